What follows belongs to an exercise in optimizing a design on an open flow for small area, a short achievable clock period and few clock cycles; a production flow would make more cautious choices. RTL that was checked went through simulation tests only; none was proved equivalent to the original. The runs stand in the order in which they began. Some may have run side by side, so a run need not build on the results above it, and the first need not be the original design. The series may have gaps, and a smaller design here may also do less where the tests do not look. No functional check of the RTL was part of runs 1 and 2.

===== run.sh =====
#!/bin/bash
# synth_recipe.tcl (not shown) runs the flow's synth.tcl, then flattens the netlist and writes it again
# the make line also repeats each setting of config.mk as NAME=value (left out here)
make -C /OpenROAD-flow-scripts/flow DESIGN_CONFIG=/design/flow/config.mk WORK_HOME=/design/flow/orfs CLKGATE_MAP_FILE= SYNTH_SCRIPT=/design/flow/synth_recipe.tcl finish

===== config.mk =====
export PLATFORM = sky130hd
export DESIGN_NAME = r62_idcodec
export DESIGN_NICKNAME = r62_idcodec
export VERILOG_FILES = /design/flow/design.v
export SDC_FILE = /design/flow/constraint.sdc
export NUM_CORES = 4
export LEC_CHECK = 0
export CAP_MARGIN = 20
export CORE_MARGIN = 2
export CORE_UTILIZATION = 40
export SLEW_MARGIN = 20

===== constraint.sdc =====
create_clock -name core_clock -period 12.0 [get_ports {clk}]
set_input_delay 2.4000 -clock core_clock [delete_from_list [all_inputs] [get_ports {clk}]]
set_output_delay 2.4000 -clock core_clock [all_outputs]
set_load 0.01 [all_outputs]

===== design.v =====
module r62_idcodec (
    input  wire         clk,
    input  wire         rst,         
    input  wire         start,       
    input  wire         op,          
    input  wire [63:0]  now_ms,      
    input  wire [63:0]  ent_in,      
    input  wire [31:0]  len_in,      
    input  wire [175:0] text_in,     
    output wire         ready,
    output reg          done,
    output reg          gen_err,     
    output reg  [2:0]   pstat,       
    output wire [127:0] val_out,     
    output wire [175:0] text_out,    
    output reg  [63:0]  tsms_out,    
    output reg  [4:0]   errpos,      
    output reg  [7:0]   errchr       
);
    localparam [63:0] EPOCH_MS = 64'd1577836800000;   
    localparam [2:0] PS_OK       = 3'd1,
                     PS_BAD_LEN  = 3'd2,
                     PS_BAD_FMT  = 3'd3,
                     PS_DEC_ERR  = 3'd4,
                     PS_BAD_CRC  = 3'd5;
    localparam [2:0] S_IDLE  = 3'd0,
                     S_G_CRC = 3'd1,    
                     S_G_DIV = 3'd2,    
                     S_P_DEC = 3'd3,    
                     S_P_CRC = 3'd4;    
    reg [2:0]   state;
    reg [6:0]   cnt;       
    reg [4:0]   dcnt;      
    reg [127:0] val;       
    reg [127:0] dv;        
    reg [5:0]   rem;       
    reg [15:0]  crc;
    reg [175:0] text;      
    reg         ovf;       
    assign ready    = (state == S_IDLE);
    assign val_out  = val;
    assign text_out = text;
    function [6:0] digit_of;    
        input [7:0] c;
        reg   [7:0] d;
        begin
            if (c >= 8'h30 && c <= 8'h39)      begin d = c - 8'h30;          digit_of = {1'b0, d[5:0]}; end
            else if (c >= 8'h41 && c <= 8'h5A) begin d = c - 8'h41 + 8'd10; digit_of = {1'b0, d[5:0]}; end
            else if (c >= 8'h61 && c <= 8'h7A) begin d = c - 8'h61 + 8'd36; digit_of = {1'b0, d[5:0]}; end
            else                               begin d = 8'h00;              digit_of = 7'h40;          end
        end
    endfunction
    function [7:0] sym_of;
        input [5:0] d;
        begin
            if (d < 6'd10)      sym_of = 8'h30 + {2'b00, d};
            else if (d < 6'd36) sym_of = 8'h41 + {2'b00, d} - 8'd10;
            else                sym_of = 8'h61 + {2'b00, d} - 8'd36;
        end
    endfunction
    wire [64:0] elapsed   = {now_ms[63], now_ms} - {1'b0, EPOCH_MS};
    wire        ts_bad    = elapsed[64] | (|elapsed[63:48]);
    wire        crc_fb    = crc[15] ^ dv[127];
    wire [15:0] crc_next  = {crc[14:0], 1'b0} ^ (crc_fb ? 16'h1021 : 16'h0000);
    wire [6:0]  rem_sh    = {rem, dv[127]};
    wire        q_bit     = (rem_sh >= 7'd62);
    wire [6:0]  rem_sub   = rem_sh - 7'd62;
    wire [5:0]  rem_next  = q_bit ? rem_sub[5:0] : rem_sh[5:0];
    wire [6:0]   cur_dig  = digit_of(text[175:168]);
    wire [133:0] acc_next = {6'd0, val} * 134'd62 + {128'd0, cur_dig[5:0]};
    wire         ovf_next = ovf | (|acc_next[133:128]);
    always @(posedge clk) begin
        if (rst) begin
            state <= S_IDLE;
            done  <= 1'b0;
        end else begin
            done <= 1'b0;
            case (state)
            S_IDLE: begin
                if (start) begin
                    if (!op) begin
                        if (ts_bad) begin
                            gen_err <= 1'b1;
                            done    <= 1'b1;
                        end else begin
                            gen_err <= 1'b0;
                            val     <= {elapsed[47:0], ent_in, 16'h0000};
                            dv      <= {elapsed[47:0], ent_in, 16'h0000};
                            crc     <= 16'hFFFF;
                            cnt     <= 7'd0;
                            state   <= S_G_CRC;
                        end
                    end else begin
                        if (len_in != 32'd22) begin
                            pstat <= PS_BAD_LEN;
                            done  <= 1'b1;
                        end else begin
                            text  <= text_in;
                            val   <= 128'd0;
                            ovf   <= 1'b0;
                            dcnt  <= 5'd0;
                            state <= S_P_DEC;
                        end
                    end
                end
            end
            S_G_CRC: begin
                crc <= crc_next;
                dv  <= {dv[126:0], 1'b0};
                cnt <= cnt + 7'd1;
                if (cnt == 7'd111) begin
                    val   <= {val[127:16], crc_next};
                    dv    <= {val[127:16], crc_next};
                    rem   <= 6'd0;
                    cnt   <= 7'd0;
                    dcnt  <= 5'd0;
                    state <= S_G_DIV;
                end
            end
            S_G_DIV: begin
                rem <= rem_next;
                dv  <= {dv[126:0], q_bit};
                cnt <= cnt + 7'd1;
                if (cnt == 7'd127) begin
                    text <= {sym_of(rem_next), text[175:8]};
                    rem  <= 6'd0;
                    dcnt <= dcnt + 5'd1;
                    if (dcnt == 5'd21) begin
                        done  <= 1'b1;
                        state <= S_IDLE;
                    end
                end
            end
            S_P_DEC: begin
                if (cur_dig[6]) begin
                    errpos <= dcnt;
                    errchr <= text[175:168];
                    pstat  <= PS_BAD_FMT;
                    done   <= 1'b1;
                    state  <= S_IDLE;
                end else begin
                    val  <= acc_next[127:0];
                    ovf  <= ovf_next;
                    text <= {text[167:0], 8'h00};
                    dcnt <= dcnt + 5'd1;
                    if (dcnt == 5'd21) begin
                        if (ovf_next) begin
                            pstat <= PS_DEC_ERR;
                            done  <= 1'b1;
                            state <= S_IDLE;
                        end else begin
                            dv    <= acc_next[127:0];
                            crc   <= 16'hFFFF;
                            cnt   <= 7'd0;
                            state <= S_P_CRC;
                        end
                    end
                end
            end
            S_P_CRC: begin
                crc <= crc_next;
                dv  <= {dv[126:0], 1'b0};
                cnt <= cnt + 7'd1;
                if (cnt == 7'd111) begin
                    if (crc_next == val[15:0]) begin
                        pstat    <= PS_OK;
                        tsms_out <= {16'h0000, val[127:80]} + EPOCH_MS;
                    end else begin
                        pstat    <= PS_BAD_CRC;
                    end
                    done  <= 1'b1;
                    state <= S_IDLE;
                end
            end
            default: state <= S_IDLE;
            endcase
        end
    end
endmodule

==> results of run 1 <==
## registers in the layout, indices dropped and copies added, names as in the netlist, 5 cells and up
name,count
dv,128
val,128
errpos,5
tsms_out,49
errchr,8
crc,16
rem,6
cnt,7
dcnt,5
text,176
## cells in the mapped netlist (all sizes together) (49+ instances only)
library cell	count
inv	847
nand2	709
o21ai	551
edfxtp	533
fa	378
a21oi	324
nor2	299
ha	215
xnor2	182
mux2i	176
clkbuf	171
xor2	128
nand4	124
buf	111
nand3	103
nor3	103
a222oi	81
nor4	64
a21o	58
and4	49
## cell families after synthesis
kind of cell | after synthesis | synth area share, %
AO/OA/AOI/OAI | 1433 | 17.2
XOR/XNOR | 310 | 5.13
adder cells (fa/ha/maj) | 593 | 19.4
buffers and inverters | 1130 | 8.37
flip-flops | 537 | 30.4
multiplexers | 177 | 3.35
other | 1 | 0.00709
AND/OR/NAND/NOR | 1740 | 16.1
## layer usage
layer  track usage, %  wire (um)  up-vias
met2             52.2     104000     1970
li1                 -          -    21893
met1             42.1      91700    24195
met4             9.92       7740       30
met3             6.02      15900      328
met5                0        195        -
## critical path, cell delays in order, from the launching register on
cell	delay [ns]
sky130_fd_sc_hd__edfxtp_1	0.49
sky130_fd_sc_hd__inv_1	0.20
sky130_fd_sc_hd__fa_1	0.56
sky130_fd_sc_hd__inv_1	0.06
sky130_fd_sc_hd__fa_1	0.53
sky130_fd_sc_hd__inv_1	0.06
sky130_fd_sc_hd__fa_1	0.50
sky130_fd_sc_hd__inv_1	0.04
sky130_fd_sc_hd__ha_1	0.40
sky130_fd_sc_hd__nand2_1	0.22
sky130_fd_sc_hd__nor2_1	0.17
sky130_fd_sc_hd__a32oi_1	0.64
sky130_fd_sc_hd__a21oi_1	0.31
sky130_fd_sc_hd__nor4_2	1.02
sky130_fd_sc_hd__xor2_1	0.23
sky130_fd_sc_hd__or3_4	0.43
sky130_fd_sc_hd__or4_4	0.57
sky130_fd_sc_hd__nor4_2	0.64
sky130_fd_sc_hd__and4_1	0.53
sky130_fd_sc_hd__nand4_2	0.18
sky130_fd_sc_hd__or4_1	0.50
sky130_fd_sc_hd__a21o_1	0.22
sky130_fd_sc_hd__a2111oi_4	0.58
sky130_fd_sc_hd__nor2b_2	0.17
sky130_fd_sc_hd__a2111oi_4	1.00
## cell type report
type	count	area (um^2)
clock inverter	41	498
fill	12810	67600
antenna	7	17.5
clock buffer	80	1750
multi-input combinational	4268	32600
tap	1755	2200
inverter	848	3180
sequential	537	16100
timing repair buffer	762	7550
## per-stage QoR
stage	hold slack [ns]	util [%]
after floorplan	0.471	-
after global placement	0.516	46.9
after CTS	0.531	48.6
after detailed placement	0.492	46.9
final	0.524	48.6
after global routing	0.552	48.6
## worst paths after layout
kind	to	slack, ns
worst min register to register	errpos[1]	0.52
worst max register to register	crc[11]	1.33
worst min-delay path	errpos[1]	0.52
worst max-delay path	crc[11]	1.33
==> out/summary.log, run 1 <==
INFO  timing         setup_violating_endpoint_count_in_the_final_report=0
INFO  cts            cts.repair_timing.setup_buffer_count=0
INFO  setup_path     critPathArrivalTime=10.97ns
INFO  detailed_routing via_to_cell_ratio=5.83
INFO  worst_hold_path hold_crit_depth=0
INFO  detailed_routing drt_wl_total=220000um
INFO  logic_synthesis synth_sequential_area_ratio=30.4%
INFO  layout         instances_no_fill=8298
INFO  timing         time_the_final_worst_path_needs_with_i_o_delays_and_setup=10.67ns
INFO  logic_synthesis syn_area_per_cell=8.94um^2
INFO  setup_path     timing.critical_path.from_type=register
INFO  floorplan      core_area=131000um^2
INFO  placed_design  placed_cells_incl_taps=8170
INFO  worst_hold_path hold_start=dcnt[1]
INFO  setup_path     ff2ff_path_depth=24
INFO  floorplan      die_area=135000um^2
INFO  timing         setup_slack=1.33ns
INFO  layout         area_delta_synth_final=20.7%
INFO  global_route   grt_start_max_net_pins=174
INFO  layout         final_layout_size_suffix_gt1_share=3.69%
INFO  cts            postCtsResizedCells=0
INFO  layout         mostFrequentLayoutCell=sky130_fd_sc_hd__inv_1
INFO  timing         maxClockFrequency=93.7MHz
INFO  cts            cts.sinks=537
INFO  setup_path     endpoint_kind=register
INFO  placed_design  hpwl=180000um
INFO  global_route   first_global_vias=47499
INFO  worst_hold_path class_of_the_most_critical_hold_timing_path=register to register
INFO  detailed_routing drt_iter0_drc=4784
INFO  floorplan      floorplan.die.width=368um
INFO  logic_synthesis synthesis.instances=5921
INFO  global_route   globalRouteTotalUtil=31.7%
INFO  run_status     run_status=no timing/DRC/antenna violations
INFO  layout         layout_common_cells=847 x sky130_fd_sc_hd__inv_1, 711 x sky130_fd_sc_hd__clkdlybuf4s50_1, 707 x sky130_fd_sc_hd__nand2_1, 533 x sky130_fd_sc_hd__edfxtp_1, 509 x sky130_fd_sc_hd__o21ai_0
INFO  timing         slew_viol_final=0
INFO  detailed_routing routed_wl_per_cell=26.5um
INFO  setup_path     critPathLaunch=val[24]
INFO  cts            holdBufCountCts=0
INFO  detailed_routing vias=48416
INFO  flow_run       cap_viol_max_count=0
INFO  logic_synthesis yosysTopAreaCell=sky130_fd_sc_hd__edfxtp_1
INFO  setup_path     cp_max_fo=16
INFO  timing         setup_total_negative_slack=0ns
INFO  placed_design  buffer_ports.inserted=711
INFO  cts            cts_made_buffers=68
INFO  global_route   antenna_found_initial=27
INFO  floorplan      std_cell_rows=133
INFO  logic_synthesis ys_seq_elements=537
INFO  placed_design  gp_congestion=1.07
INFO  timing         rsz0062_at_grt=false
INFO  logic_synthesis yosysTopAreaCellShare=30.2%
INFO  detailed_routing drc=0
INFO  layout         final_area=63900um^2
INFO  logic_synthesis synth_top_flop_cell=sky130_fd_sc_hd__edfxtp_1
INFO  logic_synthesis ys_async_sr_fraction=0%
INFO  logic_synthesis yosysWarningCount=1
INFO  floorplan      i_o_pin_total=727
INFO  cts            ctsLongestPathBuffers=3
INFO  detailed_routing dr.pass1.iters=7
INFO  floorplan      floorplan.initialDensity=40.3%
INFO  floorplan      die_h=368um
INFO  setup_path     worst_ep_required_time=12.30ns
INFO  timing         fin_skew=0.0522ns
INFO  cts            buffer_type_at_the_clock_tree_root=sky130_fd_sc_hd__clkbuf_16
INFO  logic_synthesis mappedNetlistArea=52900um^2
INFO  cts            worstSkewPairLatency=0.72ns
INFO  timing         post-route-period-util=88.9%
INFO  setup_path     r2r_start=val[24]
INFO  detailed_routing postRouteAntennaNets=0
INFO  global_route   grt_first_pass_wirelength=322000um
INFO  timing         worst_slew_pin_slew=1.20ns
INFO  timing         finalHoldViolCount=0
INFO  logic_synthesis post_synth_main_area_contributors=sky130_fd_sc_hd__edfxtp_1 30%, sky130_fd_sc_hd__fa_1 14%, sky130_fd_sc_hd__inv_1 6.0%, sky130_fd_sc_hd__ha_1 5.1%, sky130_fd_sc_hd__nand2_1 5.0%
INFO  logic_synthesis synth_enable_flop_cells=533
INFO  cts            cts_tree=done
INFO  placed_design  dpl-instance-area=61600um^2
INFO  setup_path     worst-setup-path-type=register to register
INFO  cts            cts.reportedPaths.clkPinSlew=0.06ns
INFO  logic_synthesis yosysUniqueCellTypes=108
INFO  timing         timing.max_slew.rel_slack=19.3%
INFO  global_route   globalRouteOverflowTotal=0
INFO  layout         design.final.nets=7418
INFO  cts            cts_max_level=3
INFO  placed_design  dpl_worst_slack=1.64ns
Power of run 1 is not shown: the default activity estimate is doubtful for this run.
==> run 2: changes to the inputs <==
==> design.v (replaced) <==
module r62_idcodec (
    input  wire         clk,
    input  wire         rst,         
    input  wire         start,       
    input  wire         op,          
    input  wire [63:0]  now_ms,      
    input  wire [63:0]  ent_in,      
    input  wire [31:0]  len_in,      
    input  wire [175:0] text_in,     
    output wire         ready,
    output reg          done,
    output reg          gen_err,     
    output wire [2:0]   pstat,       
    output wire [127:0] val_out,     
    output wire [175:0] text_out,    
    output wire [63:0]  tsms_out,    
    output reg  [4:0]   errpos,      
    output reg  [7:0]   errchr       
);
    localparam [63:0] EPOCH_MS = 64'd1577836800000;   
    localparam [15:0] CRC_RES  = 16'h84CF;            
    localparam integer K     = 8;           
    localparam integer NSTEP = 128 / K;
    localparam integer NDATA = 112 / K;     
    localparam integer CW    = $clog2(NSTEP);
    localparam [2:0] PS_OK       = 3'd1,
                     PS_BAD_LEN  = 3'd2,
                     PS_BAD_FMT  = 3'd3,
                     PS_DEC_ERR  = 3'd4,
                     PS_BAD_CRC  = 3'd5;
    localparam [1:0] S_IDLE = 2'd0,
                     S_GEN  = 2'd1,
                     S_PAR  = 2'd2;
    reg [1:0]   state;
    reg [CW-1:0] cnt;
    reg [127:0] val;
    reg [131:0] dig;       
    reg [15:0]  crc;       
    reg [2:0]   pk;        
    assign ready   = (state == S_IDLE);
    assign val_out = val;
    function [6:0] digit_of;    
        input [7:0] c;
        reg   [7:0] d;
        begin
            if (c >= 8'h30 && c <= 8'h39)      begin d = c - 8'h30;          digit_of = {1'b0, d[5:0]}; end
            else if (c >= 8'h41 && c <= 8'h5A) begin d = c - 8'h41 + 8'd10; digit_of = {1'b0, d[5:0]}; end
            else if (c >= 8'h61 && c <= 8'h7A) begin d = c - 8'h61 + 8'd36; digit_of = {1'b0, d[5:0]}; end
            else                               begin d = 8'h00;              digit_of = 7'h40;          end
        end
    endfunction
    function [7:0] sym_of;
        input [5:0] d;
        begin
            if (d < 6'd10)      sym_of = 8'h30 + {2'b00, d};
            else if (d < 6'd36) sym_of = 8'h41 + {2'b00, d} - 8'd10;
            else                sym_of = 8'h61 + {2'b00, d} - 8'd36;
        end
    endfunction
    wire [64:0] elapsed = {now_ms[63], now_ms} - {1'b0, EPOCH_MS};
    wire        ts_bad  = elapsed[64] | (|elapsed[63:48]);
    wire        len_bad = (len_in != 32'd22);
    reg  [131:0] in_dig;
    reg  [21:0]  in_inv;
    reg  [6:0]   dc;
    reg          found;
    reg  [4:0]   in_pos;
    reg  [7:0]   in_chr;
    integer      i;
    always @* begin
        found  = 1'b0;
        in_pos = 5'd0;
        in_chr = 8'd0;
        for (i = 0; i < 22; i = i + 1) begin
            dc = digit_of(text_in[175-8*i -: 8]);
            in_dig[131-6*i -: 6] = dc[5:0];
            in_inv[i] = dc[6];
            if (dc[6] && !found) begin
                found  = 1'b1;
                in_pos = i;
                in_chr = text_in[175-8*i -: 8];
            end
        end
    end
    wire [K-1:0] feed = (cnt < NDATA) ? val[127 -: K] : crc[15 -: K];
    reg [15:0]  g_crc;
    reg [131:0] g_dig;
    reg [131:0] gd;
    reg         cy, ge;
    reg [5:0]   d;
    integer     b, j;
    always @* begin
        g_crc = crc;
        gd    = dig;
        for (b = K - 1; b >= 0; b = b - 1) begin
            g_crc = {g_crc[14:0], 1'b0} ^ ((g_crc[15] ^ feed[b]) ? 16'h1021 : 16'h0000);
            cy = feed[b];
            for (j = 21; j >= 0; j = j - 1) begin
                d  = gd[131-6*j -: 6];
                ge = d[5] | (&d[4:0]);                  
                d  = ge ? (d + 6'd1) : d;               
                gd[131-6*j -: 6] = {d[4:0], cy};
                cy = ge;
            end
        end
        g_dig = gd;
    end
    reg [15:0]  p_crc;
    reg [131:0] p_dig;
    reg [K-1:0] p_bits;
    reg [131:0] pd;
    reg         br, nb;
    reg [5:0]   e;
    integer     c, m;
    always @* begin
        p_crc = crc;
        pd    = dig;
        for (c = 0; c < K; c = c + 1) begin
            br = 1'b0;
            for (m = 0; m < 22; m = m + 1) begin
                e  = pd[131-6*m -: 6];
                nb = e[0];
                pd[131-6*m -: 6] = br ? ({1'b0, e[5:1]} + 6'd31) : {1'b0, e[5:1]};
                br = nb;
            end
            p_bits[c] = br;
            p_crc = p_crc ^ {15'd0, br};
            p_crc = p_crc[0] ? ({1'b0, p_crc[15:1]} ^ 16'h8810) : {1'b0, p_crc[15:1]};
        end
        p_dig = pd;
    end
    wire ovf = |dig;
    assign pstat    = (pk != 3'd0) ? pk : ovf ? PS_DEC_ERR :
                      (crc == CRC_RES) ? PS_OK : PS_BAD_CRC;
    assign tsms_out = {16'h0000, val[127:80]} + EPOCH_MS;
    genvar t;
    generate
        for (t = 0; t < 22; t = t + 1) begin : g_txt
            assign text_out[175-8*t -: 8] = sym_of(dig[131-6*t -: 6]);
        end
    endgenerate
    always @(posedge clk) begin
        if (rst) begin
            state <= S_IDLE;
            done  <= 1'b0;
        end else begin
            done <= 1'b0;
            case (state)
            S_IDLE: begin
                val     <= {elapsed[47:0], ent_in, 16'h0000};
                dig     <= op ? in_dig : 132'd0;
                crc     <= op ? 16'h0000 : 16'hFFFF;
                cnt     <= {CW{1'b0}};
                gen_err <= ts_bad;
                pk      <= len_bad ? PS_BAD_LEN : (|in_inv) ? PS_BAD_FMT : 3'd0;
                errpos  <= in_pos;
                errchr  <= in_chr;
                if (start) begin
                    if (!op) begin
                        if (ts_bad) done  <= 1'b1;
                        else        state <= S_GEN;
                    end else begin
                        if (len_bad || (|in_inv)) done  <= 1'b1;
                        else                      state <= S_PAR;
                    end
                end
            end
            S_GEN: begin
                crc <= g_crc;
                dig <= g_dig;
                val <= {val[127-K:0], feed};
                cnt <= cnt + 1'b1;
                if (cnt == NSTEP - 1) begin
                    done  <= 1'b1;
                    state <= S_IDLE;
                end
            end
            S_PAR: begin
                crc <= p_crc;
                dig <= p_dig;
                val <= {p_bits[0 +: K] , val[127:K]};
                cnt <= cnt + 1'b1;
                if (cnt == NSTEP - 1) begin
                    done  <= 1'b1;
                    state <= S_IDLE;
                end
            end
            default: state <= S_IDLE;
            endcase
        end
    end
endmodule
==> run 2 against run 1 <==
  * Cell area increased by 51%
  * Largest cell class unchanged
  * Die area increased by 61%
  * Count of clock-buffer cells in the layout decreased by 28
  * Critical endpoint is now dig[123]
  * Global-route usage decreased by 1.8 points
  * Critical path depth increased by 3
  * First-iteration DRC count increased by 78%
==> out/summary.log, run 2 <==
INFO  setup_path     end_of_the_worst_register_to_register_path=dig[123]
INFO  detailed_routing drt_wl_total=346000um
INFO  timing         maxClockFrequency=108MHz
INFO  logic_synthesis yosysWarningCount=1
INFO  timing         finalHoldViolCount=0
INFO  cts            cts.repair_timing.setup_buffer_count=0
INFO  logic_synthesis synthesis.instances=11628
INFO  floorplan      std_cell_rows=169
INFO  floorplan      i_o_pin_total=727
INFO  cts            postCtsResizedCells=0
INFO  setup_path     worst-setup-path-type=register to register
INFO  detailed_routing postRouteAntennaNets=0
INFO  layout         area_delta_synth_final=12.5%
INFO  cts            cts.reportedPaths.clkPinSlew=0.06ns
INFO  setup_path     worst_ep_required_time=12.41ns
INFO  floorplan      core_area=212000um^2
INFO  cts            cts.sinks=299
INFO  floorplan      die_area=218000um^2
INFO  placed_design  gp_congestion=0.988
INFO  timing         time_the_final_worst_path_needs_with_i_o_delays_and_setup=9.28ns
INFO  timing         timing.max_slew.rel_slack=16.8%
INFO  setup_path     ff2ff_path_depth=27
INFO  logic_synthesis ys_seq_elements=299
INFO  floorplan      floorplan.die.width=466um
INFO  layout         multi_input_logic_area=72000um^2
INFO  global_route   antenna_found_initial=99
INFO  logic_synthesis synth_top_flop_cell=sky130_fd_sc_hd__edfxtp_1
INFO  logic_synthesis synth_sequential_area_ratio=10.5%
INFO  logic_synthesis commonest_cells_in_the_synthesized_netlist=1008 x sky130_fd_sc_hd__nand2_1, 813 x sky130_fd_sc_hd__nor2_1, 789 x sky130_fd_sc_hd__xnor2_1
INFO  floorplan      die_h=466um
INFO  setup_path     r2r_start=dig[121]
INFO  layout         layout_common_cells=1005 x sky130_fd_sc_hd__nand2_1, 812 x sky130_fd_sc_hd__nor2_1, 788 x sky130_fd_sc_hd__xnor2_1, 776 x sky130_fd_sc_hd__a21oi_1, 718 x sky130_fd_sc_hd__ha_1
INFO  logic_synthesis mappedNetlistArea=85600um^2
INFO  global_route   globalRouteOverflowTotal=0
INFO  detailed_routing via_to_cell_ratio=6.32
INFO  setup_path     regToRegSetupSlack=2.72ns
INFO  floorplan      floorplan.initialDensity=40.3%
INFO  logic_synthesis yosysTopAreaCell=sky130_fd_sc_hd__ha_1
INFO  setup_path     critPathLaunch=dig[121]
INFO  timing         post-route-period-util=77.3%
INFO  layout         largest_reg_flops=132
INFO  detailed_routing dr.pass1.iters=6
INFO  layout         register_area=8950um^2
INFO  setup_path     worst-path-stages=27
INFO  setup_path     path_buf_inv=2
INFO  logic_synthesis post_synth_main_area_contributors=sky130_fd_sc_hd__ha_1 11%, sky130_fd_sc_hd__edfxtp_1 10%, sky130_fd_sc_hd__xnor2_1 8.1%, sky130_fd_sc_hd__a21oi_1 4.5%, sky130_fd_sc_hd__nand2_1 4.4%
INFO  cts            cts_tree=done
INFO  cts            buffer_type_at_the_clock_tree_root=sky130_fd_sc_hd__clkbuf_16
INFO  global_route   first_global_vias=86127
INFO  detailed_routing drc=0
INFO  global_route   grt_start_max_net_pins=153
INFO  logic_synthesis yosysUniqueCellTypes=160
INFO  layout         fillCellCount=21332
INFO  run_status     run_status=no timing/DRC/antenna violations
INFO  placed_design  buffer_ports.inserted=689
INFO  flow_run       cap_viol_max_count=0
INFO  setup_path     worst_setup_path_endpoint=dig[123]
INFO  setup_path     cp_max_fo=12
INFO  cts            cts_made_buffers=46
INFO  cts            cts_max_level=2
INFO  setup_path     critPathArrivalTime=9.69ns
INFO  layout         top_register=dig
INFO  layout         registers_with_the_most_flip_flops=dig (132), val (128), crc (16)
INFO  logic_synthesis syn_area_per_cell=7.36um^2
INFO  layout         mostFrequentLayoutCell=sky130_fd_sc_hd__nand2_1
INFO  global_route   grt_first_pass_wirelength=519000um
INFO  logic_synthesis ys_async_sr_fraction=0%
INFO  worst_hold_path class_of_the_most_critical_hold_timing_path=register to register
INFO  placed_design  hpwl=282000um
INFO  timing         slew_viol_final=0
INFO  timing         rsz0062_at_grt=false
INFO  setup_path     timing.critical_path.from_type=register
INFO  cts            worstSkewPairLatency=0.68ns
INFO  timing         setup_violating_endpoint_count_in_the_final_report=0
INFO  layout         design.final.nets=13045
INFO  global_route   globalRouteTotalUtil=29.9%
INFO  detailed_routing drt_iter0_drc=8514
INFO  logic_synthesis synth_enable_flop_cells=296
INFO  timing         fin_skew=0.0440ns
INFO  timing         setup_total_negative_slack=0ns
INFO  logic_synthesis most_numerous_cell_in_the_yosys_netlist=sky130_fd_sc_hd__nand2_1
INFO  layout         final_layout_size_suffix_gt1_share=6.12%
INFO  setup_path     endpoint_kind=register
INFO  timing         worst_slew_pin_slew=1.25ns
INFO  setup_path     critical-path-top-delay-family=compound AO/OA/AOI/OAI gates
INFO  setup_path     cpPeakStageDelay=0.66ns
INFO  logic_synthesis yosysTopAreaCellShare=10.5%
INFO  detailed_routing routed_wl_per_cell=23.2um
INFO  detailed_routing vias=94233
INFO  cts            ctsLongestPathBuffers=3
INFO  cts            holdBufCountCts=0
INFO  setup_path     critPathSlowestCell=sky130_fd_sc_hd__a21oi_2
## run 2: worst min path at each step
| stage | end | from | cells past startpoint | slack [ns] |
|---|---|---|---|---|
| after global placement | state[0] | state[0] | 2 | 0.52 |
| after floorplan | state[0] | state[0] | 2 | 0.46 |
| after global routing | state[0] | state[0] | 2 | 0.57 |
| after CTS | state[0] | state[0] | 2 | 0.54 |
| after detailed placement | state[0] | state[0] | 2 | 0.53 |
| final | state[0] | state[0] | 2 | 0.54 |
## run 2: worst reg2reg max path: stages, from the launching register on
cell                       delay (ns)
sky130_fd_sc_hd__edfxtp_1        0.58
sky130_fd_sc_hd__ha_1            0.34
sky130_fd_sc_hd__and3_1          0.21
sky130_fd_sc_hd__ha_1            0.27
sky130_fd_sc_hd__o21ai_0         0.45
sky130_fd_sc_hd__o21ai_0         0.21
sky130_fd_sc_hd__a21o_1          0.27
sky130_fd_sc_hd__a21oi_2         0.66
sky130_fd_sc_hd__xnor2_1         0.29
sky130_fd_sc_hd__ha_1            0.24
sky130_fd_sc_hd__inv_1           0.10
sky130_fd_sc_hd__a21oi_1         0.22
sky130_fd_sc_hd__o311ai_1        0.17
sky130_fd_sc_hd__a22oi_1         0.51
sky130_fd_sc_hd__nor2_1          0.10
sky130_fd_sc_hd__a31oi_1         0.32
sky130_fd_sc_hd__a211oi_2        0.20
sky130_fd_sc_hd__nor2_1          0.62
sky130_fd_sc_hd__inv_1           0.47
sky130_fd_sc_hd__a221oi_1        0.66
sky130_fd_sc_hd__o221a_2         0.38
sky130_fd_sc_hd__nand2_1         0.12
sky130_fd_sc_hd__o21ai_2         0.52
sky130_fd_sc_hd__a31oi_1         0.33
sky130_fd_sc_hd__a31oi_1         0.45
sky130_fd_sc_hd__nor2b_1         0.12
sky130_fd_sc_hd__xnor2_1         0.15
sky130_fd_sc_hd__o21ai_1         0.07
## run 2: layout make-up
| cell class | count | share of cell area, % |
|---|---|---|
| well taps | 2821 | 3.67 |
| multi-input cells | 10174 | 74.8 |
| inverters | 711 | 2.77 |
| repair buffers | 752 | 7.67 |
| clock buffers | 52 | 1.22 |
| clock inverters | 30 | 0.306 |
| diodes | 82 | 0.213 |
| flip-flops and latches | 299 | 9.30 |
## run 2: cells by family (layout without fill, tap and decap cells)
group,Yosys count,in the layout,share of synthesized area (%)
and+or+nand+nor,3963,3963,23.9
buffers and inverters,1191,1545,5.69
xor gates and xnor gates,1170,1170,12.1
other,1,119,0.00438
muxes,331,331,4.04
AOI/OAI and AO/OA,3951,3951,33.2
adders and majority gates,722,722,10.6
DFF,299,299,10.5
## run 2: routing by layer
| metal | part of all wire, % | GRT usage (%) | vias up |
|---|---|---|---|
| li1 | - | - | 44922 |
| met1 | 42 | 38.2 | 45329 |
| met2 | 46 | 48.9 | 3369 |
| met3 | 5.7 | 3.08 | 593 |
| met4 | 6.2 | 17.1 | 20 |
| met5 | 0.039 | 0 | - |
## run 2: through the flow
step	std cells	setup WS (ns)	util [%]	area, um^2	hold WS [ns]
floorplan	11664	1.82	-	85700	0.460
global placement	14752	3.02	44.5	94500	0.521
detailed placement	14752	2.86	44.5	94500	0.534
CTS	14834	2.85	45.2	96000	0.542
global route	14896	2.15	45.3	96100	0.572
finish	14921	2.72	45.3	96200	0.540
Power of run 2 is not shown: the default activity estimate is doubtful for this run.
==> run 3: changes to the inputs <==
==> design.v (replaced) <==
module r62_idcodec (
    input  wire         clk,
    input  wire         rst,         
    input  wire         start,       
    input  wire         op,          
    input  wire [63:0]  now_ms,      
    input  wire [63:0]  ent_in,      
    input  wire [31:0]  len_in,      
    input  wire [175:0] text_in,     
    output wire         ready,
    output reg          done,
    output reg          gen_err,     
    output wire [2:0]   pstat,       
    output wire [127:0] val_out,     
    output wire [175:0] text_out,    
    output wire [63:0]  tsms_out,    
    output reg  [4:0]   errpos,      
    output reg  [7:0]   errchr       
);
    localparam [63:0] EPOCH_MS = 64'd1577836800000;   
    localparam [15:0] CRC_RES  = 16'h84CF;            
    localparam integer K     = 4;           
    localparam integer NSTEP = 128 / K;     
    localparam integer NDATA = 112 / K;     
    localparam integer TS0   = 80 / K;      
    localparam [2:0] PS_OK       = 3'd1,
                     PS_BAD_LEN  = 3'd2,
                     PS_BAD_FMT  = 3'd3,
                     PS_DEC_ERR  = 3'd4,
                     PS_BAD_CRC  = 3'd5;
    localparam [1:0] S_IDLE = 2'd0,
                     S_GEN  = 2'd1,
                     S_PREP = 2'd2,
                     S_PAR  = 2'd3;
    reg [1:0]   state;
    reg [4:0]   cnt;
    reg [127:0] val;
    reg [131:0] dig;       
    reg [15:0]  crc;       
    reg [2:0]   pk;        
    reg         tcy;       
    reg [11:0]  tcin;      
    reg         ovf;       
    reg         crc_ok;    
    assign ready   = (state == S_IDLE);
    assign val_out = val;
    function [6:0] digit_of;    
        input [7:0] c;
        reg   [7:0] d;
        begin
            if (c >= 8'h30 && c <= 8'h39)      begin d = c - 8'h30;          digit_of = {1'b0, d[5:0]}; end
            else if (c >= 8'h41 && c <= 8'h5A) begin d = c - 8'h41 + 8'd10; digit_of = {1'b0, d[5:0]}; end
            else if (c >= 8'h61 && c <= 8'h7A) begin d = c - 8'h61 + 8'd36; digit_of = {1'b0, d[5:0]}; end
            else                               begin d = 8'h00;              digit_of = 7'h40;          end
        end
    endfunction
    function [7:0] sym_of;
        input [5:0] d;
        begin
            if (d < 6'd10)      sym_of = 8'h30 + {2'b00, d};
            else if (d < 6'd36) sym_of = 8'h41 + {2'b00, d} - 8'd10;
            else                sym_of = 8'h61 + {2'b00, d} - 8'd36;
        end
    endfunction
    function [6:0] dbl;
        input [5:0] d;
        input       cin;
        reg         a1, a2, a3, a4, ge;
        begin
            a1  = d[1] & d[0];
            a2  = (d[2] & d[1]) & d[0];
            a3  = (d[3] & d[2]) & (d[1] & d[0]);
            a4  = (d[4] & d[3]) & ((d[2] & d[1]) & d[0]);
            ge  = d[5] | a4;                          
            dbl = {ge,
                   ge ? (d[4] ^ a3)   : d[4],
                   ge ? (d[3] ^ a2)   : d[3],
                   ge ? (d[2] ^ a1)   : d[2],
                   ge ? (d[1] ^ d[0]) : d[1],
                   ~(d[0] ^ ~ge),
                   cin};
        end
    endfunction
    function [5:0] hlv;
        input [5:0] d;
        input       p;
        reg   [4:0] x;
        reg         o1, o2, o3, o4;
        begin
            x   = d[5:1];
            o1  = x[1] | x[0];
            o2  = (x[2] | x[1]) | x[0];
            o3  = (x[3] | x[2]) | (x[1] | x[0]);
            o4  = (x[4] | x[3]) | ((x[2] | x[1]) | x[0]);
            hlv = {p & o4,
                   p ? ~(x[4] ^ o3)   : x[4],
                   p ? ~(x[3] ^ o2)   : x[3],
                   p ? ~(x[2] ^ o1)   : x[2],
                   p ? ~(x[1] ^ x[0]) : x[1],
                   x[0] ^ p};
        end
    endfunction
    wire [64:0] elapsed = {now_ms[63], now_ms} - {1'b0, EPOCH_MS};
    wire        ts_bad  = elapsed[64] | (|elapsed[63:48]);
    wire        len_bad = (len_in != 32'd22);
    wire [131:0] in_lo;
    wire [43:0]  in_hi;
    genvar t;
    generate
        for (t = 0; t < 22; t = t + 1) begin : g_in
            assign in_lo[131-6*t -: 6] = text_in[173-8*t -: 6];
            assign in_hi[43-2*t -: 2]  = text_in[175-8*t -: 2];
        end
    endgenerate
    wire [131:0] pr_dig;
    wire [21:0]  pr_inv;
    wire [175:0] pr_chr;
    generate
        for (t = 0; t < 22; t = t + 1) begin : g_pr
            wire [6:0] dc;
            assign pr_chr[175-8*t -: 8] = {val[43-2*t -: 2], dig[131-6*t -: 6]};
            assign dc = digit_of(pr_chr[175-8*t -: 8]);
            assign pr_dig[131-6*t -: 6] = dc[5:0];
            assign pr_inv[t] = dc[6];
        end
    endgenerate
    reg  [4:0] pr_pos;
    reg  [7:0] pr_c;
    reg        seen;
    integer    i;
    always @* begin
        pr_pos = 5'd0;
        pr_c   = 8'd0;
        seen   = 1'b0;
        for (i = 0; i < 22; i = i + 1) begin
            if (pr_inv[i] && !seen) begin
                pr_pos = i;
                pr_c   = pr_chr[175-8*i -: 8];
            end
            seen = seen | pr_inv[i];
        end
    end
    wire [K-1:0] feed = (cnt < NDATA) ? val[127 -: K] : crc[15 -: K];
    wire [131:0] gst [0:K];
    wire [22:0]  gcy [0:K-1];
    wire [15:0]  gcr [0:K];
    assign gst[0] = dig;
    assign gcr[0] = crc;
    genvar s;
    generate
        for (s = 0; s < K; s = s + 1) begin : g_gs
            assign gcy[s][22] = feed[K-1-s];
            assign gcr[s+1]   = {gcr[s][14:0], 1'b0} ^
                                ((gcr[s][15] ^ feed[K-1-s]) ? 16'h1021 : 16'h0000);
            for (t = 0; t < 22; t = t + 1) begin : g_gd
                wire [6:0] q;
                assign q = dbl(gst[s][131-6*t -: 6], gcy[s][t+1]);
                assign gst[s+1][131-6*t -: 6] = q[5:0];
                assign gcy[s][t] = q[6];
            end
        end
    endgenerate
    wire [131:0] pst [0:K];
    wire [22:0]  pbr [0:K-1];
    wire [15:0]  pcr [0:K];
    wire [K-1:0] pbit;
    assign pst[0] = dig;
    assign pcr[0] = crc;
    generate
        for (s = 0; s < K; s = s + 1) begin : g_ps
            wire [15:0] r;
            assign pbr[s][0] = 1'b0;
            for (t = 0; t < 22; t = t + 1) begin : g_pd
                assign pst[s+1][131-6*t -: 6] = hlv(pst[s][131-6*t -: 6], pbr[s][t]);
                assign pbr[s][t+1] = pst[s][131-6*t-5];
            end
            assign pbit[s]  = pbr[s][22];
            assign r        = pcr[s] ^ {15'd0, pbit[s]};
            assign pcr[s+1] = r[0] ? ({1'b0, r[15:1]} ^ 16'h8810) : {1'b0, r[15:1]};
        end
    endgenerate
    wire [3:0] ep_grp  = EPOCH_MS[4*(cnt - TS0) +: 4];
    wire       tc_in   = (cnt == TS0) ? 1'b0 : tcy;
    wire [4:0] tc_sum  = {1'b0, pbit} + {1'b0, ep_grp} + {4'd0, tc_in};
    assign pstat = (pk != 3'd0) ? pk : ovf ? PS_DEC_ERR :
                   crc_ok ? PS_OK : PS_BAD_CRC;
    generate
        for (t = 0; t < 12; t = t + 1) begin : g_ts
            wire [4:0] gs;
            assign gs = {1'b0, val[80+4*t +: 4]} + {1'b0, EPOCH_MS[4*t +: 4]} + {4'd0, tcin[t]};
            assign tsms_out[4*t +: 4] = gs[3:0];
            if (t == 11) begin : g_top
                assign tsms_out[48] = gs[4];
            end
        end
        for (t = 0; t < 22; t = t + 1) begin : g_txt
            assign text_out[175-8*t -: 8] = sym_of(dig[131-6*t -: 6]);
        end
    endgenerate
    assign tsms_out[63:49] = 15'd0;
    always @(posedge clk) begin
        if (rst) begin
            state <= S_IDLE;
            done  <= 1'b0;
        end else begin
            done <= 1'b0;
            case (state)
            S_IDLE: begin
                if (start) state <= op ? S_PREP : S_GEN;
            end
            S_GEN: begin
                if (gen_err || cnt == NSTEP - 1) begin
                    done  <= 1'b1;
                    state <= S_IDLE;
                end
            end
            S_PREP: begin
                if (pk != 3'd0 || (|pr_inv)) begin
                    done  <= 1'b1;
                    state <= S_IDLE;
                end else begin
                    state <= S_PAR;
                end
            end
            default: begin    
                if (cnt == NSTEP - 1) begin
                    done  <= 1'b1;
                    state <= S_IDLE;
                end
            end
            endcase
        end
    end
    always @(posedge clk) begin
        errpos <= pr_pos;
        errchr <= pr_c;
        tcy    <= tc_sum[4];
        tcin   <= {tc_in, tcin[11:1]};
        ovf    <= (|dig[131:6]) | (|dig[5:K]);
        crc_ok <= (pcr[K] == CRC_RES);
        case (state)
        S_IDLE: begin
            gen_err <= ts_bad;
            pk      <= len_bad ? PS_BAD_LEN : 3'd0;
            val     <= {elapsed[47:0], ent_in[63:28], op ? in_hi : {ent_in[27:0], 16'h0000}};
            dig     <= op ? in_lo : 132'd0;
            crc     <= 16'hFFFF;
            cnt     <= 5'd0;
        end
        S_GEN: begin
            crc <= gcr[K];
            dig <= gst[K];
            val <= {val[127-K:0], feed};
            cnt <= cnt + 5'd1;
        end
        S_PREP: begin
            if (pk == 3'd0 && (|pr_inv)) pk <= PS_BAD_FMT;
            crc <= 16'h0000;
            dig <= pr_dig;
            val <= {pbit, val[127:K]};    
            cnt <= 5'd0;
        end
        default: begin    
            crc <= pcr[K];
            dig <= pst[K];
            val <= {pbit, val[127:K]};
            cnt <= cnt + 5'd1;
        end
        endcase
    end
endmodule
==> run 3 against run 2 <==
  * Maximum frequency grew 37%
  * Core utilization grew 2.0 points
  * First-iteration DRC count shrank 9.5%
  * Clock skew grew 0.0076 ns
  * Count of clock-buffer cells in the layout grew 13
  * Sequential share of layout area grew 2.0 points
  * Setup slack gained 2.5 ns
  * Non-clock buffer count grew 31
  * Sequential cell count grew 16
  * Cell area shrank 34%
  * Largest cell class unchanged
==> out/summary.log, run 3 <==
INFO  run_status     run_status=no timing/DRC/antenna violations
INFO  timing         time_the_final_worst_path_needs_with_i_o_delays_and_setup=6.78ns
INFO  placed_design  buffer_ports.inserted=689
INFO  timing         fin_skew=0.0516ns
INFO  setup_path     endpoint_kind=output pin
INFO  layout         layout_common_cells=743 x sky130_fd_sc_hd__nand2_1, 688 x sky130_fd_sc_hd__clkdlybuf4s50_1, 543 x sky130_fd_sc_hd__a21oi_1, 511 x sky130_fd_sc_hd__o21ai_0, 483 x sky130_fd_sc_hd__nor2_1
INFO  cts            cts_max_level=2
INFO  logic_synthesis ys_async_sr_fraction=0%
INFO  cts            worstSkewPairLatency=0.70ns
INFO  floorplan      floorplan.die.width=373um
INFO  detailed_routing via_to_cell_ratio=6.46
INFO  layout         mostFrequentLayoutCell=sky130_fd_sc_hd__nand2_1
INFO  placed_design  dpl_worst_slack=5.96ns
INFO  floorplan      core_area=135000um^2
INFO  detailed_routing routed_wl_per_cell=26.8um
INFO  cts            postCtsResizedCells=0
INFO  setup_path     cp_max_fo=22
INFO  timing         slew_viol_final=0
INFO  worst_hold_path hold_crit_depth=0
INFO  detailed_routing drt_iter0_drc=7704
INFO  setup_path     path_buf_inv=2
INFO  floorplan      std_cell_rows=135
INFO  logic_synthesis post_synth_main_area_contributors=sky130_fd_sc_hd__ha_1 9.7%, sky130_fd_sc_hd__dfxtp_1 8.3%, sky130_fd_sc_hd__xnor2_1 7.0%, sky130_fd_sc_hd__nand2_1 5.1%, sky130_fd_sc_hd__edfxtp_1 5.0%
INFO  layout         largest_reg_flops=132
INFO  cts            cts.reportedPaths.clkPinSlew=0.07ns
INFO  logic_synthesis synth_top_flop_cell=sky130_fd_sc_hd__dfxtp_1
INFO  worst_hold_path min_to=tcin[7]
INFO  global_route   globalRouteOverflowTotal=0
INFO  timing         setup_violating_endpoint_count_in_the_final_report=0
INFO  setup_path     r2r_start=dig[36]
INFO  timing         rsz0062_at_grt=false
INFO  setup_path     regToRegSetupSlack=5.84ns
INFO  detailed_routing postRouteAntennaNets=0
INFO  timing         setup_total_negative_slack=0ns
INFO  worst_hold_path class_of_the_most_critical_hold_timing_path=register to register
INFO  layout         final_layout_size_suffix_gt1_share=6.05%
INFO  logic_synthesis yosysUniqueCellTypes=150
INFO  setup_path     critPathArrivalTime=4.38ns
INFO  floorplan      die_area=139000um^2
INFO  cts            holdBufCountCts=0
INFO  logic_synthesis synthesis.instances=7434
INFO  setup_path     critPathSlowestCell=sky130_fd_sc_hd__mux2i_1
INFO  floorplan      floorplan.initialDensity=40.2%
INFO  cts            cts.repair_timing.setup_buffer_count=0
INFO  cts            cts_tree=done
INFO  flow_run       cap_viol_max_count=0
INFO  timing         timing.max_slew.rel_slack=13.8%
INFO  logic_synthesis synth_sequential_area_ratio=13.3%
INFO  timing         post-route-period-util=56.5%
INFO  detailed_routing vias=62351
INFO  placed_design  hpwl=203000um
INFO  setup_path     cell_breakdown_of_the_critical_path=nor2_1 > inv_1 > a21oi_1 > a21oi_1 > o22a_1 > nor2_1 > xnor2_1 > mux2i_1 > clkdlybuf4s50_1
INFO  global_route   grt_start_max_net_pins=79
INFO  cts            cts_made_buffers=48
INFO  logic_synthesis commonest_cells_in_the_synthesized_netlist=743 x sky130_fd_sc_hd__nand2_1, 543 x sky130_fd_sc_hd__a21oi_1, 511 x sky130_fd_sc_hd__o21ai_0
INFO  timing         finalHoldViolCount=0
INFO  layout         registers_with_the_most_flip_flops=dig (132), val (128), crc (16)
INFO  setup_path     end_of_the_worst_register_to_register_path=errchr[4]
INFO  layout         design.final.nets=8589
INFO  worst_hold_path hold_start=tcin[8]
INFO  setup_path     worst_ep_required_time=9.60ns
INFO  setup_path     ff2ff_path_depth=13
INFO  timing         setup_slack=5.22ns
INFO  layout         area_delta_synth_final=17.6%
INFO  setup_path     timing.critical_path.from_type=register
INFO  global_route   antenna_found_initial=30
INFO  detailed_routing drt_wl_total=258000um
INFO  floorplan      i_o_pin_total=727
INFO  logic_synthesis ys_seq_elements=315
INFO  setup_path     worst-setup-path-type=register to output pin
INFO  timing         maxClockFrequency=148MHz
INFO  floorplan      die_h=373um
INFO  global_route   grt_first_pass_wirelength=372000um
INFO  detailed_routing drc=0
INFO  logic_synthesis most_numerous_cell_in_the_yosys_netlist=sky130_fd_sc_hd__nand2_1
INFO  timing         worst_slew_pin_slew=1.29ns
INFO  setup_path     critical-path-top-delay-family=buffers and inverters
INFO  logic_synthesis yosysTopAreaCell=sky130_fd_sc_hd__ha_1
INFO  logic_synthesis synth_enable_flop_cells=91
INFO  logic_synthesis yosysWarningCount=1
INFO  logic_synthesis mappedNetlistArea=54300um^2
INFO  cts            ctsLongestPathBuffers=3
INFO  placed_design  gp_congestion=1.01
INFO  cts            buffer_type_at_the_clock_tree_root=sky130_fd_sc_hd__clkbuf_16
INFO  detailed_routing dr.pass1.iters=7
INFO  global_route   globalRouteTotalUtil=35.1%
INFO  global_route   first_global_vias=56835
INFO  layout         top_register=dig
INFO  setup_path     cpPeakStageDelay=0.79ns
INFO  logic_synthesis yosysTopAreaCellShare=9.67%
INFO  logic_synthesis syn_area_per_cell=7.31um^2
INFO  cts            cts.sinks=315
-- run 3: layer usage --
metal / track usage [%] / part of all wire (%) / wire [um] / up-vias
met4: 18.0 / 5.9 / 15300 / 26
met3: 6.88 / 9.9 / 25500 / 565
met2: 55.7 / 44 / 114000 / 3293
met1: 45.1 / 40 / 103000 / 29942
met5: 0 / 0.075 / 194 / -
li1: - / - / - / 28525
-- run 3: cell families after synthesis --
| kind of cell | synth area share (%) |
|---|---|
| AO/OA/AOI/OAI | 32.7 |
| XOR/XNOR | 10.5 |
| adder cells (fa/ha/maj) | 9.67 |
| buffers and inverters | 6.96 |
| flip-flops | 13.3 |
| multiplexers | 4.11 |
| other | 0.00690 |
| AND/OR/NAND/NOR | 22.8 |
-- run 3: worst reg2reg max path, cell delays in order, from the launching register on --
cell                        delay, ns
sky130_fd_sc_hd__edfxtp_1        1.03
sky130_fd_sc_hd__clkinv_1        0.60
sky130_fd_sc_hd__ha_1            0.45
sky130_fd_sc_hd__nor4b_1         0.19
sky130_fd_sc_hd__a311o_1         0.42
sky130_fd_sc_hd__o2bb2ai_1       0.46
sky130_fd_sc_hd__o32ai_2         0.32
sky130_fd_sc_hd__nor3_4          0.25
sky130_fd_sc_hd__nand4_1         0.19
sky130_fd_sc_hd__nor2_1          0.59
sky130_fd_sc_hd__nand4_1         0.61
sky130_fd_sc_hd__o221ai_1        0.53
sky130_fd_sc_hd__a21oi_1         0.17
sky130_fd_sc_hd__o21bai_1        0.25
-- run 3: layout make-up --
class,count,area (um^2)
clock buffer,65,1450
tap,1781,2230
multi-input combinational,6263,43600
antenna,2,5.00
timing repair buffer,783,7590
clock inverter,24,263
sequential,315,7220
inverter,418,1570
fill,13543,71200
-- run 3: how the worst max path moves through the flow --
stage / from / to / slack, ns / cells after the start
floorplan: now_ms[43] / gen_err / 7.03 / 11
global placement: now_ms[11] / gen_err / 5.95 / 14
detailed placement: now_ms[11] / gen_err / 5.96 / 14
CTS: dig[98] / text_out[133] / 5.36 / 9
global route: dig[98] / text_out[133] / 5.14 / 9
finish: dig[98] / text_out[133] / 5.22 / 9
-- run 3: per-stage QoR --
step	cell area, um^2	std cells	hold slack [ns]	util, %
2_1_floorplan	54500	7470	0.331	-
3_5_place_dp	62200	9559	0.336	46.0
4_1_cts	63900	9648	0.350	47.3
5_1_grt	63900	9649	0.363	47.3
3_3_place_gp	62200	9559	0.341	46.0
6_report	63900	9651	0.349	47.3
Testbench counts for the RTL of run 3, summed over its fixed seeds: cycles 10,728.
Power of run 3 is not shown: the default activity estimate is doubtful for this run.
==> run 4: changes to the inputs <==
--- a/design.v
+++ b/design.v
@@ -47,10 +47,12 @@
     function [6:0] digit_of;    
         input [7:0] c;
-        reg   [7:0] d;
-        begin
-            if (c >= 8'h30 && c <= 8'h39)      begin d = c - 8'h30;          digit_of = {1'b0, d[5:0]}; end
-            else if (c >= 8'h41 && c <= 8'h5A) begin d = c - 8'h41 + 8'd10; digit_of = {1'b0, d[5:0]}; end
-            else if (c >= 8'h61 && c <= 8'h7A) begin d = c - 8'h61 + 8'd36; digit_of = {1'b0, d[5:0]}; end
-            else                               begin d = 8'h00;              digit_of = 7'h40;          end
+        begin
+            digit_of[6] = (c[7]) | (~c[6] & ~c[5]) | (~c[6] & ~c[4]) | (c[4] & c[3] & c[2]) | (c[4] & c[3] & c[1] & c[0]) | (~c[4] & ~c[3] & ~c[2] & ~c[1] & ~c[0]) | (~c[6] & c[3] & c[1]);
+            digit_of[0] = (c[6] & ~c[0]) | (~c[6] & c[0]);
+            digit_of[1] = (c[5] & c[1] & c[0]) | (~c[5] & ~c[1] & c[0]) | (~c[5] & c[1] & ~c[0]) | (c[6] & c[5] & ~c[1] & ~c[0]) | (~c[6] & c[1]);
+            digit_of[2] = (c[2] & ~c[1] & ~c[0]) | (c[6] & c[5] & ~c[2] & c[1]) | (c[6] & c[5] & ~c[2] & c[0]) | (~c[6] & c[2]) | (~c[5] & c[2] & ~c[0]) | (~c[5] & c[2] & ~c[1]) | (c[6] & ~c[2] & c[1] & c[0]);
+            digit_of[3] = (c[5] & c[3] & ~c[2]) | (~c[5] & ~c[3] & ~c[1]) | (~c[5] & ~c[3] & ~c[2]) | (c[6] & c[5] & ~c[3] & c[2] & c[1]) | (~c[5] & ~c[3] & ~c[0]) | (c[6] & ~c[3] & c[2] & ~c[1] & c[0]) | (c[5] & c[3] & ~c[1] & ~c[0]) | (~c[5] & c[3] & c[2] & c[1] & c[0]);
+            digit_of[4] = (c[6] & c[5] & c[4]) | (~c[5] & ~c[4] & c[3]) | (~c[5] & c[4] & ~c[3] & ~c[2]) | (c[3] & c[2] & c[0]) | (~c[5] & c[4] & ~c[3] & ~c[0]) | (c[3] & c[2] & c[1]) | (c[6] & c[4] & c[2] & ~c[1]) | (~c[5] & ~c[4] & c[2] & c[1] & c[0]);
+            digit_of[5] = (c[6] & c[5]) | (c[6] & c[4] & c[3]) | (~c[5] & c[4] & c[2] & c[1] & c[0]);
         end
     endfunction
@@ -58,7 +60,12 @@
         input [5:0] d;
         begin
-            if (d < 6'd10)      sym_of = 8'h30 + {2'b00, d};
-            else if (d < 6'd36) sym_of = 8'h41 + {2'b00, d} - 8'd10;
-            else                sym_of = 8'h61 + {2'b00, d} - 8'd36;
+            sym_of[0] = (d[4] & ~d[0]) | (d[5] & ~d[0]) | (~d[5] & ~d[4] & ~d[3] & d[0]) | (d[3] & d[1] & ~d[0]) | (d[3] & d[2] & ~d[0]) | (~d[5] & ~d[4] & ~d[2] & ~d[1] & d[0]);
+            sym_of[1] = (~d[5] & d[1] & d[0]) | (d[5] & d[3] & ~d[1] & d[0]) | (~d[5] & d[4] & ~d[1] & ~d[0]) | (d[5] & d[3] & d[1] & ~d[0]) | (d[5] & d[4] & ~d[1] & d[0]) | (d[5] & d[4] & d[1] & ~d[0]) | (~d[5] & ~d[4] & ~d[3] & d[1]) | (d[5] & d[2] & ~d[1] & d[0]) | (d[5] & d[2] & d[1] & ~d[0]) | (~d[5] & d[3] & d[2] & ~d[1] & ~d[0]) | (~d[4] & ~d[3] & ~d[2] & d[1] & d[0]) | (d[5] & ~d[4] & ~d[3] & ~d[2] & ~d[1] & ~d[0]);
+            sym_of[2] = (~d[5] & d[2] & d[0]) | (~d[5] & d[2] & d[1]) | (d[5] & d[3] & ~d[2] & ~d[1]) | (d[2] & d[1] & d[0]) | (d[5] & d[4] & ~d[2] & ~d[0]) | (d[4] & ~d[2] & ~d[1] & ~d[0]) | (d[5] & ~d[2] & ~d[1] & ~d[0]) | (~d[5] & ~d[4] & ~d[3] & d[2]) | (d[5] & d[3] & ~d[2] & ~d[0]) | (d[5] & d[4] & ~d[2] & ~d[1]);
+            sym_of[3] = (d[5] & d[3] & d[2]) | (~d[5] & d[4] & ~d[3] & d[0]) | (d[5] & d[3] & d[1] & d[0]) | (~d[5] & d[4] & ~d[3] & d[2]) | (d[5] & ~d[4] & ~d[3] & ~d[2] & d[1]) | (d[5] & d[4] & ~d[3] & ~d[2] & ~d[1]) | (~d[5] & ~d[4] & d[3] & ~d[2] & ~d[1]) | (d[4] & ~d[3] & ~d[2] & d[1] & ~d[0]) | (d[5] & ~d[3] & ~d[2] & ~d[1] & d[0]) | (~d[5] & d[3] & ~d[2] & ~d[1] & ~d[0]);
+            sym_of[4] = (~d[5] & ~d[4] & ~d[3]) | (d[4] & d[3] & d[0]) | (d[5] & d[4] & d[2]) | (~d[4] & ~d[3] & ~d[2]) | (d[4] & d[3] & d[1]) | (~d[5] & ~d[4] & ~d[2] & ~d[1]) | (d[5] & d[4] & d[3]) | (d[4] & d[3] & d[2]) | (d[5] & d[4] & d[1] & d[0]);
+            sym_of[5] = (d[5] & d[4]) | (d[5] & d[3]) | (~d[5] & ~d[4] & ~d[3]) | (d[5] & d[2]) | (~d[4] & d[3] & ~d[2] & ~d[1]);
+            sym_of[6] = (d[5]) | (d[4]) | (d[3] & d[2]) | (d[3] & d[1]);
+            sym_of[7] = 1'b0;
         end
     endfunction
==> flow/run.sh (new file) <==
#!/bin/bash
set -euo pipefail
export SETUP_SLACK_MARGIN=7
bash standard.sh > standard.log 2>&1
==> standard.sh (new file) <==
#!/bin/bash
# synth_recipe.tcl (not shown) runs the flow's synth.tcl, then flattens the netlist and writes it again
# the make line also repeats each setting of config.mk as NAME=value (left out here)
make -C /OpenROAD-flow-scripts/flow DESIGN_CONFIG=/design/flow/config.mk WORK_HOME=/design/flow/orfs CLKGATE_MAP_FILE= SYNTH_SCRIPT=/design/flow/synth_recipe.tcl "${@:-finish}"
removed: run.sh
==> run 4 against run 3 <==
  * Die area decreased by 1.1%
  * Sequential cell count unchanged
  * Synthesized cell count increased by 5.9%
  * Clock skew decreased by 0.029 ns
  * Critical path depth decreased by 3
  * Critical path type unchanged
==> out/summary.log, run 4 <==
INFO  layout         registers_with_the_most_flip_flops=dig (132), val (128), crc (16)
INFO  cts            cts_tree=done
INFO  floorplan      i_o_pin_total=727
INFO  detailed_routing postRouteAntennaNets=0
INFO  timing         finalHoldViolCount=0
INFO  timing         setup_slack=6.97ns
INFO  layout         design.final.nets=8842
INFO  cts            buffer_type_at_the_clock_tree_root=sky130_fd_sc_hd__clkbuf_16
INFO  setup_path     timing.critical_path.from_type=register
INFO  logic_synthesis yosysWarningCount=1
INFO  layout         mostFrequentLayoutCell=sky130_fd_sc_hd__nand2_1
INFO  timing         timing.max_slew.rel_slack=21.3%
INFO  logic_synthesis synth_top_flop_cell=sky130_fd_sc_hd__dfxtp_1
INFO  logic_synthesis syn_area_per_cell=6.83um^2
INFO  detailed_routing drt_wl_total=255000um
INFO  layout         top_register=dig
INFO  layout         largest_reg_flops=132
INFO  setup_path     critical-path-top-delay-family=buffers and inverters
INFO  floorplan      core_area=133000um^2
INFO  timing         slew_viol_final=0
INFO  placed_design  gp_congestion=0.979
INFO  timing         setup_violating_endpoint_count_in_the_final_report=0
INFO  detailed_routing via_to_cell_ratio=6.58
INFO  timing         post-route-period-util=41.9%
INFO  setup_path     critPathArrivalTime=2.63ns
INFO  detailed_routing routed_wl_per_cell=25.5um
INFO  layout         final_layout_size_suffix_gt1_share=9.61%
INFO  logic_synthesis post_synth_main_area_contributors=sky130_fd_sc_hd__dfxtp_1 12%, sky130_fd_sc_hd__ha_1 6.4%, sky130_fd_sc_hd__o21ai_0 6.0%, sky130_fd_sc_hd__nand2_1 5.8%, sky130_fd_sc_hd__a21oi_1 5.4%
INFO  detailed_routing dr.pass1.iters=9
INFO  global_route   globalRouteTotalUtil=34.7%
INFO  timing         maxClockFrequency=199MHz
INFO  cts            cts_made_buffers=48
INFO  logic_synthesis synth_sequential_area_ratio=11.8%
INFO  layout         instances_no_fill=10035
INFO  setup_path     worst_ep_required_time=9.60ns
INFO  setup_path     worst-setup-path-type=register to output pin
INFO  setup_path     cell_breakdown_of_the_critical_path=buf_4 > clkinvlp_4 > nor2_1 > a21oi_1 > nand3_1 > clkdlybuf4s50_1
INFO  run_status     run_status=no timing/DRC/antenna violations
INFO  worst_hold_path class_of_the_most_critical_hold_timing_path=register to register
INFO  global_route   antenna_found_initial=17
INFO  logic_synthesis synthesis.instances=7869
INFO  floorplan      die_area=137000um^2
INFO  logic_synthesis mappedNetlistArea=53700um^2
INFO  detailed_routing drc=0
INFO  global_route   grt_start_max_net_pins=147
INFO  cts            holdBufCountCts=0
INFO  timing         time_the_final_worst_path_needs_with_i_o_delays_and_setup=5.03ns
INFO  cts            ctsLongestPathBuffers=3
INFO  timing         rsz0062_at_grt=true
INFO  global_route   first_global_vias=58501
INFO  global_route   globalRouteOverflowTotal=0
INFO  layout         layout_common_cells=818 x sky130_fd_sc_hd__nand2_1, 625 x sky130_fd_sc_hd__clkdlybuf4s50_1, 624 x sky130_fd_sc_hd__o21ai_0, 564 x sky130_fd_sc_hd__a21oi_1, 448 x sky130_fd_sc_hd__nor2_1
INFO  cts            cts_max_level=2
INFO  floorplan      std_cell_rows=134
INFO  detailed_routing vias=66027
INFO  logic_synthesis ys_async_sr_fraction=0%
INFO  cts            cts.reportedPaths.clkPinSlew=0.06ns
INFO  floorplan      floorplan.die.width=371um
INFO  layout         area_delta_synth_final=22.7%
INFO  placed_design  hpwl=188000um
INFO  flow_run       cap_viol_max_count=0
INFO  logic_synthesis yosysUniqueCellTypes=121
INFO  logic_synthesis synth_enable_flop_cells=3
INFO  logic_synthesis ys_seq_elements=315
INFO  logic_synthesis yosysTopAreaCellShare=11.6%
INFO  logic_synthesis most_numerous_cell_in_the_yosys_netlist=sky130_fd_sc_hd__nand2_1
INFO  timing         worst_slew_pin_slew=1.17ns
INFO  placed_design  buffer_ports.inserted=689
INFO  logic_synthesis yosysTopAreaCell=sky130_fd_sc_hd__dfxtp_1
INFO  placed_design  placed_cells_incl_taps=9875
INFO  timing         fin_skew=0.0230ns
INFO  setup_path     endpoint_kind=output pin
INFO  detailed_routing drt_iter0_drc=8360
INFO  floorplan      die_h=371um
INFO  placed_design  dpl_worst_slack=6.26ns
INFO  global_route   grt_first_pass_wirelength=371000um
INFO  cts            worstSkewPairLatency=0.68ns
INFO  setup_path     critPathSlowestCell=sky130_fd_sc_hd__clkdlybuf4s50_1
INFO  cts            cts.sinks=315
INFO  setup_path     path_buf_inv=3
INFO  setup_path     cp_max_fo=29
INFO  logic_synthesis commonest_cells_in_the_synthesized_netlist=826 x sky130_fd_sc_hd__nand2_1, 644 x sky130_fd_sc_hd__o21ai_0, 578 x sky130_fd_sc_hd__a21oi_1
INFO  floorplan      floorplan.initialDensity=40.3%
INFO  timing         setup_total_negative_slack=0ns
INFO  setup_path     cpPeakStageDelay=0.56ns
-- run 4: final timing paths --
kind | slack (ns) | startpoint | cells past startpoint | to
worst max-delay path | 6.97 | dig[98] | 6 | text_out[130]
worst min-delay path | 0.36 | tcin[10] | 0 | tcin[9]
worst max register to register | 7.22 | dig[68] | 16 | dig[77]
worst min register to register | 0.36 | tcin[10] | 0 | tcin[9]
-- run 4: cell type report --
type,count,area (um^2)
antenna,1,2.50
clock buffer,61,1340
clock inverter,27,320
fill,13462,67500
inverter,334,1390
multi-input combinational,6596,44400
sequential,315,6470
tap,1768,2210
timing repair buffer,933,9850
-- run 4: cells by family after synthesis --
kind of cell	after synthesis	share of synthesized area, %
AO/OA/AOI/OAI	2916	37.3
AND/OR/NAND/NOR	2667	25.1
buffers and inverters	994	7.42
XOR/XNOR	522	8.56
flip-flops	315	11.8
adder cells (fa/ha/maj)	280	6.49
multiplexers	174	3.38
other	1	0.00698
-- run 4: worst register-to-register path, cell delays in order, from the launching register on --
cell and delay [ns]:
sky130_fd_sc_hd__dfxtp_1 0.31, sky130_fd_sc_hd__buf_6 0.18, sky130_fd_sc_hd__ha_1 0.30, sky130_fd_sc_hd__nand4_1 0.15, sky130_fd_sc_hd__nor2b_2 0.47, sky130_fd_sc_hd__clkinvlp_4 0.38, sky130_fd_sc_hd__o21bai_1 0.25, sky130_fd_sc_hd__ha_1 0.29
sky130_fd_sc_hd__o2111a_1 0.22, sky130_fd_sc_hd__a41oi_1 0.05, sky130_fd_sc_hd__o21a_1 0.22, sky130_fd_sc_hd__or2_2 0.36, sky130_fd_sc_hd__and2_1 0.25, sky130_fd_sc_hd__a21oi_1 0.30, sky130_fd_sc_hd__o21ai_1 0.23, sky130_fd_sc_hd__or4_1 0.57
sky130_fd_sc_hd__and3_1 0.17
-- run 4: layer usage --
metal / vias to the layer above / GRT usage (%) / routed length [um] / share of wire (%)
met4: 22 / 18.4 / 15400 / 6.0
li1: 30501 / - / - / -
met1: 31504 / 44.7 / 103000 / 40
met2: 3432 / 54.3 / 112000 / 44
met3: 568 / 6.76 / 24500 / 9.6
met5: - / 0 / 136 / 0.053
-- run 4: per-stage QoR --
| stage | hold WS, ns | area, um^2 | utilization, % |
|---|---|---|---|
| 6_report | 0.356 | 66000 | 49.4 |
| 5_1_grt | 0.366 | 66000 | 49.4 |
| 4_1_cts | 0.358 | 65200 | 48.8 |
| 3_5_place_dp | 0.348 | 61700 | 46.2 |
| 3_3_place_gp | 0.342 | 61700 | 46.2 |
| 2_1_floorplan | 0.331 | 53900 | - |
-- run 4: timing repair --
action                                  4_1_cts  5_1_grt
gates resized for setup                     449      137
pin swaps                                    17        8
gates cloned                                  7       10
endpoints found under the setup margin      142       83
setup buffers                                37       17
Testbench counts for the RTL of run 4, summed over its fixed seeds: cycles 10,728.
Power of run 4 is not shown: the default activity estimate is doubtful for this run.
==> run 5: changes to the inputs <==
--- a/design.v
+++ b/design.v
@@ -111,7 +111,16 @@
     wire        ts_bad  = elapsed[64] | (|elapsed[63:48]);
     wire        len_bad = (len_in != 32'd22);
+    genvar t;
+    genvar s;
+    wire [15:0] hcr [0:K];
+    assign hcr[0] = 16'hFFFF;
+    generate
+        for (s = 0; s < K; s = s + 1) begin : g_hs
+            assign hcr[s+1] = {hcr[s][14:0], 1'b0} ^
+                              ((hcr[s][15] ^ elapsed[47-s]) ? 16'h1021 : 16'h0000);
+        end
+    endgenerate
     wire [131:0] in_lo;
     wire [43:0]  in_hi;
-    genvar t;
     generate
         for (t = 0; t < 22; t = t + 1) begin : g_in
@@ -154,5 +163,4 @@
     assign gst[0] = dig;
     assign gcr[0] = crc;
-    genvar s;
     generate
         for (s = 0; s < K; s = s + 1) begin : g_gs
@@ -172,5 +180,5 @@
     wire [15:0]  pcr [0:K];
     wire [K-1:0] pbit;
-    assign pst[0] = dig;
+    assign pst[0] = (state == S_PREP) ? pr_dig : dig;
     assign pcr[0] = crc;
     generate
@@ -250,8 +258,11 @@
             gen_err <= ts_bad;
             pk      <= len_bad ? PS_BAD_LEN : 3'd0;
-            val     <= {elapsed[47:0], ent_in[63:28], op ? in_hi : {ent_in[27:0], 16'h0000}};
-            dig     <= op ? in_lo : 132'd0;
-            crc     <= 16'hFFFF;
-            cnt     <= 5'd0;
+            val     <= {elapsed[43:0], ent_in[63:24],
+                        op ? in_hi[43:20] : ent_in[23:0],
+                        in_hi[19:4],
+                        op ? in_hi[3:0] : elapsed[47:44]};
+            dig     <= op ? in_lo : {128'd0, elapsed[47:44]};
+            crc     <= op ? 16'h0000 : hcr[K];
+            cnt     <= {4'd0, ~op};
         end
         S_GEN: begin
@@ -261,10 +272,10 @@
             cnt <= cnt + 5'd1;
         end
-        S_PREP: begin
+        S_PREP: begin    
             if (pk == 3'd0 && (|pr_inv)) pk <= PS_BAD_FMT;
-            crc <= 16'h0000;
-            dig <= pr_dig;
-            val <= {pbit, val[127:K]};    
-            cnt <= 5'd0;
+            crc <= pcr[K];
+            dig <= pst[K];
+            val <= {pbit, val[127:K]};
+            cnt <= cnt + 5'd1;
         end
         default: begin    
==> flow/run.sh (replaced) <==
#!/bin/bash
set -euo pipefail
export SETUP_SLACK_MARGIN=7
export BUFFER_PORTS_ARGS="-buffer_cell sky130_fd_sc_hd__buf_1"
bash standard.sh > standard.log 2>&1
--- a/config.mk
+++ b/config.mk
@@ -8,4 +8,4 @@
 export CAP_MARGIN = 20
 export CORE_MARGIN = 2
-export CORE_UTILIZATION = 40
+export CORE_UTILIZATION = 55
 export SLEW_MARGIN = 20
==> run 5 against run 4 <==
  * Still clean
  * Area after synthesis fell by 2.6%
  * Synthesized cell count fell by 3.0%
  * Via count fell by 5.1%
  * Non-clock buffer count fell by 98
  * Die area fell by 29%
  * Critical path depth did not move
  * Sequential cell count did not move
  * Core utilization rose by 11 points
  * Register-to-register slack got worse by 0.20 ns
  * First-iteration DRC count rose by 5.0%
  * Critical path type unchanged
==> out/summary.log, run 5 <==
INFO  timing         worst_slew_pin_slew=1.07ns
INFO  cts            worstSkewPairLatency=0.68ns
INFO  global_route   globalRouteTotalUtil=41.5%
INFO  global_route   antenna_found_initial=15
INFO  logic_synthesis most_numerous_cell_in_the_yosys_netlist=sky130_fd_sc_hd__nand2_1
INFO  detailed_routing vias=62657
INFO  setup_path     critPathArrivalTime=2.62ns
INFO  logic_synthesis ys_seq_elements=315
INFO  layout         area_delta_synth_final=9.64%
INFO  cts            cts.sinks=315
INFO  cts            holdBufCountCts=0
INFO  timing         slew_viol_final=0
INFO  timing         timing.max_slew.rel_slack=28.2%
INFO  logic_synthesis yosysWarningCount=1
INFO  logic_synthesis synth_enable_flop_cells=3
INFO  global_route   grtUsageMet1=57.7%
INFO  cts            cts_max_level=2
INFO  detailed_routing via_to_cell_ratio=6.76
INFO  timing         fin_skew=0.0478ns
INFO  timing         post-route-period-util=41.9%
INFO  detailed_routing drt_iter0_drc=8776
INFO  timing         time_the_final_worst_path_needs_with_i_o_delays_and_setup=5.02ns
INFO  placed_design  buffer_ports.inserted=689
INFO  logic_synthesis mappedNetlistArea=52300um^2
INFO  logic_synthesis post_synth_main_area_contributors=sky130_fd_sc_hd__dfxtp_1 12%, sky130_fd_sc_hd__nand2_1 6.1%, sky130_fd_sc_hd__xnor2_1 5.8%, sky130_fd_sc_hd__o21ai_0 5.6%, sky130_fd_sc_hd__ha_1 5.5%
INFO  worst_hold_path hold_crit_depth=0
INFO  floorplan      floorplan.initialDensity=55.3%
INFO  setup_path     end_of_the_worst_register_to_register_path=errchr[3]
INFO  global_route   global_route.peak_usage_layer=met2
INFO  global_route   first_global_vias=53154
INFO  cts            cts_made_buffers=44
INFO  floorplan      die_h=312um
INFO  timing         maxClockFrequency=199MHz
INFO  floorplan      die_area=97600um^2
INFO  cts            cts_tree=done
INFO  setup_path     critPathSlowestCell=sky130_fd_sc_hd__a221oi_2
INFO  setup_path     ff2ff_path_depth=13
INFO  global_route   grt_use_met2=60.8%
INFO  setup_path     r2r_start=dig[127]
INFO  detailed_routing postRouteAntennaNets=0
INFO  timing         rsz0062_at_grt=true
INFO  setup_path     endpoint_kind=output pin
INFO  timing         setup_total_negative_slack=0ns
INFO  setup_path     regToRegSetupSlack=7.02ns
INFO  logic_synthesis synth_top_flop_cell=sky130_fd_sc_hd__dfxtp_1
INFO  layout         design.final.nets=8528
INFO  detailed_routing drc=0
INFO  global_route   grt_start_max_net_pins=135
INFO  setup_path     timing.critical_path.from_type=register
INFO  floorplan      std_cell_rows=113
INFO  setup_path     worst-setup-path-type=register to output pin
INFO  setup_path     cpPeakStageDelay=0.50ns
INFO  global_route   met3_usage=8.77%
INFO  worst_hold_path hold_start=tcin[1]
INFO  setup_path     cp_max_fo=35
INFO  layout         layout_common_cells=845 x sky130_fd_sc_hd__nand2_1, 686 x sky130_fd_sc_hd__buf_1, 577 x sky130_fd_sc_hd__o21ai_0, 548 x sky130_fd_sc_hd__a21oi_1, 483 x sky130_fd_sc_hd__nor2_1
INFO  global_route   grt_first_pass_wirelength=322000um
INFO  detailed_routing routed_wl_per_cell=23.7um
INFO  setup_path     cell_breakdown_of_the_critical_path=buf_4 > clkinv_1 > nand2_1 > o21ai_0 > a221oi_2 > buf_1
INFO  layout         top_register=dig
INFO  layout         registers_with_the_most_flip_flops=dig (132), val (128), crc (16)
INFO  cts            cts.reportedPaths.clkPinSlew=0.06ns
INFO  logic_synthesis syn_area_per_cell=6.86um^2
INFO  layout         largest_reg_flops=132
INFO  timing         setup_violating_endpoint_count_in_the_final_report=0
INFO  placed_design  gp_congestion=1.04
INFO  detailed_routing drt_wl_total=220000um
INFO  layout         final_layout_size_suffix_gt1_share=7.82%
INFO  logic_synthesis yosysUniqueCellTypes=132
INFO  placed_design  hpwl=162000um
INFO  floorplan      i_o_pin_total=727
INFO  logic_synthesis ys_async_sr_fraction=0%
INFO  flow_run       cap_viol_max_count=0
INFO  logic_synthesis commonest_cells_in_the_synthesized_netlist=848 x sky130_fd_sc_hd__nand2_1, 583 x sky130_fd_sc_hd__o21ai_0, 551 x sky130_fd_sc_hd__a21oi_1
INFO  global_route   globalRouteOverflowTotal=0
INFO  cts            ctsLongestPathBuffers=3
INFO  detailed_routing dr.pass1.iters=8
INFO  worst_hold_path class_of_the_most_critical_hold_timing_path=register to register
INFO  floorplan      core_area=94600um^2
INFO  worst_hold_path min_to=tcin[0]
INFO  run_status     run_status=no timing/DRC/antenna violations
INFO  logic_synthesis synth_sequential_area_ratio=12.1%
INFO  timing         finalHoldViolCount=0
INFO  logic_synthesis yosysTopAreaCellShare=11.9%
INFO  floorplan      floorplan.die.width=312um
INFO  cts            buffer_type_at_the_clock_tree_root=sky130_fd_sc_hd__clkbuf_16
INFO  setup_path     worst_ep_required_time=9.60ns
INFO  logic_synthesis yosysTopAreaCell=sky130_fd_sc_hd__dfxtp_1
INFO  logic_synthesis synthesis.instances=7632
INFO  layout         mostFrequentLayoutCell=sky130_fd_sc_hd__nand2_1
run 5: per-layer routing:
metal,routed length (um),vias to the layer above
met5,53,-
met4,11400,8
met3,25400,532
met2,92100,3515
met1,91000,29502
li1,-,29100
run 5: stage by stage:
stage / cell area (um^2) / setup WS (ns) / utilization [%] / hold WS (ns) / instances
after floorplan: 52500 / 7.00 / - / 0.331 / 7668
after global placement: 54700 / 5.96 / 57.9 / 0.336 / 9139
after detailed placement: 54700 / 5.78 / 57.9 / 0.342 / 9139
after CTS: 56700 / 7.00 / 59.9 / 0.356 / 9226
after global routing: 57400 / 6.90 / 60.7 / 0.360 / 9263
final: 57400 / 6.98 / 60.7 / 0.356 / 9264
run 5: what timing repair did:
| action | CTS | global route |
|---|---|---|
| endpoints found under the setup margin | 185 | 114 |
| pin swaps | 2 | 8 |
| resized for setup | 87 | 99 |
| cloned | 1 | 3 |
| setup buffers | 5 | 26 |
run 5: worst max path at each step:
stage	start	end	slack (ns)	depth (start not counted)
3_3_place_gp	state[0]	dig[56]	5.96	24
3_5_place_dp	state[0]	dig[56]	5.78	24
6_report	dig[71]	text_out[90]	6.98	6
4_1_cts	dig[76]	text_out[98]	7.00	5
5_1_grt	state[0]	dig[69]	6.90	20
2_1_floorplan	now_ms[11]	dig[3]	7.00	15
run 5: cell type report:
class	count	area, um^2
flip-flops and latches	315	6430
fillers	9166	37200
inverters	357	1410
clock inverters	28	399
well taps	1265	1580
clock buffers	53	1210
multi-input cells	6403	42400
diodes	8	20.0
repair buffers	835	3930
run 5: cell families (layout without fill, tap and decap cells):
group           count (synthesis)  count (layout)  synth area share, %
flops                         315             315                 12.1
other cells                     1              45              0.00717
buf+inv                       950            1273                 8.02
fa+ha+maj                     241             241                 5.72
simple gates                 2621            2621                 25.1
compound gates               2788            2788                 36.1
mux                           185             185                 3.69
xor+xnor                      531             531                 9.27
run 5: critical path, delay by kind of cell (launching register included):
kind            cells  cell delay, ns
buf+inv             3            0.89
compound gates      2            0.61
flops               1            0.32
simple gates        1            0.12
Testbench counts for the RTL of run 5, summed over its fixed seeds: cycles 10,408.
Power of run 5 is left out: the tool's default activity adds up to more than one toggle a clock period on the data nets, which glitch-free logic cannot reach.
==> run 6: changes to the inputs <==
--- a/design.v
+++ b/design.v
@@ -29,12 +29,14 @@
                      PS_DEC_ERR  = 3'd4,
                      PS_BAD_CRC  = 3'd5;
-    localparam [1:0] S_IDLE = 2'd0,
-                     S_GEN  = 2'd1,
-                     S_PREP = 2'd2,
-                     S_PAR  = 2'd3;
-    reg [1:0]   state;
+    localparam [2:0] S_IDLE = 3'd0,
+                     S_GEN  = 3'd1,
+                     S_PREP = 3'd2,
+                     S_PAR  = 3'd3,
+                     S_FIN  = 3'd4;    
+    reg [2:0]   state;
     reg [4:0]   cnt;
     reg [127:0] val;
     reg [131:0] dig;       
+    reg [21:0]  chr6;      
     reg [15:0]  crc;       
     reg [2:0]   pk;        
@@ -180,5 +182,5 @@
     wire [15:0]  pcr [0:K];
     wire [K-1:0] pbit;
-    assign pst[0] = (state == S_PREP) ? pr_dig : dig;
+    assign pst[0] = dig;
     assign pcr[0] = crc;
     generate
@@ -210,8 +212,18 @@
         end
         for (t = 0; t < 22; t = t + 1) begin : g_txt
-            assign text_out[175-8*t -: 8] = sym_of(dig[131-6*t -: 6]);
+            assign sym[175-8*t -: 8]      = sym_of(dig[131-6*t -: 6]);
+            assign sym_lo[131-6*t -: 6]   = sym[173-8*t -: 6];
+            assign text_out[175-8*t -: 8] = {1'b0, chr6[21-t], dig[131-6*t -: 6]};
         end
     endgenerate
     assign tsms_out[63:49] = 15'd0;
+    wire [175:0] sym;
+    wire [131:0] sym_lo;
+    wire [21:0]  sym6;
+    generate
+        for (t = 0; t < 22; t = t + 1) begin : g_s6
+            assign sym6[21-t] = sym[174-8*t];
+        end
+    endgenerate
     always @(posedge clk) begin
         if (rst) begin
@@ -225,9 +237,15 @@
             end
             S_GEN: begin
-                if (gen_err || cnt == NSTEP - 1) begin
+                if (gen_err) begin
                     done  <= 1'b1;
                     state <= S_IDLE;
+                end else if (cnt == NSTEP - 1) begin
+                    state <= S_FIN;
                 end
             end
+            S_FIN: begin
+                done  <= 1'b1;
+                state <= S_IDLE;
+            end
             S_PREP: begin
                 if (pk != 3'd0 || (|pr_inv)) begin
@@ -238,5 +256,5 @@
                 end
             end
-            default: begin    
+            S_PAR: begin
                 if (cnt == NSTEP - 1) begin
                     done  <= 1'b1;
@@ -244,4 +262,5 @@
                 end
             end
+            default: state <= S_IDLE;
             endcase
         end
@@ -250,4 +269,5 @@
         errpos <= pr_pos;
         errchr <= pr_c;
+        chr6   <= sym6;
         tcy    <= tc_sum[4];
         tcin   <= {tc_in, tcin[11:1]};
@@ -263,5 +283,5 @@
                         op ? in_hi[3:0] : elapsed[47:44]};
             dig     <= op ? in_lo : {128'd0, elapsed[47:44]};
-            crc     <= op ? 16'h0000 : hcr[K];
+            crc     <= hcr[K];
             cnt     <= {4'd0, ~op};
         end
@@ -272,9 +292,15 @@
             cnt <= cnt + 5'd1;
         end
-        S_PREP: begin    
+        S_PREP: begin
             if (pk == 3'd0 && (|pr_inv)) pk <= PS_BAD_FMT;
-            crc <= pcr[K];
-            dig <= pst[K];
-            val <= {pbit, val[127:K]};
+            crc <= 16'h0000;
+            dig <= pr_dig;
+            val <= {pbit, val[127:K]};    
+            cnt <= 5'd0;
+        end
+        S_FIN: begin    
+            crc <= gcr[K];
+            dig <= sym_lo;
+            val <= val;
             cnt <= cnt + 5'd1;
         end
==> flow/run.sh (replaced) <==
#!/bin/bash
set -euo pipefail
export SETUP_SLACK_MARGIN=7.7
export BUFFER_PORTS_ARGS="-buffer_cell sky130_fd_sc_hd__buf_1"
bash standard.sh > standard.log 2>&1
==> run 6 against run 5 <==
  * Final cell count rose by 3.1%
  * Worst hold slack improved by 0.0072 ns
  * Maximum frequency rose by 6.9%
  * Sequential cell count rose by 23
  * Global-route usage rose by 0.81 points
  * Register-to-register slack improved by 0.80 ns
  * Count of clock-buffer cells in the layout rose by 3
  * Largest cell class unchanged
  * Highest routed layer unchanged
==> out/summary.log, run 6 <==
INFO  run_status     run_status=no timing/DRC/antenna violations
INFO  global_route   globalRouteTotalUtil=42.3%
INFO  timing         maxClockFrequency=213MHz
INFO  layout         largest_reg_flops=132
INFO  floorplan      core_area=98600um^2
INFO  global_route   grt_start_max_net_pins=189
INFO  logic_synthesis ys_seq_elements=338
INFO  cts            cts.reportedPaths.clkPinSlew=0.06ns
INFO  timing         worst_slew_pin_slew=1.10ns
INFO  detailed_routing drt_wl_total=232000um
INFO  timing         setup_violating_endpoint_count_in_the_final_report=0
INFO  logic_synthesis yosysUniqueCellTypes=135
INFO  logic_synthesis syn_area_per_cell=7.00um^2
INFO  logic_synthesis commonest_cells_in_the_synthesized_netlist=865 x sky130_fd_sc_hd__nand2_1, 766 x sky130_fd_sc_hd__o21ai_0, 687 x sky130_fd_sc_hd__a21oi_1
INFO  timing         timing.max_slew.rel_slack=26.6%
INFO  logic_synthesis post_synth_main_area_contributors=sky130_fd_sc_hd__dfxtp_1 7.6%, sky130_fd_sc_hd__edfxtp_1 7.2%, sky130_fd_sc_hd__o21ai_0 7.0%, sky130_fd_sc_hd__a21oi_1 6.3%, sky130_fd_sc_hd__ha_1 6.2%
INFO  detailed_routing met1_length=91700um
INFO  placed_design  gp_congestion=0.986
INFO  global_route   first_global_vias=57392
INFO  floorplan      floorplan.initialDensity=55.5%
INFO  cts            holdBufCountCts=0
INFO  layout         instances_no_fill=9548
INFO  setup_path     cp_max_fo=2
INFO  cts            cts_made_buffers=48
INFO  cts            cts_tree=done
INFO  timing         rsz0062_at_grt=true
INFO  global_route   grt_first_pass_wirelength=344000um
INFO  setup_path     cpPeakStageDelay=0.43ns
INFO  floorplan      floorplan.die.width=319um
INFO  layout         layout_common_cells=859 x sky130_fd_sc_hd__nand2_1, 748 x sky130_fd_sc_hd__o21ai_0, 672 x sky130_fd_sc_hd__a21oi_1, 662 x sky130_fd_sc_hd__buf_1, 506 x sky130_fd_sc_hd__nor2_1
INFO  detailed_routing drc=0
INFO  placed_design  dpl_worst_slack=6.29ns
INFO  global_route   globalRouteOverflowTotal=0
INFO  timing         fin_skew=0.0240ns
INFO  layout         area_delta_synth_final=12.7%
INFO  flow_run       cap_viol_max_count=0
INFO  setup_path     endpoint_kind=register
INFO  cts            worstSkewPairLatency=0.66ns
INFO  setup_path     critPathArrivalTime=5.10ns
INFO  layout         top_register=dig
INFO  logic_synthesis synth_top_flop_cell=sky130_fd_sc_hd__dfxtp_1
INFO  timing         post-route-period-util=39.1%
INFO  floorplan      i_o_pin_total=727
INFO  floorplan      die_area=102000um^2
INFO  layout         design.final.nets=8823
INFO  cts            buffer_type_at_the_clock_tree_root=sky130_fd_sc_hd__clkbuf_16
INFO  global_route   antenna_found_initial=9
INFO  cts            ctsLongestPathBuffers=3
INFO  detailed_routing wire_length_on_met3=26700um
INFO  setup_path     crit_path_frequent_cell=sky130_fd_sc_hd__or3_4
INFO  detailed_routing drt_iter0_drc=8829
INFO  floorplan      die_h=319um
INFO  layout         registers_with_the_most_flip_flops=dig (132), val (128), chr6 (22)
INFO  setup_path     critPathSlowestCell=sky130_fd_sc_hd__or3b_4
INFO  detailed_routing dr.pass1.iters=9
INFO  setup_path     critical-path-top-delay-family=simple AND/OR/NAND/NOR gates
INFO  setup_path     timing.critical_path.from_type=primary input
INFO  worst_hold_path class_of_the_most_critical_hold_timing_path=register to register
INFO  layout         final_layout_size_suffix_gt1_share=10.8%
INFO  timing         setup_slack=7.30ns
INFO  setup_path     worst-setup-path-type=primary input to register
INFO  layout         mostFrequentLayoutCell=sky130_fd_sc_hd__nand2_1
INFO  cts            cts.sinks=338
INFO  detailed_routing met2WireLength=99800um
INFO  setup_path     path_buf_inv=1
INFO  detailed_routing dr.max_layer_used=met5
INFO  detailed_routing vias=65736
INFO  placed_design  placed_cells_incl_taps=9374
INFO  cts            cts_max_level=2
INFO  logic_synthesis synth_sequential_area_ratio=14.8%
INFO  logic_synthesis synth_enable_flop_cells=131
INFO  logic_synthesis mappedNetlistArea=54700um^2
INFO  setup_path     worst_ep_required_time=12.40ns
INFO  logic_synthesis yosysWarningCount=1
INFO  placed_design  hpwl=168000um
INFO  logic_synthesis yosysTopAreaCellShare=7.57%
INFO  placed_design  buffer_ports.inserted=689
INFO  logic_synthesis yosysTopAreaCell=sky130_fd_sc_hd__dfxtp_1
INFO  setup_path     cell_breakdown_of_the_critical_path=buf_6 > or3_4 > nor4_4 > nor2b_4 > nand2_2 > or3_4 > nor4b_4 > or3b_4 > nor2_4 > xnor2_1 > nand4_1 > a2111o_1
INFO  timing         setup_total_negative_slack=0ns
INFO  logic_synthesis most_numerous_cell_in_the_yosys_netlist=sky130_fd_sc_hd__nand2_1
INFO  logic_synthesis ys_async_sr_fraction=0%
INFO  detailed_routing routed_wl_per_cell=24.3um
INFO  logic_synthesis synthesis.instances=7822
INFO  timing         finalHoldViolCount=0
INFO  timing         time_the_final_worst_path_needs_with_i_o_delays_and_setup=4.70ns
INFO  detailed_routing postRouteAntennaNets=0
INFO  timing         slew_viol_final=0
INFO  detailed_routing via_to_cell_ratio=6.88
INFO  floorplan      std_cell_rows=115
-- run 6: final timing paths --
kind,startpoint,to,slack [ns],depth (start not counted)
hold reg to reg,tcin[8],tcin[7],0.36,0
hold / removal,tcin[8],tcin[7],0.36,0
setup reg to reg,dig[81],dig[81],7.82,13
setup / recovery,now_ms[43],gen_err,7.30,12
-- run 6: per-layer routing --
layer / track usage, % / vias to the layer above
met2: 64.2 / 3944
met5: 0 / -
met1: 55.9 / 30922
met3: 9.33 / 679
met4: 22.4 / 6
li1: - / 30185
-- run 6: area by class of cell --
| cell class | instances | area [um^2] |
|---|---|---|
| fillers | 9357 | 36900 |
| well taps | 1287 | 1610 |
| clock inverters | 34 | 443 |
| inverters | 293 | 1210 |
| diodes | 8 | 20.0 |
| flip-flops and latches | 338 | 8150 |
| repair buffers | 944 | 4690 |
| clock buffers | 56 | 1280 |
| multi-input cells | 6588 | 44200 |
-- run 6: cells by family after synthesis --
kind of cell	after synthesis	share of synthesized area, %
AOI/OAI and AO/OA	2892	35.0
xor gates and xnor gates	506	8.10
adders and majority gates	277	6.30
buffers and inverters	932	6.97
DFF	338	14.8
muxes	276	5.24
other	1	0.00685
and+or+nand+nor	2600	23.6
-- run 6: timing repair --
item / in CTS / in global routing
pin swaps: 15 / 17
setup endpoints to repair: 250 / 167
setup buffers: 32 / 44
resized for setup: 104 / 245
-- run 6: metrics by stage --
stage	hold WS, ns	instance area, um^2	util [%]
after global placement	0.341	57900	58.8
after CTS	0.358	60300	61.1
final	0.363	61700	62.6
after global routing	0.365	61600	62.5
after floorplan	0.331	55000	-
after detailed placement	0.342	57900	58.8
Testbench counts for the RTL of run 6, summed over its fixed seeds: cycles 10,728.
Power of run 6 is not shown: the default activity estimate is doubtful for this run.
==> run 7: changes to the inputs <==
==> design.v: back to that of run 5 <==
==> flow/run.sh (replaced) <==
#!/bin/bash
set -euo pipefail
export SETUP_SLACK_MARGIN=7.5
export BUFFER_PORTS_ARGS="-buffer_cell sky130_fd_sc_hd__buf_1"
bash standard.sh > standard.log 2>&1
==> run 7 against run 6 <==
  * Routed wire length grew 5.2%
  * Sequential cell count fell by 23
  * Count of clock-buffer cells in the layout grew 1
  * Register-to-register slack got worse by 0.43 ns
  * Die area is 4.3% lower
  * Final cell count is 1.9% higher
  * Worst hold slack worse by 0.0061 ns
  * Clock skew up 0.025 ns
  * Synthesized cell count down 2.4%
  * Critical path type is now register to output pin
==> out/summary.log, run 7 <==
INFO  run_status     run_status=no timing/DRC/antenna violations
INFO  cts            cts.reportedPaths.clkPinSlew=0.06ns
INFO  timing         worst_slew_pin_slew=1.17ns
INFO  detailed_routing routed_wl_per_cell=25.1um
INFO  global_route   global_route.peak_usage_layer=met2
INFO  logic_synthesis yosysUniqueCellTypes=132
INFO  cts            buffer_type_at_the_clock_tree_root=sky130_fd_sc_hd__clkbuf_16
INFO  logic_synthesis post_synth_main_area_contributors=sky130_fd_sc_hd__dfxtp_1 12%, sky130_fd_sc_hd__nand2_1 6.1%, sky130_fd_sc_hd__xnor2_1 5.8%, sky130_fd_sc_hd__o21ai_0 5.6%, sky130_fd_sc_hd__ha_1 5.5%
INFO  global_route   globalRouteOverflowTotal=0
INFO  cts            cts_max_level=2
INFO  floorplan      i_o_pin_total=727
INFO  floorplan      die_h=312um
INFO  logic_synthesis synth_comb_area_leader=compound AO/OA/AOI/OAI gates
INFO  layout         area_delta_synth_final=28.0%
INFO  logic_synthesis synth_enable_flop_cells=3
INFO  logic_synthesis synth-adder-area-share=5.72%
INFO  logic_synthesis synth_sequential_area_ratio=12.1%
INFO  floorplan      floorplan.die.width=312um
INFO  detailed_routing dr.pass1.iters=13
INFO  detailed_routing via_to_cell_ratio=6.97
INFO  setup_path     cpPeakStageDelay=0.36ns
INFO  setup_path     end_of_the_worst_register_to_register_path=errchr[2]
INFO  cts            cts.sinks=315
INFO  logic_synthesis ys_async_sr_fraction=0%
INFO  timing         time_the_final_worst_path_needs_with_i_o_delays_and_setup=4.70ns
INFO  logic_synthesis yosysTopAreaCell=sky130_fd_sc_hd__dfxtp_1
INFO  logic_synthesis synth_top_flop_cell=sky130_fd_sc_hd__dfxtp_1
INFO  setup_path     endpoint_kind=output pin
INFO  setup_path     critPathArrivalTime=2.30ns
INFO  layout         final_layout_size_suffix_gt1_share=20.2%
INFO  global_route   grt_start_max_net_pins=161
INFO  floorplan      core_area=94600um^2
INFO  logic_synthesis synth-xor-area-share=9.27%
INFO  timing         rsz0062_at_grt=true
INFO  layout         mostFrequentLayoutCell=sky130_fd_sc_hd__nand2_1
INFO  logic_synthesis yosysWarningCount=1
INFO  timing         post-route-period-util=39.2%
INFO  setup_path     cell_breakdown_of_the_critical_path=buf_12 > nor2_4 > buf_4 > buf_6 > o21ai_0 > a31oi_4 > buf_2
INFO  floorplan      std_cell_rows=113
INFO  worst_hold_path hold_start=tcin[4]
INFO  cts            cts_tree=done
INFO  timing         setup_violating_endpoint_count_in_the_final_report=0
INFO  worst_hold_path hold_crit_depth=0
INFO  setup_path     regToRegSetupSlack=7.39ns
INFO  setup_path     cp_max_fo=6
INFO  global_route   antenna_found_initial=27
INFO  setup_path     timing.critical_path.from_type=register
INFO  flow_run       cap_viol_max_count=0
INFO  timing         slew_viol_final=0
INFO  logic_synthesis synth_compound_gate_area_share=36.1%
INFO  detailed_routing vias=67866
INFO  layout         fillCellCount=7865
INFO  logic_synthesis yosysTopAreaCellShare=11.9%
INFO  layout         register_area=6750um^2
INFO  global_route   grt_first_pass_wirelength=349000um
INFO  timing         maxClockFrequency=213MHz
INFO  placed_design  dpl-instance-area=54800um^2
INFO  logic_synthesis commonest_cells_in_the_synthesized_netlist=848 x sky130_fd_sc_hd__nand2_1, 583 x sky130_fd_sc_hd__o21ai_0, 551 x sky130_fd_sc_hd__a21oi_1
INFO  placed_design  gp_congestion=1.06
INFO  global_route   met3_usage=12.5%
INFO  cts            cts_made_buffers=43
INFO  logic_synthesis ys_seq_elements=315
INFO  logic_synthesis post_synthesis_simple_gate_area_fraction=25.1%
INFO  layout         final_util=70.8%
INFO  setup_path     critPathSlowestCell=sky130_fd_sc_hd__a31oi_4
INFO  worst_hold_path min_to=tcin[3]
INFO  logic_synthesis synthesis.instances=7632
INFO  placed_design  hpwl=161000um
INFO  worst_hold_path class_of_the_most_critical_hold_timing_path=register to register
INFO  global_route   first_global_vias=58392
INFO  detailed_routing postRouteAntennaNets=0
INFO  timing         timing.max_slew.rel_slack=22.0%
INFO  global_route   grtUsageMet1=58.7%
INFO  setup_path     ff2ff_path_depth=14
INFO  cts            worstSkewPairLatency=0.68ns
INFO  logic_synthesis synthMuxAreaShare=3.69%
INFO  placed_design  buffer_ports.inserted=689
INFO  floorplan      die_area=97600um^2
INFO  setup_path     worst-setup-path-type=register to output pin
INFO  layout         layout_common_cells=809 x sky130_fd_sc_hd__nand2_1, 615 x sky130_fd_sc_hd__buf_1, 506 x sky130_fd_sc_hd__o21ai_0, 497 x sky130_fd_sc_hd__a21oi_1, 426 x sky130_fd_sc_hd__nor2_1
INFO  layout         design.final.nets=8985
INFO  setup_path     worst_ep_required_time=9.60ns
INFO  detailed_routing drt_wl_total=244000um
INFO  setup_path     critPathLaunch=dig[75]
INFO  detailed_routing drc=0
INFO  layout         registers_with_the_most_flip_flops=dig (132), val (128), crc (16)
INFO  detailed_routing drt_iter0_drc=10829
INFO  layout         top_register=dig
INFO  layout         largest_reg_flops=132
INFO  logic_synthesis most_numerous_cell_in_the_yosys_netlist=sky130_fd_sc_hd__nand2_1
INFO  logic_synthesis syn_area_per_cell=6.86um^2
INFO  global_route   globalRouteTotalUtil=44.8%
INFO  floorplan      floorplan.initialDensity=55.3%
INFO  cts            ctsLongestPathBuffers=3
INFO  layout         multi_input_logic_area=45200um^2
INFO  timing         fin_skew=0.0489ns
INFO  layout         final_area=67000um^2
INFO  timing         setup_total_negative_slack=0ns
INFO  timing         finalHoldViolCount=0
INFO  global_route   grt_use_met2=67.0%
INFO  logic_synthesis mappedNetlistArea=52300um^2
INFO  setup_path     r2r_start=dig[80]
-- run 7: cell types whose count changed after synthesis, moves of 41 or more --
cell,before,now
sky130_fd_sc_hd__mux2i_1,207,122
sky130_fd_sc_hd__xnor2_1,257,346
sky130_fd_sc_hd__o21ai_0,766,583
sky130_fd_sc_hd__edfxtp_1,131,3
sky130_fd_sc_hd__clkbuf_1,430,272
sky130_fd_sc_hd__a22oi_1,76,220
sky130_fd_sc_hd__buf_2,79,169
sky130_fd_sc_hd__xor2_1,249,161
sky130_fd_sc_hd__dfxtp_1,207,312
sky130_fd_sc_hd__a21oi_1,687,551
sky130_fd_sc_hd__inv_1,240,331
sky130_fd_sc_hd__nor2b_1,87,128
-- run 7: timing repair --
item,CTS,global route
cloned,58,26
pin swaps,88,166
setup buffers,237,169
gates resized for setup,835,525
endpoints found under the setup margin,303,229
hold buffers,0,0
-- run 7: worst max-delay path: cells and delay by family, from the launching register on --
kind	cells	cell delay, ns
compound gates	2	0.54
buf+inv	4	0.58
simple gates	1	0.16
flops	1	0.35
-- run 7: layout make-up --
cell class              count  area share, %
well taps                1265           2.36
multi-input cells        6403           67.4
inverters                 357           2.32
diodes                     19         0.0710
clock buffers              57           1.85
repair buffers           1292           15.5
clock inverters            21          0.415
repair inverters            1         0.0131
flip-flops and latches    315           10.1
-- run 7: worst max-delay path by stage --
stage / to / cells after the start / slack (ns)
after CTS: text_out[90] / 8 / 7.39
after floorplan: gen_err / 13 / 7.01
final: text_out[98] / 7 / 7.30
after detailed placement: dig[56] / 24 / 5.74
after global placement: dig[76] / 23 / 5.88
after global routing: text_out[171] / 6 / 7.29
-- run 7: cells by family (layout without fill, tap and decap cells) --
kind of cell | Yosys count | count (layout)
and+or+nand+nor | 2621 | 2621
xor gates and xnor gates | 531 | 531
DFF | 315 | 315
adders and majority gates | 241 | 241
muxes | 185 | 185
other | 1 | 56
AOI/OAI and AO/OA | 2788 | 2788
buffers and inverters | 950 | 1728
-- run 7: layer usage --
metal	wire, um	vias up	part of all wire [%]
met1	91800	31827	38
li1	-	30105	-
met4	15200	22	6.2
met2	102000	4913	42
met3	34600	999	14
met5	289	-	0.12
-- run 7: per-stage QoR --
step	hold slack, ns	worst slack, ns	instances
final	0.357	7.30	9730
after global routing	0.363	7.29	9722
after CTS	0.356	7.39	9515
after detailed placement	0.341	5.74	9142
after global placement	0.338	5.88	9142
after floorplan	0.331	7.01	7668
Testbench counts for the RTL of run 7, summed over its fixed seeds: cycles 10,408.
Power of run 7 is not shown: default switching activity piles up to over one toggle a cycle in this logic, so the estimate is an artifact.
==> run 8: changes to the inputs <==
--- a/design.v
+++ b/design.v
@@ -29,12 +29,14 @@
                      PS_DEC_ERR  = 3'd4,
                      PS_BAD_CRC  = 3'd5;
-    localparam [1:0] S_IDLE = 2'd0,
-                     S_GEN  = 2'd1,
-                     S_PREP = 2'd2,
-                     S_PAR  = 2'd3;
-    reg [1:0]   state;
+    localparam [2:0] S_IDLE = 3'd0,
+                     S_GEN  = 3'd1,
+                     S_PREP = 3'd2,
+                     S_PAR  = 3'd3,
+                     S_FIN  = 3'd4;    
+    reg [2:0]   state;
     reg [4:0]   cnt;
     reg [127:0] val;
     reg [131:0] dig;       
+    reg [21:0]  chr6;      
     reg [15:0]  crc;       
     reg [2:0]   pk;        
@@ -108,5 +110,26 @@
         end
     endfunction
-    wire [64:0] elapsed = {now_ms[63], now_ms} - {1'b0, EPOCH_MS};
+    localparam [64:0] NEG_EPOCH = ~{1'b0, EPOCH_MS} + 65'd1;
+    wire [64:0] el_a = {now_ms[63], now_ms};
+    wire [64:0] el_g [0:7];
+    wire [64:0] el_p [0:7];
+    assign el_g[0] = el_a & NEG_EPOCH;
+    assign el_p[0] = el_a | NEG_EPOCH;
+    genvar lv, bt;
+    generate
+        for (lv = 0; lv < 7; lv = lv + 1) begin : g_lv
+            for (bt = 0; bt < 65; bt = bt + 1) begin : g_bt
+                if ((bt >> lv) & 1) begin : g_cmb
+                    assign el_g[lv+1][bt] = el_g[lv][bt] |
+                        (el_p[lv][bt] & el_g[lv][((bt >> lv) << lv) - 1]);
+                    assign el_p[lv+1][bt] = el_p[lv][bt] & el_p[lv][((bt >> lv) << lv) - 1];
+                end else begin : g_pass
+                    assign el_g[lv+1][bt] = el_g[lv][bt];
+                    assign el_p[lv+1][bt] = el_p[lv][bt];
+                end
+            end
+        end
+    endgenerate
+    wire [64:0] elapsed = el_a ^ NEG_EPOCH ^ {el_g[7][63:0], 1'b0};
     wire        ts_bad  = elapsed[64] | (|elapsed[63:48]);
     wire        len_bad = (len_in != 32'd22);
@@ -180,5 +203,5 @@
     wire [15:0]  pcr [0:K];
     wire [K-1:0] pbit;
-    assign pst[0] = (state == S_PREP) ? pr_dig : dig;
+    assign pst[0] = dig;
     assign pcr[0] = crc;
     generate
@@ -210,8 +233,18 @@
         end
         for (t = 0; t < 22; t = t + 1) begin : g_txt
-            assign text_out[175-8*t -: 8] = sym_of(dig[131-6*t -: 6]);
+            assign sym[175-8*t -: 8]      = sym_of(dig[131-6*t -: 6]);
+            assign sym_lo[131-6*t -: 6]   = sym[173-8*t -: 6];
+            assign text_out[175-8*t -: 8] = {1'b0, chr6[21-t], dig[131-6*t -: 6]};
         end
     endgenerate
     assign tsms_out[63:49] = 15'd0;
+    wire [175:0] sym;
+    wire [131:0] sym_lo;
+    wire [21:0]  sym6;
+    generate
+        for (t = 0; t < 22; t = t + 1) begin : g_s6
+            assign sym6[21-t] = sym[174-8*t];
+        end
+    endgenerate
     always @(posedge clk) begin
         if (rst) begin
@@ -225,9 +258,15 @@
             end
             S_GEN: begin
-                if (gen_err || cnt == NSTEP - 1) begin
+                if (gen_err) begin
                     done  <= 1'b1;
                     state <= S_IDLE;
+                end else if (cnt == NSTEP - 1) begin
+                    state <= S_FIN;
                 end
             end
+            S_FIN: begin
+                done  <= 1'b1;
+                state <= S_IDLE;
+            end
             S_PREP: begin
                 if (pk != 3'd0 || (|pr_inv)) begin
@@ -238,5 +277,5 @@
                 end
             end
-            default: begin    
+            S_PAR: begin
                 if (cnt == NSTEP - 1) begin
                     done  <= 1'b1;
@@ -244,4 +283,5 @@
                 end
             end
+            default: state <= S_IDLE;
             endcase
         end
@@ -250,4 +290,5 @@
         errpos <= pr_pos;
         errchr <= pr_c;
+        chr6   <= sym6;
         tcy    <= tc_sum[4];
         tcin   <= {tc_in, tcin[11:1]};
@@ -263,5 +304,5 @@
                         op ? in_hi[3:0] : elapsed[47:44]};
             dig     <= op ? in_lo : {128'd0, elapsed[47:44]};
-            crc     <= op ? 16'h0000 : hcr[K];
+            crc     <= hcr[K];
             cnt     <= {4'd0, ~op};
         end
@@ -272,9 +313,15 @@
             cnt <= cnt + 5'd1;
         end
-        S_PREP: begin    
+        S_PREP: begin
             if (pk == 3'd0 && (|pr_inv)) pk <= PS_BAD_FMT;
-            crc <= pcr[K];
-            dig <= pst[K];
-            val <= {pbit, val[127:K]};
+            crc <= 16'h0000;
+            dig <= pr_dig;
+            val <= {pbit, val[127:K]};    
+            cnt <= 5'd0;
+        end
+        S_FIN: begin    
+            crc <= gcr[K];
+            dig <= sym_lo;
+            val <= val;
             cnt <= cnt + 5'd1;
         end
==> flow/run.sh (replaced) <==
#!/bin/bash
set -euo pipefail
export SETUP_SLACK_MARGIN=7.7
export BUFFER_PORTS_ARGS="-buffer_cell sky130_fd_sc_hd__buf_1"
bash standard.sh > standard.log 2>&1
==> run 8 against run 7 <==
  * Still clean
  * Maximum frequency increased by 2.5%
  * Area after synthesis increased by 5.0%
  * Cell area decreased by 8.1%
  * Routed wire length decreased by 3.9%
  * Count of clock-buffer cells in the layout increased by 18
  * Worst hold slack got worse by 0.0022 ns
  * Via count decreased by 2.5%
  * Synthesized cell count increased by 3.0%
  * Final cell count decreased by 1.5%
  * Sequential share of layout area increased by 3.1 points
==> out/summary.log, run 8 <==
INFO  run_status     run_status=no timing/DRC/antenna violations
INFO  logic_synthesis synthesis.instances=7864
INFO  timing         setup_total_negative_slack=0ns
INFO  setup_path     critPathArrivalTime=4.96ns
INFO  layout         registers_with_the_most_flip_flops=dig (132), val (128), chr6 (22)
INFO  floorplan      core_area=98700um^2
INFO  timing         slew_viol_final=0
INFO  timing         fin_skew=0.0480ns
INFO  timing         finalHoldViolCount=0
INFO  floorplan      die_area=102000um^2
INFO  setup_path     endpoint_kind=register
INFO  layout         layout_common_cells=882 x sky130_fd_sc_hd__nand2_1, 785 x sky130_fd_sc_hd__o21ai_0, 668 x sky130_fd_sc_hd__buf_1, 651 x sky130_fd_sc_hd__a21oi_1, 522 x sky130_fd_sc_hd__nor2_1
INFO  cts            buffer_type_at_the_clock_tree_root=sky130_fd_sc_hd__clkbuf_16
INFO  cts            cts_max_level=2
INFO  timing         time_the_final_worst_path_needs_with_i_o_delays_and_setup=4.59ns
INFO  timing         setup_slack=7.41ns
INFO  floorplan      i_o_pin_total=727
INFO  logic_synthesis most_numerous_cell_in_the_yosys_netlist=sky130_fd_sc_hd__nand2_1
INFO  placed_design  buffer_ports.inserted=689
INFO  detailed_routing routed_wl_per_cell=24.5um
INFO  layout         largest_reg_flops=132
INFO  global_route   globalRouteTotalUtil=42.0%
INFO  logic_synthesis yosysTopAreaCellShare=7.54%
INFO  layout         mostFrequentLayoutCell=sky130_fd_sc_hd__nand2_1
INFO  logic_synthesis synth_top_flop_cell=sky130_fd_sc_hd__dfxtp_1
INFO  cts            worstSkewPairLatency=0.68ns
INFO  detailed_routing drc=0
INFO  floorplan      die_h=320um
INFO  setup_path     timing.critical_path.from_type=primary input
INFO  timing         timing.max_slew.rel_slack=21.4%
INFO  timing         rsz0062_at_grt=true
INFO  detailed_routing drt_wl_total=235000um
INFO  placed_design  hpwl=167000um
INFO  detailed_routing vias=66175
INFO  layout         design.final.nets=8863
INFO  cts            ctsLongestPathBuffers=3
INFO  timing         worst_slew_pin_slew=1.17ns
INFO  floorplan      floorplan.die.width=320um
INFO  global_route   grt_start_max_net_pins=180
INFO  worst_hold_path class_of_the_most_critical_hold_timing_path=register to register
INFO  detailed_routing postRouteAntennaNets=0
INFO  flow_run       cap_viol_max_count=0
INFO  global_route   antenna_found_initial=20
INFO  logic_synthesis ys_seq_elements=338
INFO  timing         maxClockFrequency=218MHz
INFO  logic_synthesis ys_async_sr_fraction=0%
INFO  logic_synthesis mappedNetlistArea=54900um^2
INFO  global_route   first_global_vias=58079
INFO  layout         final_layout_size_suffix_gt1_share=10.4%
INFO  layout         top_register=dig
INFO  layout         area_delta_synth_final=12.1%
INFO  logic_synthesis yosysUniqueCellTypes=133
INFO  logic_synthesis yosysWarningCount=1
INFO  layout         instances_no_fill=9588
INFO  global_route   globalRouteOverflowTotal=0
INFO  cts            cts_tree=done
INFO  logic_synthesis synth_sequential_area_ratio=14.7%
INFO  setup_path     worst_ep_required_time=12.37ns
INFO  placed_design  dpl_worst_slack=6.41ns
INFO  timing         setup_violating_endpoint_count_in_the_final_report=0
INFO  detailed_routing via_to_cell_ratio=6.90
INFO  placed_design  gp_congestion=1.00
INFO  logic_synthesis syn_area_per_cell=6.98um^2
INFO  cts            holdBufCountCts=0
INFO  global_route   grt_first_pass_wirelength=344000um
INFO  floorplan      std_cell_rows=115
INFO  timing         post-route-period-util=38.3%
INFO  cts            cts_made_buffers=48
INFO  logic_synthesis yosysTopAreaCell=sky130_fd_sc_hd__dfxtp_1
INFO  placed_design  placed_cells_incl_taps=9384
INFO  logic_synthesis synth_enable_flop_cells=131
INFO  cts            cts.reportedPaths.clkPinSlew=0.06ns
INFO  floorplan      floorplan.initialDensity=55.6%
INFO  setup_path     worst-setup-path-type=primary input to register
INFO  detailed_routing dr.pass1.iters=8
INFO  detailed_routing drt_iter0_drc=8705
INFO  logic_synthesis post_synth_main_area_contributors=sky130_fd_sc_hd__dfxtp_1 7.5%, sky130_fd_sc_hd__o21ai_0 7.2%, sky130_fd_sc_hd__edfxtp_1 7.2%, sky130_fd_sc_hd__ha_1 6.2%, sky130_fd_sc_hd__nand2_1 6.1%
INFO  cts            cts.sinks=338
INFO  logic_synthesis commonest_cells_in_the_synthesized_netlist=886 x sky130_fd_sc_hd__nand2_1, 795 x sky130_fd_sc_hd__o21ai_0, 658 x sky130_fd_sc_hd__a21oi_1
INFO  setup_path     cp_max_fo=3
-- run 8: changes by cell type in the layout (fill, tap and decap cells not counted), moves of 55 or more --
cell	previous run	this run
sky130_fd_sc_hd__nor2_1	426	522
sky130_fd_sc_hd__dfxtp_4	103	5
sky130_fd_sc_hd__xor2_1	143	238
sky130_fd_sc_hd__bufbuf_16	55	0
sky130_fd_sc_hd__o21ai_0	506	785
sky130_fd_sc_hd__a21oi_1	497	651
sky130_fd_sc_hd__buf_12	79	4
sky130_fd_sc_hd__nand2_1	809	882
sky130_fd_sc_hd__xnor2_2	67	4
sky130_fd_sc_hd__buf_4	403	235
sky130_fd_sc_hd__mux2i_1	110	192
sky130_fd_sc_hd__a22oi_1	215	81
sky130_fd_sc_hd__edfxtp_1	3	131
-- run 8: worst max-delay path, stage by stage --
cell	delay (ns)
sky130_fd_sc_hd__buf_8	0.10
sky130_fd_sc_hd__o2111a_2	0.29
sky130_fd_sc_hd__o211ai_4	0.20
sky130_fd_sc_hd__a211oi_4	0.09
sky130_fd_sc_hd__o311a_4	0.35
sky130_fd_sc_hd__a22o_4	0.23
sky130_fd_sc_hd__or4_4	0.47
sky130_fd_sc_hd__buf_6	0.15
sky130_fd_sc_hd__o21a_4	0.21
sky130_fd_sc_hd__nor3_4	0.24
sky130_fd_sc_hd__o31a_1	0.16
sky130_fd_sc_hd__o21ai_1	0.06
-- run 8: path summary, 6_finish.rpt --
| path | slack, ns | start | depth (start not counted) | to |
|---|---|---|---|---|
| setup / recovery | 7.41 | now_ms[12] | 12 | val[1] |
| hold / removal | 0.35 | tcin[10] | 0 | tcin[9] |
| setup reg to reg | 7.78 | dig[131] | 13 | errchr[0] |
| hold reg to reg | 0.35 | tcin[10] | 0 | tcin[9] |
-- run 8: cells by family after synthesis --
logic type,count (synthesis),synth area share [%]
AO/OA/AOI/OAI,2911,35.5
buffers and inverters,972,7.26
XOR/XNOR,515,8.21
adder cells (fa/ha/maj),279,6.33
multiplexers,262,4.98
flip-flops,338,14.7
AND/OR/NAND/NOR,2586,23.0
other,1,0.00683
-- run 8: stage by stage --
step	utilization [%]	cell area, um^2	hold WS [ns]
finish	62.4	61500	0.355
global route	62.3	61500	0.362
CTS	60.8	60000	0.351
detailed placement	58.6	57800	0.343
global placement	58.6	57800	0.339
floorplan	-	55100	0.331
-- run 8: final cells by class --
cell class	instances	area, um^2
sequential	338	8130
timing repair buffer	960	4960
clock buffer	75	1370
inverter	311	1250
fill	9393	37200
multi-input combinational	6591	44100
tap	1287	1610
clock inverter	14	130
antenna	12	30.0
-- run 8: routing by layer --
metal / vias to the layer above / track usage, % / part of all wire, %
met4: 18 / 23.3 / 6.6
met2: 4100 / 64.6 / 43
met3: 736 / 9.90 / 12
li1: 30303 / - / -
met5: - / 0 / 0.050
met1: 31018 / 54.1 / 38
-- run 8: repair_timing --
item                       in CTS  in global routing
gates resized for setup       105                223
pin swaps                      18                 31
setup endpoints to repair     157                175
setup buffers                  33                 65
cloned                          0                  5
hold endpoints to repair        0                  0
Testbench counts for the RTL of run 8, summed over its fixed seeds: cycles 10,728.
Power of run 8 is not shown: the default activity estimate is doubtful for this run.

## re-timing with driven ports
Ports are ideal in the flow. The routed layouts listed here were re-timed in OpenROAD.
Step 1, drivers: a clkbuf_16 drives clk and a buf_2 each remaining input, both assumed.
Step 2 moves the port delays by t, midway between the first and last clock arrival at a register: inputs arrive t later, outputs are due t later. That takes back most of the time a late clock gives input paths.
Three values: ideal ports, drivers, drivers and shift; two values: the first two.
run	shift t [ns]	setup slack, ns	worst setup path after step 2
run 1	0.763	1.330 / 1.330 / 1.330	register to register
run 2	0.740	2.720 / 2.720 / 2.640	input to register
run 3	0.758	5.225 / 5.139 / 5.842	register to register
run 4	0.753	6.975 / 6.892 / 6.432	input to register
run 5	0.728	6.976 / 6.901 / 6.547	input to register
run 6	0.728	7.302 / 7.335 / 6.607	input to register
run 7	0.740	7.296 / 7.213 / 6.756	input to register
run 8	0.741	7.409 / 7.441 / 6.700	input to register
After both steps setup and hold are still met in every run listed. The setup slack of run 8, which loses most, moves by +0.032 ns with the drivers and by -0.709 ns with both steps.
